Source: an optimization exercise on an open RTL-to-GDS flow (aim: small area, a short achievable clock period and few clock cycles). Production flows keep margins and buffers that such runs may drop. Where RTL was checked, it was by simulation tests only, not by an equivalence proof against the original. Order is by start time. A run may have started before the one above it ended, and the first run may already hold edits. The series may have gaps, and a smaller design here may also do less where the tests do not look. Only the layout flow was run in runs 6, 7, 10 and 13; the RTL was not checked for function there. Power figures rest on the tool's default switching activity, not on a simulated workload.

File: flow/config.mk
export PLATFORM = sky130hd
export DESIGN_NAME = sfr_top
export DESIGN_NICKNAME = sfr_top
export VERILOG_FILES = /design/flow/design.v
export SDC_FILE = /design/flow/constraint.sdc
export NUM_CORES = 4
export LEC_CHECK = 0
export CAP_MARGIN = 20
export CORE_MARGIN = 2
export CORE_UTILIZATION = 40
export SLEW_MARGIN = 20
File: flow/design.v
module sfr_div #(
    parameter integer W = 24
) (
    input  wire [W-1:0] a,
    input  wire [W-1:0] b,
    output wire [W-1:0] diff,
    output wire         borrow
);
    assign {borrow, diff} = {1'b0, a} - {1'b0, b};
endmodule
module sfr_top (
    input  wire        clk,
    input  wire        rst,
    input  wire        evt_valid,
    input  wire [31:0] evt_data,
    output wire        evt_ready,
    output wire        rec_valid,
    output reg  [2:0]  rec_port,
    output reg         rec_last,
    output reg  [7:0]  rec_data,
    output wire [15:0] status,
    output wire [31:0] config_word,
    output wire [31:0] baud_word,
    output wire [31:0] stage_word
);
    localparam [7:0] STX = 8'h02;
    localparam [2:0] P_STD = 3'd0, P_BCAST = 3'd1, P_SPEC = 3'd2, P_ANY = 3'd3, P_TXP = 3'd4;
    localparam [1:0] RX_START = 2'd0, RX_LEN = 2'd1, RX_BODY = 2'd2;
    localparam [1:0] TX_IDLE = 2'd0, TX_WAIT = 2'd1, TX_SEND = 2'd2;
    localparam [2:0] R_NONE = 3'd0, R_OK = 3'd1, R_BCC = 3'd2, R_LEN = 3'd3,
                     R_LINE = 3'd4, R_TIMEOUT = 3'd5;
    localparam [1:0] F_TX_BUSY = 2'd1, F_CONFIG = 2'd2, F_ILLEGAL = 2'd3;
    localparam [1:0] PH_STX = 2'd0, PH_LGE = 2'd1, PH_BODY = 2'd2, PH_BCC = 2'd3;
    reg        run;
    reg [1:0]  rx_state;
    reg [1:0]  tx_state;
    reg [2:0]  last_result;
    reg        fault;
    reg [1:0]  fault_cause;
    reg [4:0]  cfg_node;
    reg [3:0]  cfg_en;
    reg [23:0] cfg_baud;
    reg [23:0] baud_stage;
    reg [6:0]  lge;
    reg [5:0]  wp;
    reg        last_q;        
    reg [7:0]  bcc;
    reg [8*63-1:0] rxb;
    reg        armed;
    reg        rfirst;
    reg [23:0] rs;
    reg [8*63-1:0] txb;
    reg [6:0]  tx_lge;
    reg [7:0]  tx_bcc;
    reg        tfirst;
    reg [17:0] ts;
    reg        em;
    reg        src_tx;
    reg [1:0]  ph;
    reg [5:0]  p;
    reg        any_pend;
    reg        rv_q;
    assign evt_ready = !em;
    wire take = evt_valid && !em;
    assign rec_valid   = rv_q && !fault;
    assign status      = {5'd0, fault_cause, fault, last_result, run, tx_state, rx_state};
    assign config_word = {20'd0, cfg_en, 3'd0, cfg_node};
    assign baud_word   = {8'd0, cfg_baud};
    assign stage_word  = {8'd0, baud_stage};
    wire [3:0] op = evt_data[31:28];
    wire [7:0] d  = evt_data[7:0];
    wire z27_24 = (evt_data[27:24] == 4'd0);
    wire z23_12 = (evt_data[23:12] == 12'd0);
    wire z11_8  = (evt_data[11:8] == 4'd0);
    wire z7_5   = (evt_data[7:5] == 3'd0);
    wire z4_2   = (evt_data[4:2] == 3'd0);
    wire z1_0   = (evt_data[1:0] == 2'd0);
    wire z27_12 = z27_24 && z23_12;
    wire z27_8  = z27_12 && z11_8;
    wire z27_0  = z27_8 && z7_5 && z4_2 && z1_0;
    reg legal;
    always @(*) begin
        case (op)
            4'h1:    legal = z27_8;
            4'h2:    legal = z27_8 && z7_5 && z4_2 && !(evt_data[1] && evt_data[0]);
            4'h3:    legal = z27_0;
            4'h4:    legal = z27_0;
            4'h5:    legal = z27_24;
            4'h6:    legal = z27_12 && z7_5;
            4'h7:    legal = z27_0;
            default: legal = 1'b0;
        endcase
    end
    wire is_rx   = (op == 4'h1);
    wire is_err  = (op == 4'h2);
    wire is_tick = (op == 4'h3);
    wire is_done = (op == 4'h4);
    wire is_baud = (op == 4'h5);
    wire is_start= (op == 4'h6);
    wire is_stop = (op == 4'h7);
    wire [7:0] adr = rxb[7:0];
    wire node_eq   = (adr[4:0] == cfg_node);
    wire c_spec    = adr[7];
    wire c_mirror  = !adr[7] && adr[6] && node_eq;
    wire c_bcast   = !adr[7] && !c_mirror && adr[5];
    wire c_std     = (adr[7:5] == 3'b000) && node_eq;
    wire tx_idle   = (tx_state == TX_IDLE);
    wire tx_wait   = (tx_state == TX_WAIT);
    wire cls_on    = (c_spec && cfg_en[2]) || (c_bcast && cfg_en[1]) || (c_std && cfg_en[0]);
    wire [2:0] cls_port = c_spec ? P_SPEC : c_bcast ? P_BCAST : P_STD;
    wire mir_busy  = c_mirror && !tx_idle;
    wire any_on    = cfg_en[3] && !mir_busy;
    wire stage_bad = (baud_stage < 24'd155);
    wire [9:0]  m5   = {3'd0, lge} + {1'b0, lge, 2'd0};         
    wire [12:0] m45  = {3'd0, m5} + {m5, 3'd0};                 
    wire [18:0] m2475m1 = {m45, 6'd0} - {3'd0, m45, 3'd0} - {6'd0, m45} - 19'd1;
    wire [23:0] rs_init = {m2475m1[17:0], 6'h3F};
    wire [23:0] rs_sub;
    wire        rs_bor;
    sfr_div #(.W(24)) u_rsub (.a(rs), .b(cfg_baud), .diff(rs_sub), .borrow(rs_bor));
    wire        rs_exp = rs_bor;
    wire [17:0] ts_sub;
    wire        ts_bor;
    sfr_div #(.W(18)) u_tsub (.a(ts), .b(cfg_baud[17:0]), .diff(ts_sub), .borrow(ts_bor));
    wire        ts_exp = ts_bor || (cfg_baud[23:18] != 6'd0);
    wire d_lge_ok = (d >= 8'd2) && (d <= 8'd64);
    wire bcc_ok   = (bcc == d);
    wire [8*63-1:0] buf_sel = src_tx ? txb : rxb;
    wire [7:0] body_byte = buf_sel[8*p +: 8];
    wire [6:0] len_sel   = src_tx ? tx_lge : lge;
    wire [7:0] bcc_sel   = src_tx ? tx_bcc : bcc;
    wire body_end        = ({1'b0, p} == len_sel - 7'd2);
    genvar gi;
    generate
        for (gi = 0; gi < 63; gi = gi + 1) begin : g_buf
            always @(posedge clk) begin
                if (rx_state == RX_BODY && wp == gi)
                    rxb[8*gi +: 8] <= d;
                if (tx_idle)
                    txb[8*gi +: 8] <= rxb[8*gi +: 8];
            end
        end
    endgenerate
    always @(posedge clk) begin
        if (tx_idle) begin
            tx_lge <= lge;
            tx_bcc <= bcc;
        end
    end
    always @(posedge clk) begin
        if (rst) begin
            run         <= 1'b0;
            rx_state    <= RX_START;
            tx_state    <= TX_IDLE;
            last_result <= R_NONE;
            fault       <= 1'b0;
            fault_cause <= 2'd0;
            cfg_node    <= 5'd0;
            cfg_en      <= 4'd0;
            cfg_baud    <= 24'd0;
            baud_stage  <= 24'd0;
            lge         <= 7'd0;
            wp          <= 6'd0;
            last_q      <= 1'b0;
            bcc         <= 8'd0;
            armed       <= 1'b0;
            rfirst      <= 1'b0;
            rs          <= 24'd0;
            tfirst      <= 1'b0;
            ts          <= 18'd0;
            em          <= 1'b0;
            src_tx      <= 1'b0;
            ph          <= PH_STX;
            p           <= 6'd0;
            any_pend    <= 1'b0;
            rv_q        <= 1'b0;
            rec_port    <= 3'd0;
            rec_last    <= 1'b0;
            rec_data    <= 8'd0;
        end else begin
            rv_q     <= 1'b0;
            rec_last <= 1'b0;
            if (rfirst)
                rs <= rs_init;
            if (em) begin
                rv_q <= 1'b1;
                case (ph)
                PH_STX: begin
                    rec_data <= STX;
                    rec_port <= P_ANY;
                    ph       <= PH_LGE;
                end
                PH_LGE: begin
                    rec_data <= {1'b0, len_sel};
                    ph       <= PH_BODY;
                    p        <= 6'd0;
                end
                PH_BODY: begin
                    rec_data <= body_byte;
                    p        <= p + 6'd1;
                    if (body_end)
                        ph <= PH_BCC;
                end
                default: begin
                    rec_data <= bcc_sel;
                    rec_last <= 1'b1;
                    ph       <= PH_STX;
                    if (any_pend) begin
                        any_pend <= 1'b0;
                    end else begin
                        em <= 1'b0;
                    end
                end
                endcase
            end else if (take) begin
                if (!fault && !legal) begin
                    fault       <= 1'b1;
                    fault_cause <= F_ILLEGAL;
                end
                if (is_rx && run) begin
                    case (rx_state)
                    RX_START: if (d == STX)
                        rx_state <= RX_LEN;
                    RX_LEN: if (d_lge_ok) begin
                        lge      <= d[6:0];
                        wp       <= 6'd0;
                        last_q   <= 1'b0;
                        bcc      <= STX ^ d;
                        armed    <= 1'b1;
                        rfirst   <= 1'b1;
                        rx_state <= RX_BODY;
                    end else begin
                        last_result <= R_LEN;
                        rx_state    <= RX_START;
                        armed       <= 1'b0;
                    end
                    default: begin
                        wp     <= wp + 6'd1;
                        last_q <= ({1'b0, wp} + 7'd2 == lge);
                        if (!last_q) begin
                            bcc <= bcc ^ d;
                        end else begin
                            rx_state <= RX_START;
                            armed    <= 1'b0;
                            rfirst   <= 1'b0;
                            if (!bcc_ok) begin
                                last_result <= R_BCC;
                            end else begin
                                last_result <= R_OK;
                                src_tx <= 1'b0;
                                if (c_mirror) begin
                                    if (!tx_idle) begin
                                        if (!fault && legal) begin
                                            fault       <= 1'b1;
                                            fault_cause <= F_TX_BUSY;
                                        end
                                    end else begin
                                        tx_state <= TX_WAIT;
                                        tfirst   <= 1'b1;
                                        ts       <= 18'd211199;
                                    end
                                end
                                if (cls_on) begin
                                    em       <= 1'b1;
                                    rv_q     <= 1'b1;
                                    rec_data <= STX;
                                    rec_port <= cls_port;
                                    ph       <= PH_LGE;
                                    any_pend <= any_on;
                                end else if (any_on) begin
                                    em       <= 1'b1;
                                    rv_q     <= 1'b1;
                                    rec_data <= STX;
                                    rec_port <= P_ANY;
                                    ph       <= PH_LGE;
                                    any_pend <= 1'b0;
                                end
                            end
                        end
                    end
                    endcase
                end
                if (is_err && run) begin
                    if (rx_state != RX_START)
                        last_result <= R_LINE;
                    rx_state <= RX_START;
                    armed    <= 1'b0;
                    rfirst   <= 1'b0;
                end
                if (is_tick) begin
                    if (armed) begin
                        rfirst <= 1'b0;
                        if (!rfirst) begin
                            rs <= rs_sub;
                            if (rs_exp) begin
                                last_result <= R_TIMEOUT;
                                rx_state    <= RX_START;
                                armed       <= 1'b0;
                            end
                        end
                    end
                    if (tx_wait) begin
                        tfirst <= 1'b0;
                        if (!tfirst) begin
                            ts <= ts_sub;
                            if (ts_exp) begin
                                tx_state <= TX_SEND;
                                em       <= 1'b1;
                                src_tx   <= 1'b1;
                                rv_q     <= 1'b1;
                                rec_data <= STX;
                                rec_port <= P_TXP;
                                ph       <= PH_LGE;
                                any_pend <= 1'b0;
                            end
                        end
                    end
                end
                if (is_done && tx_state == TX_SEND)
                    tx_state <= TX_IDLE;
                if (is_baud && legal && !fault)
                    baud_stage <= evt_data[23:0];
                if (is_start || is_stop) begin
                    run      <= 1'b0;
                    rx_state <= RX_START;
                    armed    <= 1'b0;
                    rfirst   <= 1'b0;
                    if (tx_wait)
                        tx_state <= TX_IDLE;
                end
                if (is_start) begin
                    if (stage_bad) begin
                        if (!fault && legal) begin
                            fault       <= 1'b1;
                            fault_cause <= F_CONFIG;
                        end
                    end else begin
                        if (legal && !fault) begin
                            cfg_node <= evt_data[4:0];
                            cfg_en   <= evt_data[11:8];
                            cfg_baud <= baud_stage;
                        end
                        last_result <= R_NONE;
                        run         <= 1'b1;
                    end
                end
            end
        end
    end
endmodule
File: flow/constraint.sdc
create_clock -name core_clock -period 10.0 [get_ports {clk}]
set_input_delay 2.0000 -clock core_clock [delete_from_list [all_inputs] [get_ports {clk}]]
set_output_delay 2.0000 -clock core_clock [all_outputs]
set_load 0.01 [all_outputs]
File: flow/run.sh
#!/bin/bash
# synth_recipe.tcl (not shown) runs the flow's synth.tcl, then flattens the netlist and writes it again
# the make line also repeats each setting of config.mk as NAME=value (left out here)
make -C /OpenROAD-flow-scripts/flow DESIGN_CONFIG=/design/flow/config.mk WORK_HOME=/design/flow/orfs CLKGATE_MAP_FILE= SYNTH_SCRIPT=/design/flow/synth_recipe.tcl finish
==> results.toml, run 1 <==
[run_status]
status = "complete, no violations"

[critical_path]
required_ns = 10.62
cp.arrival_ns = 6.69
reg2reg_to = "rs[22]"
crit_buf_inv = 3
critPathKind = "reg -> reg"
crit_path_max_incr_delay_ns = 0.67
critPathTopFamily = "adder cells"
r2r_setup_slack_ns = 3.93
cp_cell_sequence = "inv_1 > fa_1 > xnor2_1 > inv_1 > fa_1 > nor2b_1 > o21ai_0 > a211oi_1 > mux2i_1 > a21boi_1 > o21ai_0 > xor2_1 > fa_1 > inv_1 > ha_1 > or2_2 > a211oi_1 > a21oi_1 > or4b_1 > a311oi_1 > a21boi_1"
end_kind = "flop"
worstPathMaxFanout = 13
r2r_cells = 21
critical-path-slowest-cell = "dfxtp_1"
worstReg2RegStart = "lge[1]"
start_kind = "flop"

[logic_synthesis]
synth_edf_count = 1023
seq_area_frac_synth_pct = 66.63
synthesis.area_um2 = 50880
yosys-top-cells-area = "edfxtp_1 60%, mux4_2 11%, dfxtp_1 6.3%"
yosys.area.top_type = "edfxtp_1"
syn_inst = 3194
synth_top_area_share_pct = 60.38
ys_warn_count = 1
async_reset_ff_share_pct = 0
ys.flop_type = "edfxtp_1"
avgSynthCellArea_um2 = 15.93
synth_cell_types = 79
ys_ff_latch = 1182

[drt]
via_per_inst = 5.665
wl_per_cell_um = 24.97
drt-total-wl_mm = 126.7
vias = 28740
ant_nets = 0
drcViolationCount = 0
drt_iter0_drc = 3026
first_pass_iters = 6

[cells_and_area]
layout_common_cells = "1023 x edfxtp_1, 257 x mux4_2, 209 x nor2_1, 183 x nand2_1, 174 x a21oi_1"
final_common_cell = "edfxtp_1"
multi_input_area_um2 = 15590
fin_area_um2 = 57420
n_fill_cell = 10940
seq_area_um2 = 33920
fin_nets = 3456
layout-drive-gt1-share_pct = 15.80
syn2layout_area_growth_pct = 12.85

[global_routing]
grt_max_degree = 167
grt_pass1_vias = 27840
grt_pass1_wl_mm = 187.7
grt_use_total_pct = 19.16
antenna_found_initial = 3
grt-ovfl-total = 0

[flow_run]
max_cap_viol_count = 0

[pwr]
p_per_area_nw_per_um2 = 171.4
p_clk_share_pct = 44.9
switching_share_pct = 20.15
switchingPower_mw = 1.983
seqPwrFrac_pct = 54.0
vdd_ir_drop_max_v = 0.0001492
internal_power_mw = 7.859
p_leak_nw = 18.95
p_comb_share_pct = 1.1

[floorplanning]
fp.dieH_um = 360.6
start_util_pct = 40.41
dieArea_um2 = 130100
pin_count = 161
core_area_um2 = 125900
die_w_um = 360.6
rows = 130

[placement]
hpwl_mm = 80.15
placed_area_um2 = 53530
place_congestion = 0.8468
port_buffers = 116

[sta]
final.setup.tns_ns = 0
slew_violations = 0
period_needed_ns = 6.068
tightest_slew_ns = 1.143
final_hold_viol_count = 0
maxSlewHeadroom_pct = 21.81
rsz0062_at_grt = "no"
clock_skew_ns = 0.03298
fmax_mhz = 164.8
fin_crit_sh_pct = 60.68
setup_viol = 0

[cts]
cts_tree = "done"
cts_root_buffer = "clkbuf_16"
post_cts_buffers = 0
cts_max_path_buffers = 3
cts_buffers = 116
cts_htree_levels = 3
cts.sink_count = 1182
cts-hold-fix-buffers = 0
cts.reportedPaths.clkPinSlew_ns = 0.06
clk_latency_ns = 0.73
cts_resized = 0

[hold_path]
min_delay_worst_endpoint = "txb[166]"
hold_start = "rxb[166]"
holdPathStages = 0
hp-class = "reg -> reg"
## final cells by class
type	instances	area share [%]
clock inverter	72	1.240
antenna	1	0.004358
tap	1650	3.596
clock buffer	148	5.513
inverter	90	0.5927
timing repair buffer	176	2.833
sequential	1182	59.07
multi-input combinational	1755	27.15
## how the worst max path moves through the flow
stage                start  cells past startpoint           to  slack, ns
4_1_cts             lge[1]                     21       rs[22]       3.86
3_3_place_gp        lge[1]                     25       rs[22]       4.01
5_1_grt             lge[1]                     21       rs[22]       3.39
2_1_floorplan  tx_state[1]                      6  rec_data[7]       0.57
6_report            lge[1]                     21       rs[22]       3.93
3_5_place_dp        lge[1]                     21       rs[22]       3.88
## cell families (layout without fill, tap and decap cells)
group | Yosys count | in the layout | share of synthesized area [%]
DFF | 1182 | 1182 | 66.63
muxes | 402 | 402 | 14.30
adders and majority gates | 100 | 100 | 2.607
xor gates and xnor gates | 85 | 85 | 1.463
AOI/OAI and AO/OA | 510 | 510 | 6.433
other | 1 | 45 | 0.007370
buffers and inverters | 300 | 486 | 3.091
and+or+nand+nor | 614 | 614 | 5.469
## through the flow
step                setup slack (ns)  utilization, %  hold WS (ns)  cells  power, mW
detailed placement             3.884           42.52        0.4270   4853      5.531
global placement               4.014           42.52        0.4229   4853      5.530
CTS                            3.857           45.60        0.4280   5073      9.932
finish                         3.932           45.61        0.4341   5074      9.842
global route                   3.387           45.60        0.4457   5073      10.11
floorplan                     0.5676               -        0.4176   3237      5.465
## registers in the layout (all words and copies together), names as in the netlist, 3 cells and up
register,flops
rxb,504
txb,504
baud_stage,24
cfg_baud,24
rs,24
ts,18
bcc,8
rec_data,8
tx_bcc,8
lge,7
tx_lge,7
p,6
wp,6
cfg_node,5
cfg_en,4
last_result,3
rec_port,3
## cell usage after synthesis, drive strengths merged (25+ instances only)
library cell,n
nor3,39
dfxtp,159
a211oi,32
nor2,214
a21oi,175
xnor2,48
o221ai,32
buf,124
inv,87
nand2,183
ha,90
mux2i,130
mux4,258
a21o,25
xor2,37
clkbuf,86
o21ai,89
edfxtp,1023
nand3,47
## routing by layer
| metal | vias up | global-route usage, % | share of wire, % |
|---|---|---|---|
| met3 | 169 | 3.803 | 7.5 |
| met4 | 2 | 4.250 | 2.1 |
| li1 | 12730 | - | - |
| met1 | 14770 | 28.48 | 45 |
| met2 | 1073 | 29.13 | 45 |
| met5 | - | 0 | 0.010 |
## power groups by stage
| stage | sequential [mW] | combinational [mW] | clock, mW |
|---|---|---|---|
| after CTS | 5.31 | 0.113 | 4.51 |
| final | 5.31 | 0.112 | 4.42 |
| after global routing | 5.31 | 0.120 | 4.68 |
| after global placement | 5.42 | 0.112 | 0 |
| after detailed placement | 5.42 | 0.113 | 0 |
| after floorplan | 5.42 | 0.0452 | 0 |
## worst reg2reg max path, delay by kind of cell (launching register included)
| kind | cells | cell delay [ns] |
|---|---|---|
| and+or+nand+nor | 3 | 0.89 |
| xor gates and xnor gates | 2 | 0.75 |
| AOI/OAI and AO/OA | 8 | 1.46 |
| DFF | 1 | 0.67 |
| adders and majority gates | 4 | 1.64 |
| buffers and inverters | 3 | 0.45 |
| muxes | 1 | 0.13 |
Testbench counts, summed over its fixed seeds: cycles 88,023.
==> run 2: changes to the inputs <==
--- a/flow/config.mk
+++ b/flow/config.mk
@@ -7,2 +7,3 @@
 export LEC_CHECK = 0
+export ABC_CLOCK_PERIOD_IN_PS = 3000
 export CAP_MARGIN = 20
@@ -10,2 +11,3 @@
 export CORE_UTILIZATION = 40
+export SETUP_SLACK_MARGIN = 5
 export SLEW_MARGIN = 20
==> results.toml, run 2 <==
[run_status]
status = "complete, no violations"

[cts]
cts_tree = "done"
cts_buffers = 116
clk_latency_ns = 0.77
cts.sink_count = 1182
cts.reportedPaths.clkPinSlew_ns = 0.06
cts_htree_levels = 3
cts_root_buffer = "clkbuf_16"
cts_max_path_buffers = 3

[cells_and_area]
n_fill_cell = 10930
final_common_cell = "edfxtp_1"
multi_input_area_um2 = 15800
layout_common_cells = "1023 x edfxtp_1, 257 x mux4_2, 203 x nor2_1, 182 x nand2_1, 168 x a21oi_1"
syn2layout_area_growth_pct = 13.62
fin_nets = 3464
layout-drive-gt1-share_pct = 17.67
seq_area_um2 = 33940
reg.largest.list = "rxb: 504 flops, txb: 504 flops"

[pwr]
switchingPower_mw = 2.028
vdd_ir_drop_max_v = 0.0001400
total_power_mw = 9.936
p_per_area_nw_per_um2 = 171.9
p_clk_share_pct = 45.4
switching_share_pct = 20.41
p_leak_nw = 19.09
internal_power_mw = 7.908
p_comb_share_pct = 1.1
seqPwrFrac_pct = 53.5

[hold_path]
hold_start = "rxb[343]"
hp-class = "reg -> reg"

[critical_path]
end_kind = "flop"
worstSetupStartpoint = "lge[2]"
worstPathMaxFanout = 6
start_kind = "flop"
required_ns = 10.64
worstReg2RegStart = "lge[2]"
cp.arrival_ns = 5.62
critPathKind = "reg -> reg"

[placement]
place_congestion = 0.8849
port_buffers = 116
hpwl_mm = 79.80

[logic_synthesis]
yosys.area.top_type = "edfxtp_1"
avgSynthCellArea_um2 = 15.93
ys_warn_count = 1
synth_most_common_cell = "edfxtp_1"
synth_cell_types = 79
ys_ff_latch = 1182
seq_area_frac_synth_pct = 66.63
yosys-top-cells-area = "edfxtp_1 60%, mux4_2 11%, dfxtp_1 6.3%"
ys.flop_type = "edfxtp_1"
async_reset_ff_share_pct = 0
synth_edf_count = 1023
synth.top_cells.by_count = "1023 x edfxtp_1, 257 x mux4_2, 214 x nor2_1"
syn_inst = 3194
synth_top_area_share_pct = 60.38
synthesis.area_um2 = 50880

[sta]
setup_viol = 0
rsz0062_at_grt = "yes"
clock_skew_ns = 0.05716
fmax_mhz = 200.7
tightest_slew_ns = 1.137
period_needed_ns = 4.982
fin_crit_sh_pct = 49.82
final.setup.tns_ns = 0
maxSlewHeadroom_pct = 23.95
slew_violations = 0
final_hold_viol_count = 0

[global_routing]
grt_pass1_wl_mm = 189.1
grt_max_degree = 165
grt_pass1_vias = 28500
grt-ovfl-total = 0
antenna_found_initial = 8
grt_use_total_pct = 19.26

[floorplanning]
dieArea_um2 = 130100
rows = 130
core_area_um2 = 125900
die_w_um = 360.6
start_util_pct = 40.41
fp.dieH_um = 360.6
pin_count = 161

[drt]
first_pass_iters = 5
drcViolationCount = 0
drt_iter0_drc = 2968
vias = 28830
drt-total-wl_mm = 127.3
via_per_inst = 5.673
wl_per_cell_um = 25.06
ant_nets = 0

[flow_run]
max_cap_viol_count = 0
run 2: path summary, 6_finish.rpt:
check        slack [ns]        to  depth (start not counted)
min                0.41  txb[343]                          0
max                5.02    rs[22]                         23
min reg2reg        0.41  txb[343]                          0
max reg2reg        5.02    rs[22]                         23
run 2: what timing repair did:
action / 4_1_cts / 5_1_grt
setup buffers: 11 / 1
hold buffers: 0 / 0
resized for setup: 21 / 10
endpoints found under the setup margin: 6 / 5
cloned: 0 / 0
pin swaps: 21 / 13
run 2: metrics by stage:
stage / utilization [%] / hold slack (ns) / setup slack (ns) / std cells / instance area [um^2]
after CTS: 45.87 / 0.3925 / 5.006 / 5078 / 57750
after global routing: 45.91 / 0.4231 / 4.691 / 5079 / 57800
after global placement: 42.57 / 0.4225 / 4.408 / 4848 / 53590
final: 45.92 / 0.4079 / 5.018 / 5081 / 57810
after floorplan: - / 0.4176 / 0.7886 / 3237 / 51150
after detailed placement: 42.59 / 0.4285 / 4.431 / 4849 / 53620
run 2: area by class of cell:
cell class              instances  area share [%]
well taps                    1650           3.571
flip-flops and latches       1182           58.71
clock buffers                 138           5.268
diodes                          2        0.008658
inverters                      90          0.5931
clock inverters                80           1.576
repair buffers                184           2.939
multi-input cells            1755           27.33
run 2: worst max-delay path, stage by stage (launching register included):
cell and delay [ns]:
dfxtp_4 0.39, ha_4 0.14, inv_2 0.03, fa_2 0.35, buf_4 0.16, xnor2_4 0.19
inv_1 0.12, fa_2 0.36, nor2b_1 0.15, o21ai_2 0.09, a211oi_2 0.18, mux2i_1 0.12
a21boi_2 0.18, o21ai_2 0.08, xor2_2 0.20, fa_1 0.50, inv_2 0.05, ha_4 0.21
or2_4 0.25, a211oi_2 0.19, a21oi_2 0.06, or4b_1 0.51, a311oi_1 0.20, a21boi_2 0.18
run 2: power by group through the flow:
stage | Sequential (mW) | Clock, mW | Combinational, mW
CTS | 5.31 | 4.60 | 0.114
finish | 5.31 | 4.51 | 0.113
global route | 5.31 | 4.78 | 0.120
floorplan | 5.42 | 0 | 0.0453
detailed placement | 5.42 | 0 | 0.114
global placement | 5.42 | 0 | 0.112
run 2: layer usage:
metal	global-route usage [%]	wire length [um]
met3	3.041	7995
met2	29.98	58720
met1	28.10	57370
met4	5.349	3229
met5	0	0
run 2: kinds of logic after synthesis:
group	Yosys count	synth area share, %
flops	1182	66.63
fa+ha+maj	100	2.607
xor+xnor	85	1.463
simple gates	614	5.469
buf+inv	300	3.091
other cells	1	0.007370
mux	402	14.30
compound gates	510	6.433
==> run 3: changes to the inputs <==
--- a/flow/design.v
+++ b/flow/design.v
@@ -56,3 +56,3 @@
     reg [17:0] ts;
-    reg        em;
+    reg        rdy;           
     reg        src_tx;
@@ -62,5 +62,6 @@
     reg        rv_q;
-    assign evt_ready = !em;
-    wire take = evt_valid && !em;
-    assign rec_valid   = rv_q && !fault;
+    wire em = !rdy;
+    assign evt_ready = rdy;
+    wire take = evt_valid && rdy;
+    assign rec_valid   = rv_q;
     assign status      = {5'd0, fault_cause, fault, last_result, run, tx_state, rx_state};
@@ -113,6 +114,29 @@
     wire stage_bad = (baud_stage < 24'd155);
-    wire [9:0]  m5   = {3'd0, lge} + {1'b0, lge, 2'd0};         
-    wire [12:0] m45  = {3'd0, m5} + {m5, 3'd0};                 
-    wire [18:0] m2475m1 = {m45, 6'd0} - {3'd0, m45, 3'd0} - {6'd0, m45} - 19'd1;
-    wire [23:0] rs_init = {m2475m1[17:0], 6'h3F};
+    reg [17:0] ra;
+    reg [14:0] rb;
+    always @(*) begin
+        case (lge[2:0])
+            3'd0: ra = 18'h3FFFF;
+            3'd1: ra = 18'd2474;
+            3'd2: ra = 18'd4949;
+            3'd3: ra = 18'd7424;
+            3'd4: ra = 18'd9899;
+            3'd5: ra = 18'd12374;
+            3'd6: ra = 18'd14849;
+            default: ra = 18'd17324;
+        endcase
+        case (lge[6:3])
+            4'd0: rb = 15'd0;
+            4'd1: rb = 15'd2475;
+            4'd2: rb = 15'd4950;
+            4'd3: rb = 15'd7425;
+            4'd4: rb = 15'd9900;
+            4'd5: rb = 15'd12375;
+            4'd6: rb = 15'd14850;
+            4'd7: rb = 15'd17325;
+            default: rb = 15'd19800;
+        endcase
+    end
+    wire [17:0] rsum = ra + {rb, 3'd0};
+    wire [23:0] rs_init = {rsum, 6'h3F};
     wire [23:0] rs_sub;
@@ -150,32 +174,3 @@
     always @(posedge clk) begin
-        if (rst) begin
-            run         <= 1'b0;
-            rx_state    <= RX_START;
-            tx_state    <= TX_IDLE;
-            last_result <= R_NONE;
-            fault       <= 1'b0;
-            fault_cause <= 2'd0;
-            cfg_node    <= 5'd0;
-            cfg_en      <= 4'd0;
-            cfg_baud    <= 24'd0;
-            baud_stage  <= 24'd0;
-            lge         <= 7'd0;
-            wp          <= 6'd0;
-            last_q      <= 1'b0;
-            bcc         <= 8'd0;
-            armed       <= 1'b0;
-            rfirst      <= 1'b0;
-            rs          <= 24'd0;
-            tfirst      <= 1'b0;
-            ts          <= 18'd0;
-            em          <= 1'b0;
-            src_tx      <= 1'b0;
-            ph          <= PH_STX;
-            p           <= 6'd0;
-            any_pend    <= 1'b0;
-            rv_q        <= 1'b0;
-            rec_port    <= 3'd0;
-            rec_last    <= 1'b0;
-            rec_data    <= 8'd0;
-        end else begin
+        begin
             rv_q     <= 1'b0;
@@ -210,3 +205,3 @@
                     end else begin
-                        em <= 1'b0;
+                        rdy <= 1'b1;
                     end
@@ -262,4 +257,4 @@
                                 end
-                                if (cls_on) begin
-                                    em       <= 1'b1;
+                                if (cls_on && legal && !fault) begin
+                                    rdy      <= 1'b0;
                                     rv_q     <= 1'b1;
@@ -269,4 +264,4 @@
                                     any_pend <= any_on;
-                                end else if (any_on) begin
-                                    em       <= 1'b1;
+                                end else if (any_on && legal && !fault) begin
+                                    rdy      <= 1'b0;
                                     rv_q     <= 1'b1;
@@ -307,5 +302,7 @@
                                 tx_state <= TX_SEND;
-                                em       <= 1'b1;
                                 src_tx   <= 1'b1;
-                                rv_q     <= 1'b1;
+                                if (legal && !fault) begin
+                                    rdy  <= 1'b0;
+                                    rv_q <= 1'b1;
+                                end
                                 rec_data <= STX;
@@ -348,2 +345,17 @@
         end
+        if (rst) begin
+            run         <= 1'b0;
+            rx_state    <= RX_START;
+            tx_state    <= TX_IDLE;
+            last_result <= R_NONE;
+            fault       <= 1'b0;
+            fault_cause <= 2'd0;
+            cfg_node    <= 5'd0;
+            cfg_en      <= 4'd0;
+            cfg_baud    <= 24'd0;
+            baud_stage  <= 24'd0;
+            armed       <= 1'b0;
+            rdy         <= 1'b1;
+            rv_q        <= 1'b0;
+        end
     end
--- a/flow/config.mk
+++ b/flow/config.mk
@@ -7,6 +7,5 @@
 export LEC_CHECK = 0
-export ABC_CLOCK_PERIOD_IN_PS = 3000
 export CAP_MARGIN = 20
 export CORE_MARGIN = 2
-export CORE_UTILIZATION = 40
+export CORE_UTILIZATION = 60
 export SETUP_SLACK_MARGIN = 5
==> results.toml, run 3 <==
[critical_path]
cp_cell_sequence = "clkbuf_4 > buf_4 > xor2_1 > nor4_1 > nand4_1 > nor4_1 > and2_1 > or2_4 > o22ai_1 > a211oi_1"
worstPathMaxFanout = 40
crit_buf_inv = 2
cp.arrival_ns = 5.25
critPathTopFamily = "simple AND/OR/NAND/NOR gates"
cp.depth = 10
start_kind = "primary input"
critical-path-slowest-cell = "buf_4"
critPathKind = "in -> reg"
end_kind = "flop"
crit_path_max_incr_delay_ns = 0.53
r2r_cells = 9
crit_path_frequent_cell = "nor4_1"
required_ns = 10.48

[pwr]
p_leak_nw = 19.56
switching_share_pct = 20.10
vdd_ir_drop_max_v = 0.0001887
p_per_area_nw_per_um2 = 176.6
internal_power_mw = 7.969
p_clk_share_pct = 44.2
switchingPower_mw = 2.005
p_comb_share_pct = 1.5
seqPwrFrac_pct = 54.3

[hold_path]
hp-class = "reg -> reg"
holdPathStages = 0

[cts]
cts.sink_count = 1194
cts_buffers = 117
post_cts_buffers = 0
cts-hold-fix-buffers = 0
cts_max_path_buffers = 3
clk_latency_ns = 0.72
cts_root_buffer = "clkbuf_16"
cts_tree = "done"
cts.reportedPaths.clkPinSlew_ns = 0.06
cts_htree_levels = 3

[logic_synthesis]
ys.flop_type = "edfxtp_1"
synth_most_common_cell = "edfxtp_1"
synth_edf_count = 1086
synth.top_cells.by_count = "1086 x edfxtp_1, 265 x mux4_2, 247 x nand2_1"
synth_cell_types = 91
ys_ff_latch = 1194
syn_inst = 3079
async_reset_ff_share_pct = 0
synth_top_area_share_pct = 64.41
avgSynthCellArea_um2 = 16.44
yosys.area.top_type = "edfxtp_1"
synthesis.area_um2 = 50630
seq_area_frac_synth_pct = 68.68
yosys-top-cells-area = "edfxtp_1 64%, mux4_2 12%, dfxtp_1 4.3%"
ys_warn_count = 1

[cells_and_area]
layout_common_cells = "1086 x edfxtp_1, 265 x mux4_2, 246 x nand2_1, 162 x nor2_1, 162 x a21oi_1"
syn2layout_area_growth_pct = 11.56
reg.largest.list = "rxb: 504 flops, txb: 504 flops"
final_cells = 4384
fin_nets = 3315
final_common_cell = "edfxtp_1"
fin_area_um2 = 56480
layout-drive-gt1-share_pct = 16.38

[floorplanning]
rows = 106
core_area_um2 = 83560
start_util_pct = 60.60
fp.dieH_um = 294.5
die_w_um = 294.5
dieArea_um2 = 86720
pin_count = 161

[sta]
period_needed_ns = 4.764
setup_viol = 0
fmax_mhz = 209.9
maxSlewHeadroom_pct = 26.69
rsz0062_at_grt = "yes"
tightest_slew_ns = 1.096
final.setup.tns_ns = 0
clock_skew_ns = 0.06560
fin_crit_sh_pct = 47.64
final_hold_viol_count = 0
slew_violations = 0

[drt]
wl_per_cell_um = 28.77
via_per_inst = 6.579
drt-total-wl_mm = 126.1
drt_iter0_drc = 3105
drcViolationCount = 0
first_pass_iters = 5
ant_nets = 0
vias = 28840

[placement]
placed_cells = 4162
port_buffers = 116
placed_area_um2 = 52570
place_congestion = 0.9542
hpwl_mm = 80.54

[global_routing]
grt_pass1_vias = 28300
grt_pass1_wl_mm = 187.2
grt_use_total_pct = 29.45
antenna_found_initial = 2
grt-ovfl-total = 0
grt_max_degree = 155

[run_status]
status = "complete, no violations"

[flow_run]
max_cap_viol_count = 0
-- run 3: layout make-up --
cell class                 count  area (um^2)
antenna                        2        5.005
sequential                  1194        34780
inverter                      79        299.0
multi-input combinational   1651        14670
fill                        5628        27070
clock buffer                 141         3059
tap                         1080         1351
clock inverter                78        812.0
timing repair buffer         159         1509
-- run 3: power by group through the flow --
stage          logic (mW)  clock network, mW  registers [mW]
2_1_floorplan      0.0741                  0            5.52
3_3_place_gp        0.146                  0            5.52
3_5_place_dp        0.150                  0            5.52
4_1_cts             0.150               4.47            5.41
5_1_grt             0.163               4.66            5.41
6_report            0.151               4.41            5.41
-- run 3: kinds of logic (layout without fill, tap and decap cells) --
kind of cell | after synthesis | in the layout | share of synthesized area (%)
flops | 1194 | 1194 | 68.68
simple gates | 632 | 632 | 5.765
compound gates | 475 | 475 | 6.067
mux | 346 | 346 | 13.42
buf+inv | 277 | 457 | 2.775
fa+ha+maj | 78 | 78 | 1.972
xor+xnor | 76 | 76 | 1.315
other cells | 1 | 46 | 0.007407
-- run 3: stage by stage --
step / utilization [%] / hold slack [ns] / total power [mW] / setup WS, ns
finish: 67.60 / 0.4257 / 9.975 / 5.236
global route: 67.59 / 0.4232 / 10.23 / 4.888
CTS: 67.55 / 0.4204 / 10.03 / 5.021
detailed placement: 62.91 / 0.4288 / 5.669 / 4.278
global placement: 62.87 / 0.4228 / 5.665 / 4.463
floorplan: - / 0.4180 / 5.591 / -0.01227
-- run 3: worst paths after layout --
kind,startpoint,to,slack [ns]
setup / recovery,evt_data[7],ts[17],5.24
hold / removal,rxb[249],txb[249],0.43
setup reg to reg,src_tx,rec_data[6],5.49
hold reg to reg,rxb[249],txb[249],0.43
-- run 3: per-layer routing --
layer	global-route usage, %	share of wire, %
met4	8.449	2.7
met5	0	0
met2	44.81	46
met3	5.641	8.7
met1	44.05	42
-- run 3: repair_timing --
action,in CTS,in global routing
setup endpoints to repair,2,56
pin swaps,0,0
resized for setup,1,4
Testbench counts for the RTL of run 3, summed over its fixed seeds: cycles 88,023.
==> run 4: changes to the inputs <==
==> flow/flow/run.sh (new file) <==
#!/bin/bash
set -euo pipefail
MARGIN=${MARGIN:-6.6}
TNS=${TNS:-10}
bash standard.sh SETUP_SLACK_MARGIN=$MARGIN TNS_END_PERCENT=$TNS finish > flow_make.log 2>&1
==> flow/standard.sh (new file) <==
#!/bin/bash
# synth_recipe.tcl (not shown) runs the flow's synth.tcl, then flattens the netlist and writes it again
# the make line also repeats each setting of config.mk as NAME=value (left out here)
make -C /OpenROAD-flow-scripts/flow DESIGN_CONFIG=/design/flow/config.mk WORK_HOME=/design/flow/orfs CLKGATE_MAP_FILE= SYNTH_SCRIPT=/design/flow/synth_recipe.tcl "${@:-finish}"
--- a/flow/config.mk
+++ b/flow/config.mk
@@ -10,3 +10,2 @@
 export CORE_UTILIZATION = 60
-export SETUP_SLACK_MARGIN = 5
 export SLEW_MARGIN = 20
removed: flow/run.sh
==> results.toml, run 4 <==
[run_status]
status = "complete, no violations"

[placement]
placed_cells = 4162
hpwl_mm = 80.54
pre_cts_slack_ns = 4.278
port_buffers = 116
place_congestion = 0.9542

[logic_synthesis]
ys_ff_latch = 1194
synth_most_common_cell = "edfxtp_1"
synth_top_area_share_pct = 64.41
synth_cell_types = 91
seq_area_frac_synth_pct = 68.68
synth_edf_count = 1086
yosys.area.top_type = "edfxtp_1"
async_reset_ff_share_pct = 0
synthesis.area_um2 = 50630
ys_warn_count = 1
avgSynthCellArea_um2 = 16.44
synth.top_cells.by_count = "1086 x edfxtp_1, 265 x mux4_2, 247 x nand2_1"
yosys-top-cells-area = "edfxtp_1 64%, mux4_2 12%, dfxtp_1 4.3%"
syn_inst = 3079
ys.flop_type = "edfxtp_1"

[critical_path]
critPathKind = "in -> reg"
cp.arrival_ns = 4.29
worstSetupStartpoint = "evt_data[4]"
crit_path_max_incr_delay_ns = 0.33
required_ns = 10.46
worstPathMaxFanout = 7
start_kind = "primary input"
r2r_setup_slack_ns = 6.21
end_kind = "flop"
worstReg2RegStart = "src_tx"
critical-path-slowest-cell = "or3_4"
cp_cell_sequence = "buf_6 > buf_12 > or3_4 > buf_4 > buf_12 > nor2b_4 > o2111a_2 > o211ai_1 > a2111oi_4 > buf_6 > nor3_4 > a221o_1"

[drt]
drt_iter0_drc = 3373
vias = 29810
wl_per_cell_um = 30.03
first_pass_iters = 7
ant_nets = 0
via_per_inst = 6.624
drt-total-wl_mm = 135.1
drcViolationCount = 0

[cts]
cts.reportedPaths.clkPinSlew_ns = 0.06
cts-hold-fix-buffers = 0
cts_root_buffer = "clkbuf_16"
cts.sink_count = 1194
clk_latency_ns = 0.72
cts_buffers = 117
cts_htree_levels = 3
cts_max_path_buffers = 3
cts_tree = "done"

[global_routing]
grt_pass1_vias = 29480
grt_pass1_wl_mm = 196.7
grt_use_total_pct = 31.19
grt_max_degree = 155
antenna_found_initial = 3
grt-ovfl-total = 0

[flow_run]
max_cap_viol_count = 0

[floorplanning]
start_util_pct = 60.60
fp.dieH_um = 294.5
core_area_um2 = 83560
dieArea_um2 = 86720
rows = 106
pin_count = 161
die_w_um = 294.5

[cells_and_area]
fin_nets = 3433
layout_common_cells = "1086 x edfxtp_1, 265 x mux4_2, 221 x nand2_1, 157 x nor2_1, 142 x a21oi_1"
reg.largest.list = "rxb: 504 flops, txb: 504 flops"
syn2layout_area_growth_pct = 15.82
final_common_cell = "edfxtp_1"
layout-drive-gt1-share_pct = 22.63
diodes = 0
final_cells = 4500

[sta]
setup_ws_ns = 6.168
final_hold_viol_count = 0
setup_viol = 0
fin_crit_sh_pct = 38.32
slew_violations = 0
fmax_mhz = 261.0
final.setup.tns_ns = 0
rsz0062_at_grt = "yes"
tightest_slew_ns = 1.104
clock_skew_ns = 0.06475
maxSlewHeadroom_pct = 26.42
period_needed_ns = 3.832

[pwr]
total_power_mw = 10.03
p_per_area_nw_per_um2 = 171.1
p_leak_nw = 20.57
vdd_ir_drop_max_v = 0.0001903

[hold_path]
hp-class = "reg -> reg"
hold_start = "rxb[249]"
==> run 4: cell counts after synthesis <==
Identical to the previous run, type by type.
==> run 4: power breakdown <==
part	internal, mW	total [mW]	switching [mW]
Combinational	0.0645	0.192	0.128
Clock	2.52	4.43	1.91
Sequential	5.40	5.41	0.00692
Total	7.99	10.0	2.04
==> run 4: repair_timing <==
item	4_1_cts	5_1_grt
cloned	17	4
setup endpoints to repair	477	472
resized for setup	212	76
pin swaps	84	21
setup buffers	78	19
==> run 4: layout make-up <==
type,instances,area [um^2]
Tap cell,1080,1351
Timing Repair Buffer,266,2878
Clock buffer,141,3059
Inverter,79,302.8
Multi-Input combinational cell,1662,15440
Clock inverter,78,812.0
Fill cell,5405,24920
Sequential cell,1194,34790
==> run 4: cell families after synthesis <==
| group | count (synthesis) | synth area share (%) |
|---|---|---|
| DFF | 1194 | 68.68 |
| xor gates and xnor gates | 76 | 1.315 |
| AOI/OAI and AO/OA | 475 | 6.067 |
| adders and majority gates | 78 | 1.972 |
| buffers and inverters | 277 | 2.775 |
| other | 1 | 0.007407 |
| muxes | 346 | 13.42 |
| and+or+nand+nor | 632 | 5.765 |
==> run 4: metrics by stage <==
stage / instance area, um^2 / hold slack [ns] / util, %
global route: 58640 / 0.4233 / 70.18
detailed placement: 52570 / 0.4288 / 62.91
finish: 58640 / 0.4289 / 70.18
global placement: 52530 / 0.4228 / 62.87
CTS: 58050 / 0.4204 / 69.48
floorplan: 50830 / 0.4180 / -
==> run 4: layer usage <==
| layer | GRT usage, % | part of all wire (%) | vias up |
|---|---|---|---|
| met1 | 44.90 | 41 | 15410 |
| met3 | 7.337 | 9.4 | 256 |
| li1 | - | - | 12570 |
| met2 | 47.07 | 46 | 1575 |
| met5 | 0 | 0 | - |
| met4 | 11.57 | 3.9 | 0 |
==> run 4: final timing paths <==
path,to,depth (start not counted)
min reg2reg,txb[249],0
min,txb[249],0
max reg2reg,rec_data[4],10
max,rec_data[3],12
==> run 4: critical path: cells and delay by family <==
family	cells	cell delay, ns
AOI/OAI and AO/OA	4	1.07
buffers and inverters	5	0.69
and+or+nand+nor	3	0.50
==> run 5: changes to the inputs <==
==> flow/flow/run.sh (replaced) <==
#!/bin/bash
set -euo pipefail
MARGIN=${MARGIN:-7.0}
TNS=${TNS:-10}
bash standard.sh SETUP_SLACK_MARGIN=$MARGIN TNS_END_PERCENT=$TNS MATCH_CELL_FOOTPRINT=0 \
  "BUFFER_PORTS_ARGS=-buffer_cell sky130_fd_sc_hd__buf_4" finish > flow_make.log 2>&1
--- a/flow/config.mk
+++ b/flow/config.mk
@@ -9,3 +9,3 @@
 export CORE_MARGIN = 2
-export CORE_UTILIZATION = 60
+export CORE_UTILIZATION = 50
 export SLEW_MARGIN = 20
==> results.toml, run 5 <==
[drt]
drcViolationCount = 0
drt_iter0_drc = 3347
vias = 29320
ant_nets = 0
drt-total-wl_mm = 134.6
wl_per_cell_um = 28.40
first_pass_iters = 5
via_per_inst = 6.185

[cells_and_area]
final_common_cell = "edfxtp_1"
fin_nets = 3389
final_cells = 4741
seq_area_um2 = 34780
fin_util_pct = 58.42
syn2layout_area_growth_pct = 15.72
n_fill_cell = 7603
layout-drive-gt1-share_pct = 23.94
reg.largest.list = "rxb: 504 flops, txb: 504 flops"
fin_area_um2 = 58590
multi_input_area_um2 = 15270
layout_common_cells = "1086 x edfxtp_1, 265 x mux4_2, 241 x nand2_1, 171 x buf_4, 159 x a21oi_1"

[sta]
fin_crit_sh_pct = 37.18
final.setup.tns_ns = 0
setup_viol = 0
rsz0062_at_grt = "yes"
period_needed_ns = 3.718
final_hold_viol_count = 0
clock_skew_ns = 0.03129
fmax_mhz = 269.0
maxSlewHeadroom_pct = 24.52
slew_violations = 0
tightest_slew_ns = 1.128

[pwr]
internal_power_mw = 8.294
p_per_area_nw_per_um2 = 177.8
switchingPower_mw = 2.125
p_leak_nw = 20.59
vdd_ir_drop_max_v = 0.0001359
total_power_mw = 10.42
seqPwrFrac_pct = 52.0
switching_share_pct = 20.39
p_clk_share_pct = 46.4
p_comb_share_pct = 1.6

[global_routing]
grt_pass1_vias = 28930
grt_max_degree = 185
grt-ovfl-total = 0
antenna_found_initial = 3
grt_use_total_pct = 25.33
grt_pass1_wl_mm = 194.0

[placement]
placed_cells = 4432
placed_area_um2 = 52630
place_congestion = 0.9021
hpwl_mm = 80.28
port_buffers = 116

[cts]
clk_latency_ns = 0.73
cts_max_path_buffers = 3
cts_htree_levels = 3
cts_root_buffer = "clkbuf_16"
cts.reportedPaths.clkPinSlew_ns = 0.06
cts-hold-fix-buffers = 0
cts.sink_count = 1194
cts_buffers = 119
cts_tree = "done"

[logic_synthesis]
yosys-top-cells-area = "edfxtp_1 64%, mux4_2 12%, dfxtp_1 4.3%"
avgSynthCellArea_um2 = 16.44
synth_top_area_share_pct = 64.41
yosys.area.top_type = "edfxtp_1"
ys_ff_latch = 1194
synth.top_cells.by_count = "1086 x edfxtp_1, 265 x mux4_2, 247 x nand2_1"
synth_cell_types = 91
seq_area_frac_synth_pct = 68.68
ys.flop_type = "edfxtp_1"
synthesis.area_um2 = 50630
async_reset_ff_share_pct = 0
synth_edf_count = 1086
ys_warn_count = 1
synth_most_common_cell = "edfxtp_1"
syn_inst = 3079

[floorplanning]
start_util_pct = 50.48
pin_count = 161
die_w_um = 322.2
core_area_um2 = 100300
dieArea_um2 = 103800
fp.dieH_um = 322.2
rows = 116

[critical_path]
cp.arrival_ns = 4.33
critPathKind = "in -> reg"
start_kind = "primary input"
worstPathMaxFanout = 4
critPathTopFamily = "simple AND/OR/NAND/NOR gates"
critical-path-slowest-cell = "or4b_4"
cp_cell_sequence = "buf_12 > or3_4 > or4b_4 > a21oi_4 > nand4_4 > mux2i_4 > buf_6 > ha_4 > mux2_4"
crit_path_max_incr_delay_ns = 0.50
required_ns = 10.62
crit_buf_inv = 2
end_kind = "flop"

[run_status]
status = "complete, no violations"

[flow_run]
max_cap_viol_count = 0

[hold_path]
hp-class = "reg -> reg"
==> run 5: cell counts after synthesis <==
No cell type changed its count.
==> run 5: power by group through the flow <==
stage | clock [mW] | combinational, mW | sequential, mW
3_5_place_dp | 0 | 0.144 | 5.52
2_1_floorplan | 0 | 0.0741 | 5.52
5_1_grt | 5.09 | 0.182 | 5.41
3_3_place_gp | 0 | 0.141 | 5.52
6_report | 4.84 | 0.169 | 5.41
4_1_cts | 4.91 | 0.158 | 5.41
==> run 5: layout make-up <==
cell class	count	share of cell area [%]
clock buffer	136	5.407
sequential	1194	59.36
antenna	1	0.004271
multi-input combinational	1659	26.06
inverter	79	0.5104
timing repair buffer	223	3.859
tap	1357	2.898
clock inverter	92	1.903
==> run 5: path summary, 6_finish.rpt <==
path,startpoint,to,slack [ns],cells past startpoint
setup / recovery,evt_data[4],flop,6.28,9
setup reg to reg,p[2],rec_data[6],6.55,10
hold reg to reg,rxb[456],txb[456],0.43,0
hold / removal,rxb[456],txb[456],0.43,0
==> run 5: per-stage QoR <==
step	worst slack (ns)	hold slack, ns
2_1_floorplan	0.004118	0.4180
3_3_place_gp	4.743	0.4235
3_5_place_dp	4.605	0.4265
4_1_cts	6.302	0.4280
5_1_grt	6.259	0.4341
6_report	6.282	0.4288
==> run 5: cells by family (layout without fill, tap and decap cells) <==
kind of cell	count (synthesis)	after routing	synth area share (%)
muxes	346	346	13.42
DFF	1194	1194	68.68
other	1	45	0.007407
adders and majority gates	78	78	1.972
and+or+nand+nor	632	640	5.765
AOI/OAI and AO/OA	475	475	6.067
buffers and inverters	277	530	2.775
xor gates and xnor gates	76	76	1.315
==> run 5: layer usage <==
layer  global-route usage [%]  wire length (um)  vias up
li1                         -                 -    12510
met1                    37.10             57820    15240
met2                    38.58             61290     1324
met3                    5.042             11300      250
met4                    7.954              4229        0
met5                        0                 0        -
==> run 5: repair_timing <==
| item | in CTS | in global routing |
|---|---|---|
| pin swaps | 13 | 36 |
| setup endpoints to repair | 390 | 310 |
| setup buffers | 18 | 39 |
| resized for setup | 91 | 88 |
| cloned | 13 | 9 |
==> run 6: changes to the inputs <==
--- a/flow/design.v
+++ b/flow/design.v
@@ -56,2 +56,3 @@
     reg [17:0] ts;
+    reg        tpend;         
     reg        rdy;           
@@ -114,37 +115,46 @@
     wire stage_bad = (baud_stage < 24'd155);
-    reg [17:0] ra;
-    reg [14:0] rb;
-    always @(*) begin
-        case (lge[2:0])
-            3'd0: ra = 18'h3FFFF;
-            3'd1: ra = 18'd2474;
-            3'd2: ra = 18'd4949;
-            3'd3: ra = 18'd7424;
-            3'd4: ra = 18'd9899;
-            3'd5: ra = 18'd12374;
-            3'd6: ra = 18'd14849;
-            default: ra = 18'd17324;
-        endcase
-        case (lge[6:3])
-            4'd0: rb = 15'd0;
-            4'd1: rb = 15'd2475;
-            4'd2: rb = 15'd4950;
-            4'd3: rb = 15'd7425;
-            4'd4: rb = 15'd9900;
-            4'd5: rb = 15'd12375;
-            4'd6: rb = 15'd14850;
-            4'd7: rb = 15'd17325;
-            default: rb = 15'd19800;
-        endcase
-    end
+    wire [17:0] ra;
+    wire [14:0] rb;
+    assign ra[0] = (lge[2:0] == 3'd0) | (lge[2:0] == 3'd2) | (lge[2:0] == 3'd4) | (lge[2:0] == 3'd6);
+    assign ra[1] = (lge[2:0] == 3'd0) | (lge[2:0] == 3'd1) | (lge[2:0] == 3'd4) | (lge[2:0] == 3'd5);
+    assign ra[2] = (lge[2:0] == 3'd0) | (lge[2:0] == 3'd2) | (lge[2:0] == 3'd5) | (lge[2:0] == 3'd7);
+    assign ra[3] = (lge[2:0] == 3'd0) | (lge[2:0] == 3'd1) | (lge[2:0] == 3'd4) | (lge[2:0] == 3'd7);
+    assign ra[4] = (lge[2:0] == 3'd0) | (lge[2:0] == 3'd2) | (lge[2:0] == 3'd5);
+    assign ra[5] = (lge[2:0] == 3'd0) | (lge[2:0] == 3'd1) | (lge[2:0] == 3'd4) | (lge[2:0] == 3'd7);
+    assign ra[6] = (lge[2:0] == 3'd0) | (lge[2:0] == 3'd2) | (lge[2:0] == 3'd5);
+    assign ra[7] = (lge[2:0] == 3'd0) | (lge[2:0] == 3'd1) | (lge[2:0] == 3'd4) | (lge[2:0] == 3'd7);
+    assign ra[8] = (lge[2:0] == 3'd0) | (lge[2:0] == 3'd1) | (lge[2:0] == 3'd2) | (lge[2:0] == 3'd3) | (lge[2:0] == 3'd7);
+    assign ra[9] = (lge[2:0] == 3'd0) | (lge[2:0] == 3'd2) | (lge[2:0] == 3'd4) | (lge[2:0] == 3'd6) | (lge[2:0] == 3'd7);
+    assign ra[10] = (lge[2:0] == 3'd0) | (lge[2:0] == 3'd3) | (lge[2:0] == 3'd4);
+    assign ra[11] = (lge[2:0] == 3'd0) | (lge[2:0] == 3'd1) | (lge[2:0] == 3'd3) | (lge[2:0] == 3'd6);
+    assign ra[12] = (lge[2:0] == 3'd0) | (lge[2:0] == 3'd2) | (lge[2:0] == 3'd3) | (lge[2:0] == 3'd5) | (lge[2:0] == 3'd6);
+    assign ra[13] = (lge[2:0] == 3'd0) | (lge[2:0] == 3'd4) | (lge[2:0] == 3'd5) | (lge[2:0] == 3'd6);
+    assign ra[14] = (lge[2:0] == 3'd0) | (lge[2:0] == 3'd7);
+    assign ra[15] = (lge[2:0] == 3'd0);
+    assign ra[16] = (lge[2:0] == 3'd0);
+    assign ra[17] = (lge[2:0] == 3'd0);
+    assign rb[0] = (lge[6:3] == 4'd1) | (lge[6:3] == 4'd3) | (lge[6:3] == 4'd5) | (lge[6:3] == 4'd7);
+    assign rb[1] = (lge[6:3] == 4'd1) | (lge[6:3] == 4'd2) | (lge[6:3] == 4'd5) | (lge[6:3] == 4'd6);
+    assign rb[2] = (lge[6:3] == 4'd2) | (lge[6:3] == 4'd4) | (lge[6:3] == 4'd5) | (lge[6:3] == 4'd7);
+    assign rb[3] = (lge[6:3] == 4'd1) | (lge[6:3] == 4'd4) | (lge[6:3] == 4'd7) | (lge[6:3] == 4'd8);
+    assign rb[4] = (lge[6:3] == 4'd2) | (lge[6:3] == 4'd5) | (lge[6:3] == 4'd8);
+    assign rb[5] = (lge[6:3] == 4'd1) | (lge[6:3] == 4'd4) | (lge[6:3] == 4'd7);
+    assign rb[6] = (lge[6:3] == 4'd2) | (lge[6:3] == 4'd5) | (lge[6:3] == 4'd8);
+    assign rb[7] = (lge[6:3] == 4'd1) | (lge[6:3] == 4'd4) | (lge[6:3] == 4'd7);
+    assign rb[8] = (lge[6:3] == 4'd1) | (lge[6:3] == 4'd2) | (lge[6:3] == 4'd3) | (lge[6:3] == 4'd7) | (lge[6:3] == 4'd8);
+    assign rb[9] = (lge[6:3] == 4'd2) | (lge[6:3] == 4'd4) | (lge[6:3] == 4'd6) | (lge[6:3] == 4'd7);
+    assign rb[10] = (lge[6:3] == 4'd3) | (lge[6:3] == 4'd4) | (lge[6:3] == 4'd8);
+    assign rb[11] = (lge[6:3] == 4'd1) | (lge[6:3] == 4'd3) | (lge[6:3] == 4'd6) | (lge[6:3] == 4'd8);
+    assign rb[12] = (lge[6:3] == 4'd2) | (lge[6:3] == 4'd3) | (lge[6:3] == 4'd5) | (lge[6:3] == 4'd6);
+    assign rb[13] = (lge[6:3] == 4'd4) | (lge[6:3] == 4'd5) | (lge[6:3] == 4'd6);
+    assign rb[14] = (lge[6:3] == 4'd7) | (lge[6:3] == 4'd8);
     wire [17:0] rsum = ra + {rb, 3'd0};
     wire [23:0] rs_init = {rsum, 6'h3F};
-    wire [23:0] rs_sub;
-    wire        rs_bor;
-    sfr_div #(.W(24)) u_rsub (.a(rs), .b(cfg_baud), .diff(rs_sub), .borrow(rs_bor));
-    wire        rs_exp = rs_bor;
-    wire [17:0] ts_sub;
-    wire        ts_bor;
-    sfr_div #(.W(18)) u_tsub (.a(ts), .b(cfg_baud[17:0]), .diff(ts_sub), .borrow(ts_bor));
-    wire        ts_exp = ts_bor || (cfg_baud[23:18] != 6'd0);
+    wire        rs_act = armed && !rfirst;
+    wire        ts_act = tx_wait && !tfirst;
+    wire        sel_ts = tpend || !rs_act;
+    wire [23:0] sub_a  = sel_ts ? {6'd0, ts} : rs;
+    wire [23:0] sub_d;
+    wire        sub_bor;
+    sfr_div #(.W(24)) u_sub (.a(sub_a), .b(cfg_baud), .diff(sub_d), .borrow(sub_bor));
     wire d_lge_ok = (d >= 8'd2) && (d <= 8'd64);
@@ -179,3 +189,18 @@
                 rs <= rs_init;
-            if (em) begin
+            if (tpend) begin
+                tpend <= 1'b0;
+                ts    <= sub_d[17:0];
+                if (sub_bor) begin
+                    tx_state <= TX_SEND;
+                    src_tx   <= 1'b1;
+                    rv_q     <= !fault;
+                    rec_data <= STX;
+                    rec_port <= P_TXP;
+                    ph       <= PH_LGE;
+                    any_pend <= 1'b0;
+                    rdy      <= fault;
+                end else begin
+                    rdy <= 1'b1;
+                end
+            end else if (em) begin
                 rv_q <= 1'b1;
@@ -288,4 +313,4 @@
                         if (!rfirst) begin
-                            rs <= rs_sub;
-                            if (rs_exp) begin
+                            rs <= sub_d;
+                            if (sub_bor) begin
                                 last_result <= R_TIMEOUT;
@@ -299,14 +324,19 @@
                         if (!tfirst) begin
-                            ts <= ts_sub;
-                            if (ts_exp) begin
-                                tx_state <= TX_SEND;
-                                src_tx   <= 1'b1;
-                                if (legal && !fault) begin
-                                    rdy  <= 1'b0;
-                                    rv_q <= 1'b1;
+                            if (rs_act) begin
+                                tpend <= 1'b1;
+                                rdy   <= 1'b0;
+                            end else begin
+                                ts <= sub_d[17:0];
+                                if (sub_bor) begin
+                                    tx_state <= TX_SEND;
+                                    src_tx   <= 1'b1;
+                                    if (legal && !fault) begin
+                                        rdy  <= 1'b0;
+                                        rv_q <= 1'b1;
+                                    end
+                                    rec_data <= STX;
+                                    rec_port <= P_TXP;
+                                    ph       <= PH_LGE;
+                                    any_pend <= 1'b0;
                                 end
-                                rec_data <= STX;
-                                rec_port <= P_TXP;
-                                ph       <= PH_LGE;
-                                any_pend <= 1'b0;
                             end
@@ -358,2 +388,3 @@
             rdy         <= 1'b1;
+            tpend       <= 1'b0;
             rv_q        <= 1'b0;
==> results.toml, run 6 <==
[run_status]
status = "complete, no violations"

[logic_synthesis]
ys.flop_type = "edfxtp_1"
seq_area_frac_synth_pct = 69.37
synthesis.area_um2 = 49810
synth_cell_types = 82
yosys-top-cells-area = "edfxtp_1 65%, mux4_2 10%, mux2i_1 4.2%"
yosys.area.top_type = "edfxtp_1"
synth_edf_count = 1086
ys_ff_latch = 1183
synth_most_common_cell = "edfxtp_1"
synth.top_cells.by_count = "1086 x edfxtp_1, 229 x mux4_2, 220 x nor2_1"
ys_warn_count = 1
syn_inst = 2949
avgSynthCellArea_um2 = 16.89
synth_top_area_share_pct = 65.47
async_reset_ff_share_pct = 0

[pwr]
vdd_ir_drop_max_v = 0.0001506
p_leak_nw = 20.62
p_per_area_nw_per_um2 = 172.5

[critical_path]
cp.arrival_ns = 4.38
critPathTopFamily = "compound AO/OA/AOI/OAI gates"
crit_path_frequent_cell = "buf_4"
cp_cell_sequence = "nor2b_4 > and2_4 > mux2i_2 > ha_2 > inv_2 > fa_2 > a211oi_2 > o211ai_1 > a211o_1 > and3_4 > o31a_1 > nor2_4 > buf_4 > buf_4 > o21ai_0 > a221oi_1"
cp.depth = 16
critical-path-slowest-cell = "edfxtp_1"
r2r_setup_slack_ns = 6.18
start_kind = "flop"
end_kind = "flop"
reg2reg_to = "tx_state[1]"
crit_path_max_incr_delay_ns = 0.44
required_ns = 10.56
crit_buf_inv = 3
worstReg2RegStart = "rfirst"
critPathKind = "reg -> reg"
r2r_cells = 16
worstPathMaxFanout = 5

[placement]
place_congestion = 0.8432
port_buffers = 116
hpwl_mm = 74.75

[cts]
cts_tree = "done"
cts_htree_levels = 3
cts.sink_count = 1183
cts_root_buffer = "clkbuf_16"
clk_latency_ns = 0.69
cts_max_path_buffers = 3
cts_buffers = 118
cts.reportedPaths.clkPinSlew_ns = 0.06

[drt]
drcViolationCount = 0
ant_nets = 0
first_pass_iters = 6
via_per_inst = 6.183
drt_iter0_drc = 2989
vias = 28110
drt-total-wl_mm = 128.0
wl_per_cell_um = 28.16

[cells_and_area]
fin_util_pct = 58.22
fin_nets = 3247
reg.largest.list = "rxb: 504 flops, txb: 504 flops"
layout-drive-gt1-share_pct = 24.72
final_common_cell = "edfxtp_1"
syn2layout_area_growth_pct = 15.20
layout_common_cells = "1086 x edfxtp_1, 229 x mux4_2, 209 x mux2i_1, 199 x nor2_1, 197 x buf_4"

[sta]
tightest_slew_ns = 1.145
final.setup.tns_ns = 0
hold_slack_ns = 0.4358
period_needed_ns = 3.819
fin_crit_sh_pct = 38.19
rsz0062_at_grt = "yes"
clock_skew_ns = 0.01741
slew_violations = 0
setup_viol = 0
maxSlewHeadroom_pct = 23.41
final_hold_viol_count = 0
fmax_mhz = 261.8

[floorplanning]
core_area_um2 = 98560
dieArea_um2 = 102200
fp.dieH_um = 319.6
die_w_um = 319.6
pin_count = 161
rows = 115
start_util_pct = 50.54

[global_routing]
antenna_found_initial = 5
grt_max_degree = 174
grt_pass1_wl_mm = 186.6
grt_use_total_pct = 24.57
grt-ovfl-total = 0
grt_pass1_vias = 28040

[hold_path]
hold_start = "rxb[491]"
holdPathStages = 0
min_delay_worst_endpoint = "txb[491]"
hp-class = "reg -> reg"

[flow_run]
max_cap_viol_count = 0
==> run 6: cell types whose count changed in the layout (fill, tap and decap cells not counted), sizes merged, moves of 30 or more <==
cell,before,now
mux4,265,229
a21oi,163,106
mux2i,72,210
nand2,247,93
buf,210,240
nor2,172,221
inv,85,53
==> run 6: cell type report <==
class / count / area, um^2
fill: 7428 / 41180
sequential: 1183 / 34560
multi-input combinational: 1555 / 14780
clock buffer: 140 / 3162
timing repair buffer: 252 / 2481
tap: 1287 / 1610
clock inverter: 76 / 576.8
inverter: 51 / 202.7
antenna: 2 / 5.005
==> run 6: cells by family after synthesis <==
kind of cell | count (synthesis) | synth area share [%]
fa+ha+maj | 51 | 1.311
other cells | 1 | 0.007529
buf+inv | 258 | 2.753
simple gates | 522 | 4.981
compound gates | 399 | 5.215
mux | 459 | 15.03
xor+xnor | 76 | 1.336
flops | 1183 | 69.37
==> run 6: worst max-delay path by stage <==
stage                        end        start
finish               tx_state[1]       rfirst
global route         rec_data[4]       rfirst
CTS                  rec_data[0]       rfirst
detailed placement   cfg_baud[8]  evt_data[4]
global placement    cfg_baud[10]  evt_data[4]
floorplan                 ts[14]  tx_state[0]
==> run 6: repair_timing <==
| action | in CTS | in global routing |
|---|---|---|
| setup endpoints to repair | 438 | 470 |
| hold buffers | 0 | 0 |
| setup buffers | 47 | 34 |
| cloned | 11 | 5 |
| pin swaps | 36 | 38 |
| gates resized for setup | 142 | 84 |
==> run 6: stage by stage <==
| stage | cell area, um^2 | cells | setup WS [ns] | power, mW |
|---|---|---|---|---|
| finish | 57380 | 4546 | 6.181 | 9.897 |
| global route | 57380 | 4546 | 6.110 | 10.15 |
| CTS | 56630 | 4505 | 6.174 | 9.932 |
| detailed placement | 51690 | 4231 | 4.580 | 5.641 |
| global placement | 51670 | 4231 | 4.704 | 5.636 |
| floorplan | 50000 | 2992 | 0.4763 | 5.571 |
==> run 6: power breakdown <==
group | leakage [nW] | internal [mW] | switching (mW) | total [mW]
Sequential | 11.4 | 5.37 | 0.00908 | 5.38
Clock | 1.83 | 2.45 | 1.86 | 4.30
Combinational | 7.43 | 0.0823 | 0.135 | 0.217
Total | 20.6 | 7.90 | 2.00 | 9.90
==> run 6: per-layer routing <==
metal	wire, um	track usage (%)
met1	54380	35.14
met2	60780	39.31
met3	9041	4.040
met4	3774	6.876
met5	27	0
==> run 7: changes to the inputs <==
--- a/flow/design.v
+++ b/flow/design.v
@@ -159,3 +159,3 @@
     sfr_div #(.W(24)) u_sub (.a(sub_a), .b(cfg_baud), .diff(sub_d), .borrow(sub_bor));
-    wire d_lge_ok = (d >= 8'd2) && (d <= 8'd64);
+    wire d_lge_ok = (!d[7] && !d[6] && (d[5:1] != 5'd0)) || (d == 8'h40);
     wire bcc_ok   = (bcc == d);
@@ -243,3 +243,3 @@
                         rx_state <= RX_LEN;
-                    RX_LEN: if (d_lge_ok) begin
+                    RX_LEN: begin
                         lge      <= d[6:0];
@@ -248,9 +248,7 @@
                         bcc      <= STX ^ d;
-                        armed    <= 1'b1;
                         rfirst   <= 1'b1;
-                        rx_state <= RX_BODY;
-                    end else begin
-                        last_result <= R_LEN;
-                        rx_state    <= RX_START;
-                        armed       <= 1'b0;
+                        armed    <= d_lge_ok;
+                        rx_state <= d_lge_ok ? RX_BODY : RX_START;
+                        if (!d_lge_ok)
+                            last_result <= R_LEN;
                     end
==> flow/flow/run.sh (replaced) <==
#!/bin/bash
# Own layout flow: the standard ORFS flow (standard.sh) with these changes to how
# the layout is optimised (the design, clock period and constraints are unchanged):
#  - the port buffers are plain buffers (buf_4) instead of the delay cell buffer_ports
#    picks by default;
#  - the sizer may change a cell's footprint (MATCH_CELL_FOOTPRINT 0);
#  - clock tree synthesis adds no dummy loads;
set -euo pipefail
MARGIN=${MARGIN:-7.0}
TNS=${TNS:-10}
bash standard.sh SETUP_SLACK_MARGIN=$MARGIN TNS_END_PERCENT=$TNS MATCH_CELL_FOOTPRINT=0 \
  "BUFFER_PORTS_ARGS=-buffer_cell sky130_fd_sc_hd__buf_4" \
  "CTS_ARGS=-sink_clustering_enable -repair_clock_nets -dont_use_dummy_load" \
  finish > flow_make.log 2>&1
==> results.toml, run 7 <==
[pwr]
total_power_mw = 9.624
p_per_area_nw_per_um2 = 170.9
p_comb_share_pct = 3.4
seqPwrFrac_pct = 57.1
p_leak_nw = 19.90
switchingPower_mw = 1.944
p_clk_share_pct = 39.5
switching_share_pct = 20.20
internal_power_mw = 7.680
vdd_ir_drop_max_v = 0.0001397

[sta]
setup_ws_ns = 6.253
clock_skew_ns = 0.09720
slew_violations = 0
hold_slack_ns = 0.4020
rsz0062_at_grt = "yes"
tightest_slew_ns = 1.145
fin_crit_sh_pct = 37.47
setup_viol = 0
final_hold_viol_count = 0
period_needed_ns = 3.747
maxSlewHeadroom_pct = 23.41
fmax_mhz = 266.9
final.setup.tns_ns = 0

[logic_synthesis]
ys_ff_latch = 1183
ys.flop_type = "edfxtp_1"
ys_warn_count = 1
yosys-top-cells-area = "edfxtp_1 66%, mux4_2 10%, mux2i_1 4.1%"
synth_top_area_share_pct = 65.63
seq_area_frac_synth_pct = 69.53
synth_cell_types = 78
avgSynthCellArea_um2 = 16.71
async_reset_ff_share_pct = 0
synth_edf_count = 1086
yosys.area.top_type = "edfxtp_1"
synthesis.area_um2 = 49690
synth.top_cells.by_count = "1086 x edfxtp_1, 224 x mux4_2, 211 x nor2_1"
syn_inst = 2973
synth_most_common_cell = "edfxtp_1"

[drt]
drt-total-wl_mm = 131.2
via_per_inst = 6.317
wl_per_cell_um = 29.57
ant_nets = 0
first_pass_iters = 6
drcViolationCount = 0
vias = 28040
drt_iter0_drc = 3201

[critical_path]
start_kind = "primary input"
crit_end = "rec_data[7]"
required_ns = 10.46
worstSetupStartpoint = "evt_data[31]"
end_kind = "flop"
cp.arrival_ns = 4.21
r2r_setup_slack_ns = 6.28
r2r_cells = 18
critPathKind = "in -> reg"
worstPathMaxFanout = 7
worstReg2RegStart = "rfirst"
reg2reg_to = "rec_data[7]"

[floorplanning]
fp.dieH_um = 319.3
pin_count = 161
die_w_um = 319.3
rows = 115
core_area_um2 = 98420
dieArea_um2 = 101900
start_util_pct = 50.49

[cts]
cts.sink_count = 1183
cts_max_path_buffers = 3
cts_tree = "done"
cts_root_buffer = "clkbuf_16"
cts.reportedPaths.clkPinSlew_ns = 0.06
cts_buffers = 121
cts-hold-fix-buffers = 0
clk_latency_ns = 0.72
cts_htree_levels = 3

[cells_and_area]
final_common_cell = "edfxtp_1"
seq_area_um2 = 34560
fin_util_pct = 57.22
layout_common_cells = "1086 x edfxtp_1, 224 x mux4_2, 206 x mux2i_1, 193 x nor2_1, 178 x buf_4"
n_fill_cell = 7561
multi_input_area_um2 = 14680
fin_nets = 3240
layout-drive-gt1-share_pct = 22.21
diodes = 0
reg.largest.list = "rxb: 504 flops, txb: 504 flops"
syn2layout_area_growth_pct = 13.33

[global_routing]
grt_pass1_vias = 28180
grt-ovfl-total = 0
antenna_found_initial = 2
grt_pass1_wl_mm = 190.8
grt_max_degree = 186
grt_use_total_pct = 25.44

[placement]
hpwl_mm = 75.80
port_buffers = 116
pre_cts_slack_ns = 4.264
place_congestion = 0.8464

[flow_run]
max_cap_viol_count = 0

[run_status]
status = "complete, no violations"

[hold_path]
holdPathStages = 0
hp-class = "reg -> reg"
-- run 7: cell types whose count changed in the layout (fill, tap and decap cells not counted), sizes merged, moves of 7 or more --
cell    before  now
clkinv      58    1
nand2       93  132
buf        240  204
clkbuf     152  137
o21ai       90  104
nor2       221  211
a211o       13    4
a21oi      106   98
bufinv       8    0
nor4        11   19
o22ai       27   34
-- run 7: cell type report --
| type | count | area share, % |
|---|---|---|
| clock buffer | 121 | 5.377 |
| inverter | 50 | 0.3510 |
| multi-input combinational | 1578 | 26.06 |
| sequential | 1183 | 61.37 |
| tap | 1287 | 2.859 |
| timing repair buffer | 220 | 3.979 |
-- run 7: logic make-up after synthesis --
kind of cell               after synthesis  synth area share [%]
other                                    1              0.007546
xor gates and xnor gates                77                 1.357
buffers and inverters                  255                 2.621
adders and majority gates               51                 1.314
muxes                                  452                 14.80
AOI/OAI and AO/OA                      403                 5.199
and+or+nand+nor                        551                 5.167
DFF                                   1183                 69.53
-- run 7: worst min-delay path by stage --
stage,endpoint,slack [ns],from
after floorplan,txb[317],0.42,rxb[317]
after global placement,txb[472],0.42,rxb[472]
after detailed placement,txb[462],0.43,rxb[462]
after CTS,txb[8],0.40,rxb[8]
after global routing,txb[8],0.41,rxb[8]
final,txb[8],0.40,rxb[8]
-- run 7: through the flow --
stage	std cells	area, um^2
CTS	4420	55970
floorplan	3016	49880
detailed placement	4249	51610
global route	4439	56320
finish	4439	56320
global placement	4249	51600
-- run 7: power groups by stage --
stage          sequential (mW)  clock, mW  combinational (mW)
2_1_floorplan             5.61          0               0.171
6_report                  5.50       3.80               0.330
3_5_place_dp              5.60          0               0.278
5_1_grt                   5.50       4.05               0.353
3_3_place_gp              5.60          0               0.271
4_1_cts                   5.50       3.87               0.316
-- run 7: critical path, stage by stage --
cell and delay [ns]:
buf_4 0.15, nand2b_1 0.26, nor2_1 0.14, nand2_1 0.18, nor4b_2 0.46, nand2_1 0.25
nor2_4 0.20, nor3_4 0.08, buf_4 0.16, a221o_1 0.31
-- run 7: metal layers --
layer  share of wire (%)  wire length [um]  global-route usage (%)  up-vias
met2                  47             62310                   40.15     1156
li1                    -                 -                       -    11970
met1                  42             55770                   37.04    14730
met5                   0                 0                       0        -
met4                 2.4              3149                   6.782        0
met3                 7.6             10020                   4.121      190
-- run 7: what timing repair did --
action	in CTS	in global routing
setup buffers	35	17
pin swaps	26	15
gates cloned	15	2
resized for setup	169	28
endpoints found under the setup margin	326	327
==> run 8: changes to the inputs <==
--- a/flow/design.v
+++ b/flow/design.v
@@ -56,3 +56,2 @@
     reg [17:0] ts;
-    reg        tpend;         
     reg        rdy;           
@@ -152,9 +151,10 @@
     wire [23:0] rs_init = {rsum, 6'h3F};
-    wire        rs_act = armed && !rfirst;
-    wire        ts_act = tx_wait && !tfirst;
-    wire        sel_ts = tpend || !rs_act;
-    wire [23:0] sub_a  = sel_ts ? {6'd0, ts} : rs;
-    wire [23:0] sub_d;
-    wire        sub_bor;
-    sfr_div #(.W(24)) u_sub (.a(sub_a), .b(cfg_baud), .diff(sub_d), .borrow(sub_bor));
+    wire [23:0] rs_sub;
+    wire        rs_bor;
+    sfr_div #(.W(24)) u_rsub (.a(rs), .b(cfg_baud), .diff(rs_sub), .borrow(rs_bor));
+    wire        rs_exp = rs_bor;
+    wire [17:0] ts_sub;
+    wire        ts_bor;
+    sfr_div #(.W(18)) u_tsub (.a(ts), .b(cfg_baud[17:0]), .diff(ts_sub), .borrow(ts_bor));
+    wire        ts_exp = ts_bor || (cfg_baud[23:18] != 6'd0);
     wire d_lge_ok = (!d[7] && !d[6] && (d[5:1] != 5'd0)) || (d == 8'h40);
@@ -189,18 +189,3 @@
                 rs <= rs_init;
-            if (tpend) begin
-                tpend <= 1'b0;
-                ts    <= sub_d[17:0];
-                if (sub_bor) begin
-                    tx_state <= TX_SEND;
-                    src_tx   <= 1'b1;
-                    rv_q     <= !fault;
-                    rec_data <= STX;
-                    rec_port <= P_TXP;
-                    ph       <= PH_LGE;
-                    any_pend <= 1'b0;
-                    rdy      <= fault;
-                end else begin
-                    rdy <= 1'b1;
-                end
-            end else if (em) begin
+            if (em) begin
                 rv_q <= 1'b1;
@@ -311,4 +296,4 @@
                         if (!rfirst) begin
-                            rs <= sub_d;
-                            if (sub_bor) begin
+                            rs <= rs_sub;
+                            if (rs_exp) begin
                                 last_result <= R_TIMEOUT;
@@ -322,19 +307,14 @@
                         if (!tfirst) begin
-                            if (rs_act) begin
-                                tpend <= 1'b1;
-                                rdy   <= 1'b0;
-                            end else begin
-                                ts <= sub_d[17:0];
-                                if (sub_bor) begin
-                                    tx_state <= TX_SEND;
-                                    src_tx   <= 1'b1;
-                                    if (legal && !fault) begin
-                                        rdy  <= 1'b0;
-                                        rv_q <= 1'b1;
-                                    end
-                                    rec_data <= STX;
-                                    rec_port <= P_TXP;
-                                    ph       <= PH_LGE;
-                                    any_pend <= 1'b0;
+                            ts <= ts_sub;
+                            if (ts_exp) begin
+                                tx_state <= TX_SEND;
+                                src_tx   <= 1'b1;
+                                if (legal && !fault) begin
+                                    rdy  <= 1'b0;
+                                    rv_q <= 1'b1;
                                 end
+                                rec_data <= STX;
+                                rec_port <= P_TXP;
+                                ph       <= PH_LGE;
+                                any_pend <= 1'b0;
                             end
@@ -386,3 +366,2 @@
             rdy         <= 1'b1;
-            tpend       <= 1'b0;
             rv_q        <= 1'b0;
==> results.toml, run 8 <==
[critical_path]
worstPathMaxFanout = 8
end_kind = "flop"
start_kind = "primary input"
cp.arrival_ns = 4.17
critPathKind = "in -> reg"
required_ns = 10.42

[floorplanning]
start_util_pct = 50.19
core_area_um2 = 99710
fp.dieH_um = 320.4
dieArea_um2 = 102600
die_w_um = 320.4
rows = 116
pin_count = 161

[cells_and_area]
fin_nets = 3328
n_fill_cell = 7492
layout-drive-gt1-share_pct = 22.32
final_common_cell = "edfxtp_1"
reg.largest.list = "rxb: 504 flops, txb: 504 flops"
fin_area_um2 = 56980
syn2layout_area_growth_pct = 13.84
layout_common_cells = "1086 x edfxtp_1, 234 x mux4_2, 212 x nor2_1, 199 x buf_4, 186 x mux2i_1"

[global_routing]
grtUsageMet2_pct = 39.55
top_usage_layer = "met2"
grt_use_met1_pct = 37.13
grt_pass1_vias = 28370
grtUsageMet3_pct = 3.953
grt_use_total_pct = 25.32
antenna_found_initial = 5
grt-ovfl-total = 0
grt_max_degree = 187
grt_pass1_wl_mm = 191.5

[cts]
cts_tree = "done"
cts.sink_count = 1182
cts_buffers = 121
clk_latency_ns = 0.71
cts.reportedPaths.clkPinSlew_ns = 0.05
cts_max_path_buffers = 3
cts_htree_levels = 3
cts_root_buffer = "clkbuf_16"

[pwr]
p_per_area_nw_per_um2 = 165.0
vdd_ir_drop_max_v = 0.0001561
p_leak_nw = 20.27

[sta]
tightest_slew_ns = 1.290
period_needed_ns = 3.751
maxSlewHeadroom_pct = 13.99
clock_skew_ns = 0.06421
setup_viol = 0
slew_violations = 0
rsz0062_at_grt = "yes"
hold_slack_ns = 0.3917
fmax_mhz = 266.6
final_hold_viol_count = 0
final.setup.tns_ns = 0
fin_crit_sh_pct = 37.51

[logic_synthesis]
ys_ff_latch = 1182
synthesis.area_um2 = 50050
syn_inst = 2994
avgSynthCellArea_um2 = 16.72
yosys.area.top_type = "edfxtp_1"
yosys-top-cells-area = "edfxtp_1 65%, mux4_2 11%, dfxtp_1 3.8%"
ys.flop_type = "edfxtp_1"
synth_top_area_share_pct = 65.16
synth_cell_types = 78
ys_warn_count = 1
synth_edf_count = 1086
async_reset_ff_share_pct = 0
seq_area_frac_synth_pct = 69.00
synth_most_common_cell = "edfxtp_1"
synth.top_cells.by_count = "1086 x edfxtp_1, 234 x mux4_2, 224 x nor2_1"

[hold_path]
hp-class = "reg -> reg"

[drt]
drcViolationCount = 0
ant_nets = 0
wl_per_cell_um = 29.39
vias = 28490
via_per_inst = 6.302
drt_iter0_drc = 3420
first_pass_iters = 6
drt-total-wl_mm = 132.8

[placement]
port_buffers = 116
placed_area_um2 = 52030
hpwl_mm = 76.84
place_congestion = 0.8887

[flow_run]
max_cap_viol_count = 0

[run_status]
status = "complete, no violations"
-- run 8: cell families after synthesis --
kind of cell    synth area share, %
other cells                0.007493
compound gates                5.190
buf+inv                       2.757
mux                           14.40
simple gates                  5.257
xor+xnor                      1.592
fa+ha+maj                     1.795
flops                         69.00
-- run 8: what timing repair did --
item,CTS,global route
setup buffers,22,56
resized for setup,116,76
pin swaps,8,32
hold buffers,0,0
setup endpoints to repair,379,503
cloned,14,7
-- run 8: worst paths after layout --
path	cells past startpoint	startpoint	endpoint	slack, ns
worst max register to register	9	p[2]	rec_data[4]	6.34
worst max-delay path	10	evt_data[29]	rec_data[7]	6.25
worst min-delay path	0	rxb[323]	txb[323]	0.39
worst min register to register	0	rxb[323]	txb[323]	0.39
-- run 8: worst max-delay path, cell delays in order --
cell	delay, ns
buf_4	0.14
nand2b_1	0.26
nor3b_4	0.28
a41oi_2	0.07
or4_4	0.47
buf_4	0.16
a211oi_4	0.29
buf_12	0.17
nor3b_4	0.06
a211o_1	0.26
-- run 8: metal layers --
layer	routed length, um	up-vias
met5	0	-
met4	3409	0
met3	9518	200
met2	62200	1254
met1	57700	14870
li1	-	12160
-- run 8: stage by stage --
stage                     util [%]  worst slack [ns]  std cells  power, mW
after global routing         57.14             6.208       4519      9.659
final                        57.14             6.249       4520      9.399
after CTS                    56.19             6.312       4453      9.445
after global placement       52.18             4.184       4296      5.643
after floorplan                  -            0.3986       3037      5.569
after detailed placement     52.19             4.012       4296      5.648
-- run 8: final cells by class --
cell class / instances / area, um^2 / area share, %
Sequential cell: 1182 / 34540 / 60.61
Multi-Input combinational cell: 1597 / 14860 / 26.09
Clock buffer: 121 / 3028 / 5.314
Timing Repair Buffer: 258 / 2689 / 4.719
Tap cell: 1298 / 1624 / 2.850
Inverter: 63 / 236.5 / 0.4150
Antenna cell: 1 / 2.502 / 0.004392
-- run 8: report_power, final --
part	total (mW)	leakage (nW)	switching, mW	internal [mW]
clock network	3.81	1.49	1.71	2.10
registers	5.37	11.3	0.0100	5.36
logic	0.218	7.46	0.140	0.0781
total	9.40	20.3	1.86	7.54
Testbench counts for the RTL of run 8, summed over its fixed seeds: cycles 88,023.
==> run 9: changes to the inputs <==
==> flow/flow/run.sh (replaced) <==
#!/bin/bash
# Own layout flow: the standard ORFS flow (standard.sh) with these changes to how
# the layout is optimised (the design, clock period and constraints are unchanged):
#  - the port buffers are plain buffers (buf_2) instead of the delay cell buffer_ports
#    picks by default;
#  - the sizer may change a cell's footprint (MATCH_CELL_FOOTPRINT 0);
#  - clock tree synthesis adds no dummy loads and uses clkbuf_8 below a clkbuf_16 root;
set -euo pipefail
MARGIN=${MARGIN:-7.0}
TNS=${TNS:-10}
bash standard.sh SETUP_SLACK_MARGIN=$MARGIN TNS_END_PERCENT=$TNS MATCH_CELL_FOOTPRINT=0 \
  "BUFFER_PORTS_ARGS=-buffer_cell sky130_fd_sc_hd__buf_2" \
  "CTS_ARGS=-sink_clustering_enable -repair_clock_nets -dont_use_dummy_load -root_buf sky130_fd_sc_hd__clkbuf_16 -buf_list sky130_fd_sc_hd__clkbuf_8" \
  finish > flow_make.log 2>&1
==> results.toml, run 9 <==
[drt]
ant_nets = 0
top_layer_used = "met4"
wl_per_cell_um = 28.24
dr_wl_met2_mm = 60.98
vias = 28450
met1_length_mm = 54.78
via_per_inst = 6.229
first_pass_iters = 6
dr_wl_met3_mm = 9.372
drt-total-wl_mm = 129.0
drt_iter0_drc = 3048
drcViolationCount = 0

[sta]
period_needed_ns = 3.709
fmax_mhz = 269.6
tightest_slew_ns = 1.142
final.setup.tns_ns = 0
rsz0062_at_grt = "yes"
maxSlewHeadroom_pct = 23.84
fin_crit_sh_pct = 37.09
final_hold_viol_count = 0
slew_violations = 0
clock_skew_ns = 0.06962
setup_viol = 0

[critical_path]
worstSetupStartpoint = "evt_data[0]"
critPathKind = "in -> reg"
worstPathMaxFanout = 34
worstReg2RegStart = "src_tx"
cp.arrival_ns = 4.30
start_kind = "primary input"
end_kind = "flop"
required_ns = 10.59

[pwr]
vdd_ir_drop_max_v = 0.0001223
seqPwrFrac_pct = 60.3
switching_share_pct = 20.48
p_per_area_nw_per_um2 = 159.5
p_leak_nw = 19.89
p_comb_share_pct = 2.1
switchingPower_mw = 1.826
p_clk_share_pct = 37.6
internal_power_mw = 7.090

[floorplanning]
start_util_pct = 50.19
core_area_um2 = 99710
fp.dieH_um = 320.4
pin_count = 161
dieArea_um2 = 102600
rows = 116
die_w_um = 320.4

[global_routing]
antenna_found_initial = 1
grt-ovfl-total = 0
grt_pass1_wl_mm = 187.8
grt_use_total_pct = 24.81
grt_max_degree = 176
grt_pass1_vias = 28500

[cts]
cts_htree_levels = 4
cts-hold-fix-buffers = 0
cts.reportedPaths.clkPinSlew_ns = 0.06
cts_tree = "done"
cts_max_path_buffers = 3
clk_latency_ns = 0.73
cts_root_buffer = "clkbuf_16"
cts_buffers = 189
cts.sink_count = 1182

[placement]
hpwl_mm = 77.74
place_congestion = 0.8686
placed_area_um2 = 51810
port_buffers = 116

[logic_synthesis]
seq_area_frac_synth_pct = 69.00
synth_cell_types = 78
synthesis.area_um2 = 50050
async_reset_ff_share_pct = 0
yosys-top-cells-area = "edfxtp_1 65%, mux4_2 11%, dfxtp_1 3.8%"
syn_inst = 2994
ys_ff_latch = 1182
ys_warn_count = 1
synth_top_area_share_pct = 65.16
synth_edf_count = 1086
synth_most_common_cell = "edfxtp_1"
synth.top_cells.by_count = "1086 x edfxtp_1, 234 x mux4_2, 224 x nor2_1"
ys.flop_type = "edfxtp_1"
yosys.area.top_type = "edfxtp_1"
avgSynthCellArea_um2 = 16.72

[cells_and_area]
final_common_cell = "edfxtp_1"
layout-drive-gt1-share_pct = 23.62
fin_nets = 3376
fin_area_um2 = 55910
multi_input_area_um2 = 14840
syn2layout_area_growth_pct = 11.70
n_fill_cell = 7635
diodes = 0
reg.largest.list = "rxb: 504 flops, txb: 504 flops"
seq_area_um2 = 34540
layout_common_cells = "1086 x edfxtp_1, 234 x mux4_2, 208 x nor2_1, 188 x clkbuf_8, 182 x mux2i_1"

[hold_path]
hp-class = "reg -> reg"
hold_start = "rxb[222]"

[run_status]
status = "complete, no violations"

[flow_run]
max_cap_viol_count = 0
==> run 9: cell types whose count changed in the layout (fill, tap and decap cells not counted), moves of 5 or more <==
cell and change:
nor3_4 -5, nor3_1 +6, buf_4 -112, buf_2 +104, buf_12 -8, clkbuf_16 -128, clkbuf_8 +188
==> run 9: final timing paths <==
check | slack [ns] | depth (start not counted) | end
worst max-delay path | 6.29 | 11 | rdy
worst min-delay path | 0.40 | 0 | txb[222]
worst max register to register | 6.43 | 8 | rec_data[3]
worst min register to register | 0.40 | 0 | txb[222]
==> run 9: cell families (layout without fill, tap and decap cells) <==
logic type,count (synthesis),count (layout),share of synthesized area [%]
DFF,1182,1182,69.00
and+or+nand+nor,560,562,5.257
muxes,427,427,14.40
AOI/OAI and AO/OA,401,401,5.190
buffers and inverters,262,492,2.757
xor gates and xnor gates,91,91,1.592
adders and majority gates,70,70,1.795
other,1,44,0.007493
==> run 9: what timing repair did <==
action / CTS / global route
hold endpoints to repair: 0 / 0
gates resized for setup: 68 / 98
pin swaps: 9 / 37
endpoints found under the setup margin: 398 / 467
setup buffers: 27 / 38
gates cloned: 5 / 6
==> run 9: metrics by stage <==
| step | hold slack, ns | utilization [%] | power (mW) | instances | setup WS [ns] |
|---|---|---|---|---|---|
| finish | 0.3972 | 56.07 | 8.916 | 4567 | 6.291 |
| global route | 0.4083 | 56.07 | 9.205 | 4567 | 6.273 |
| CTS | 0.3917 | 55.18 | 8.983 | 4523 | 6.292 |
| detailed placement | 0.4284 | 51.96 | 5.644 | 4302 | 4.570 |
| global placement | 0.4238 | 51.94 | 5.638 | 4301 | 4.623 |
| floorplan | 0.4207 | - | 5.569 | 3037 | 0.3986 |
==> run 9: layout make-up <==
class                           instances  area share, %
Multi-Input combinational cell       1595          26.55
Timing Repair Buffer                  240          3.677
Inverter                               63         0.4230
Clock buffer                          189          4.673
Sequential cell                      1182          61.78
Tap cell                             1298          2.905
==> run 9: power by group through the flow <==
stage | clock (mW) | sequential [mW] | combinational, mW
floorplan | 0 | 5.47 | 0.0961
global placement | 0 | 5.47 | 0.163
detailed placement | 0 | 5.48 | 0.168
CTS | 3.43 | 5.37 | 0.176
global route | 3.63 | 5.37 | 0.201
finish | 3.35 | 5.38 | 0.185
==> run 9: per-layer routing <==
| metal | vias to the layer above | global-route usage [%] |
|---|---|---|
| met3 | 225 | 4.502 |
| met4 | 0 | 8.388 |
| met2 | 1207 | 38.79 |
| met1 | 14810 | 35.43 |
| li1 | 12210 | - |
| met5 | - | 0 |
==> run 9: critical path, cell delays in order <==
cell,delay [ns]
buf_12,0.13
xor2_1,0.21
nor4_1,0.31
nand2_1,0.17
or3_4,0.42
a211oi_4,0.22
buf_6,0.20
buf_6,0.12
nand2_2,0.04
and3_4,0.16
a211o_1,0.23
==> run 10: changes to the inputs <==
==> flow/design.v: back to that of run 7 <==
--- a/flow/flow/run.sh
+++ b/flow/flow/run.sh
@@ -6,3 +6,3 @@
 #  - the sizer may change a cell's footprint (MATCH_CELL_FOOTPRINT 0);
-#  - clock tree synthesis adds no dummy loads and uses clkbuf_8 below a clkbuf_16 root;
+#  - clock tree synthesis adds no dummy loads and uses clkbuf_8 below a clkbuf_16 root, with up to 20 sinks per leaf buffer;
 set -euo pipefail
@@ -12,3 +12,3 @@
   "BUFFER_PORTS_ARGS=-buffer_cell sky130_fd_sc_hd__buf_2" \
-  "CTS_ARGS=-sink_clustering_enable -repair_clock_nets -dont_use_dummy_load -root_buf sky130_fd_sc_hd__clkbuf_16 -buf_list sky130_fd_sc_hd__clkbuf_8" \
+  "CTS_ARGS=-sink_clustering_enable -repair_clock_nets -dont_use_dummy_load -sink_clustering_size 20 -root_buf sky130_fd_sc_hd__clkbuf_16 -buf_list sky130_fd_sc_hd__clkbuf_8" \
   finish > flow_make.log 2>&1
==> results.toml, run 10 <==
[critical_path]
cp_cell_sequence = "buf_8 > buf_16 > or3_4 > nor4_4 > o2111a_1 > o21ai_4 > nor4_4 > nor3_4 > buf_12 > a221o_1"
critPathKind = "in -> reg"
crit_path_frequent_cell = "nor4_4"
crit_path_max_incr_delay_ns = 0.40
end_kind = "flop"
worstReg2RegStart = "rfirst"
worstPathMaxFanout = 5
critical-path-slowest-cell = "or3_4"
r2r_setup_slack_ns = 6.17
cp.arrival_ns = 4.35
reg2reg_to = "rec_data[7]"
required_ns = 10.46
r2r_cells = 19
start_kind = "primary input"

[global_routing]
grt_pass1_vias = 28890
antenna_found_initial = 3
grt_pass1_wl_mm = 194.4
grtUsageMet3_pct = 5.792
grt_use_met1_pct = 36.72
grt_use_total_pct = 26.02
grtUsageMet2_pct = 40.51
grt_max_degree = 194
top_usage_layer = "met2"
grt-ovfl-total = 0

[sta]
period_needed_ns = 3.889
rsz0062_at_grt = "yes"
final.setup.tns_ns = 0
slew_violations = 0
fin_crit_sh_pct = 38.89
setup_ws_ns = 6.111
tightest_slew_ns = 1.207
setup_viol = 0
maxSlewHeadroom_pct = 19.56
clock_skew_ns = 0.06984
final_hold_viol_count = 0
fmax_mhz = 257.1
hold_slack_ns = 0.3962

[logic_synthesis]
ys.flop_type = "edfxtp_1"
yosys-top-cells-area = "edfxtp_1 66%, mux4_2 10%, mux2i_1 4.1%"
synth_cell_types = 78
ys_warn_count = 1
synthesis.area_um2 = 49690
synth_top_area_share_pct = 65.63
synth_most_common_cell = "edfxtp_1"
async_reset_ff_share_pct = 0
seq_area_frac_synth_pct = 69.53
ys_ff_latch = 1183
avgSynthCellArea_um2 = 16.71
synth_edf_count = 1086
yosys.area.top_type = "edfxtp_1"
synth.top_cells.by_count = "1086 x edfxtp_1, 224 x mux4_2, 211 x nor2_1"
syn_inst = 2973

[cts]
cts.sink_count = 1183
cts_buffers = 191
clk_latency_ns = 0.75
cts_htree_levels = 4
cts_tree = "done"
cts-hold-fix-buffers = 0
cts_root_buffer = "clkbuf_16"
cts.reportedPaths.clkPinSlew_ns = 0.06
cts_max_path_buffers = 3

[pwr]
p_per_area_nw_per_um2 = 164.1
internal_power_mw = 7.276
switchingPower_mw = 1.952
p_leak_nw = 20.05
seqPwrFrac_pct = 59.6
vdd_ir_drop_max_v = 0.0001224
p_clk_share_pct = 36.7
p_comb_share_pct = 3.7
switching_share_pct = 21.16

[floorplanning]
die_w_um = 319.3
pin_count = 161
dieArea_um2 = 101900
rows = 115
core_area_um2 = 98420
start_util_pct = 50.49
fp.dieH_um = 319.3

[drt]
drt_iter0_drc = 3004
vias = 28370
first_pass_iters = 6
wl_per_cell_um = 29.05
drcViolationCount = 0
via_per_inst = 6.224
ant_nets = 0
drt-total-wl_mm = 132.4

[flow_run]
max_cap_viol_count = 0

[cells_and_area]
layout_common_cells = "1086 x edfxtp_1, 224 x mux4_2, 206 x mux2i_1, 196 x nor2_1, 191 x clkbuf_8"
syn2layout_area_growth_pct = 13.19
fin_nets = 3355
multi_input_area_um2 = 14810
layout-drive-gt1-share_pct = 25.16
final_common_cell = "edfxtp_1"
seq_area_um2 = 34560
fin_util_pct = 57.15
n_fill_cell = 7701
reg.largest.list = "rxb: 504 flops, txb: 504 flops"

[placement]
hpwl_mm = 77.44
port_buffers = 116
pre_cts_slack_ns = 4.674
place_congestion = 0.8618

[hold_path]
hp-class = "reg -> reg"
holdPathStages = 0
min_delay_worst_endpoint = "txb[124]"
hold_start = "rxb[124]"

[run_status]
status = "complete, no violations"
[run 10: metrics by stage]
stage	instance area (um^2)	total power, mW	instances
after floorplan	49880	5.783	3016
after global placement	51390	5.866	4259
after detailed placement	51430	5.877	4262
after CTS	55560	9.290	4517
after global routing	56240	9.533	4554
final	56250	9.229	4558
[run 10: repair_timing]
| action | CTS | global route |
|---|---|---|
| pin swaps | 24 | 40 |
| cloned | 16 | 1 |
| setup buffers | 48 | 33 |
| resized for setup | 176 | 71 |
| endpoints found under the setup margin | 248 | 240 |
[run 10: worst max path at each step]
stage | slack (ns) | to | startpoint | cells past startpoint
2_1_floorplan | 0.59 | rec_data[0] | tx_state[0] | 7
3_3_place_gp | 4.72 | ts[17] | evt_data[4] | 10
3_5_place_dp | 4.67 | rec_data[1] | rfirst | 16
4_1_cts | 6.23 | rec_data[0] | evt_data[3] | 10
5_1_grt | 6.01 | rec_data[6] | rfirst | 19
6_report | 6.11 | rec_data[7] | evt_data[4] | 10
[run 10: logic make-up (layout without fill, tap and decap cells)]
logic type                 Yosys count  count (layout)  share of synthesized area [%]
DFF                               1183            1183                          69.53
and+or+nand+nor                    551             551                          5.167
muxes                              452             452                          14.80
AOI/OAI and AO/OA                  403             403                          5.199
buffers and inverters              255             506                          2.621
xor gates and xnor gates            77              77                          1.357
adders and majority gates           51              51                          1.314
other                                1              48                       0.007546
[run 10: power by group through the flow]
| stage | clock [mW] | combinational (mW) | sequential, mW |
|---|---|---|---|
| after detailed placement | 0 | 0.277 | 5.60 |
| after CTS | 3.47 | 0.325 | 5.50 |
| after floorplan | 0 | 0.171 | 5.61 |
| final | 3.38 | 0.344 | 5.50 |
| after global placement | 0 | 0.270 | 5.60 |
| after global routing | 3.66 | 0.368 | 5.50 |
[run 10: cell type report]
type / instances / share of cell area [%]
sequential: 1183 / 61.44
multi-input combinational: 1578 / 26.33
clock buffer: 191 / 4.694
timing repair buffer: 265 / 4.309
tap: 1287 / 2.863
inverter: 50 / 0.3448
antenna: 4 / 0.01780
[run 10: per-layer routing]
layer	up-vias	part of all wire [%]
li1	12150	-
met1	14670	42
met2	1311	47
met3	240	8.1
met4	2	2.9
met5	-	0.0083
[run 10: critical path, delay by kind of cell]
kind	cells	cell delay, ns
AO/OA/AOI/OAI	3	0.72
AND/OR/NAND/NOR	4	1.19
buffers and inverters	3	0.44
==> run 11: changes to the inputs <==
==> flow/design.v: back to that of run 8 <==
--- a/flow/flow/run.sh
+++ b/flow/flow/run.sh
@@ -6,3 +6,3 @@
 #  - the sizer may change a cell's footprint (MATCH_CELL_FOOTPRINT 0);
-#  - clock tree synthesis adds no dummy loads and uses clkbuf_8 below a clkbuf_16 root, with up to 20 sinks per leaf buffer;
+#  - clock tree synthesis adds no dummy loads and uses clkbuf_16 with up to 22 sinks per leaf buffer;
 set -euo pipefail
@@ -12,3 +12,3 @@
   "BUFFER_PORTS_ARGS=-buffer_cell sky130_fd_sc_hd__buf_2" \
-  "CTS_ARGS=-sink_clustering_enable -repair_clock_nets -dont_use_dummy_load -sink_clustering_size 20 -root_buf sky130_fd_sc_hd__clkbuf_16 -buf_list sky130_fd_sc_hd__clkbuf_8" \
+  "CTS_ARGS=-sink_clustering_enable -repair_clock_nets -dont_use_dummy_load -sink_clustering_size 22 -sink_clustering_max_diameter 100 -buf_list sky130_fd_sc_hd__clkbuf_16" \
   finish > flow_make.log 2>&1
==> results.toml, run 11 <==
[run_status]
status = "complete, no violations"

[logic_synthesis]
yosys.area.top_type = "edfxtp_1"
syn_inst = 2994
avgSynthCellArea_um2 = 16.72
yosys-top-cells-area = "edfxtp_1 65%, mux4_2 11%, dfxtp_1 3.8%"
synth_cell_types = 78
seq_area_frac_synth_pct = 69.00
ys_ff_latch = 1182
synth.top_cells.by_count = "1086 x edfxtp_1, 234 x mux4_2, 224 x nor2_1"
synth_most_common_cell = "edfxtp_1"
synth_edf_count = 1086
synthesis.area_um2 = 50050
ys_warn_count = 1
ys.flop_type = "edfxtp_1"
synth_top_area_share_pct = 65.16
async_reset_ff_share_pct = 0

[cells_and_area]
reg.largest.list = "rxb: 504 flops, txb: 504 flops"
layout_common_cells = "1086 x edfxtp_1, 234 x mux4_2, 207 x nor2_1, 184 x mux2i_1, 107 x buf_2"
diodes = 0
layout-drive-gt1-share_pct = 20.33
final_common_cell = "edfxtp_1"
multi_input_area_um2 = 14830
n_fill_cell = 7710
final_cells = 4432
syn2layout_area_growth_pct = 9.205
fin_util_pct = 54.81
seq_area_um2 = 34540
fin_nets = 3241

[placement]
hpwl_mm = 77.74
place_congestion = 0.8686
port_buffers = 116
pre_cts_slack_ns = 4.570
placed_cells = 4302

[critical_path]
critPathKind = "in -> reg"
worstReg2RegStart = "cfg_node[4]"
cp.arrival_ns = 4.27
required_ns = 10.52
worstPathMaxFanout = 8
start_kind = "primary input"
end_kind = "flop"
worstSetupStartpoint = "evt_data[5]"

[sta]
fmax_mhz = 266.5
final.setup.tns_ns = 0
rsz0062_at_grt = "yes"
setup_viol = 0
hold_slack_ns = 0.4269
final_hold_viol_count = 0
period_needed_ns = 3.753
setup_ws_ns = 6.247
fin_crit_sh_pct = 37.53
tightest_slew_ns = 1.145
slew_violations = 0
clock_skew_ns = 0.04970
maxSlewHeadroom_pct = 23.69

[flow_run]
max_cap_viol_count = 0

[floorplanning]
core_area_um2 = 99710
die_w_um = 320.4
start_util_pct = 50.19
pin_count = 161
rows = 116
dieArea_um2 = 102600
fp.dieH_um = 320.4

[pwr]
p_clk_share_pct = 31.5
p_comb_share_pct = 2.3
p_leak_nw = 19.19
internal_power_mw = 6.473
p_per_area_nw_per_um2 = 148.1
seqPwrFrac_pct = 66.2
switching_share_pct = 20.02
vdd_ir_drop_max_v = 0.0001147
switchingPower_mw = 1.620

[hold_path]
hold_start = "rxb[33]"
hp-class = "reg -> reg"

[global_routing]
grt_use_total_pct = 24.11
grt_use_met1_pct = 35.57
grt_pass1_vias = 27360
grt_max_degree = 176
grtUsageMet3_pct = 2.980
antenna_found_initial = 3
top_usage_layer = "met2"
grtUsageMet2_pct = 38.35
grt_pass1_wl_mm = 183.9
grt-ovfl-total = 0

[cts]
cts_htree_levels = 2
cts.sink_count = 1182
cts_root_buffer = "clkbuf_16"
cts_tree = "done"
cts.reportedPaths.clkPinSlew_ns = 0.10
clk_latency_ns = 0.69
cts_buffers = 60
cts_max_path_buffers = 3
cts-hold-fix-buffers = 0

[drt]
vias = 27900
via_per_inst = 6.295
first_pass_iters = 5
drt-total-wl_mm = 126.8
drcViolationCount = 0
ant_nets = 0
drt_iter0_drc = 3016
wl_per_cell_um = 28.61
==> run 11: metal layers <==
metal | share of wire [%] | wire (um) | up-vias
met5 | 0.010 | 13 | -
li1 | - | - | 11960
met3 | 6.2 | 7836 | 184
met2 | 47 | 60240 | 1077
met4 | 2.7 | 3446 | 2
met1 | 44 | 55280 | 14680
==> run 11: final timing paths <==
kind | end | slack [ns] | cells past startpoint
worst max-delay path | baud_stage[19] | 6.25 | 11
worst min register to register | txb[33] | 0.43 | 0
worst min-delay path | txb[33] | 0.43 | 0
worst max register to register | rec_data[1] | 6.41 | 10
==> run 11: cells by family after synthesis <==
family                   Yosys count  synth area share, %
flip-flops                      1182                69.00
buffers and inverters            262                2.757
AO/OA/AOI/OAI                    401                5.190
XOR/XNOR                          91                1.592
adder cells (fa/ha/maj)           70                1.795
AND/OR/NAND/NOR                  560                5.257
multiplexers                     427                14.40
other                              1             0.007493
==> run 11: layout make-up <==
| cell class | count | share of cell area (%) |
|---|---|---|
| flip-flops and latches | 1182 | 63.19 |
| multi-input cells | 1596 | 27.14 |
| repair buffers | 233 | 3.514 |
| well taps | 1298 | 2.971 |
| clock buffers | 60 | 2.747 |
| inverters | 63 | 0.4327 |
==> run 11: critical path, cell delays in order <==
cell and delay, ns:
buf_16 0.13, nor3_4 0.32, nand2_2 0.10, o41ai_2 0.07, a41oi_2 0.16, or4_4 0.49, a21oi_4 0.21, and3_4 0.29
buf_12 0.16, mux2i_2 0.23, nor2_1 0.07
==> run 11: power groups by stage <==
stage	combinational, mW	clock, mW	sequential (mW)
after global placement	0.163	0	5.47
after CTS	0.175	2.60	5.36
final	0.183	2.55	5.36
after global routing	0.199	2.76	5.36
after detailed placement	0.168	0	5.48
after floorplan	0.0961	0	5.47
==> run 11: what timing repair did <==
action / 4_1_cts / 5_1_grt
setup buffers: 27 / 32
pin swaps: 12 / 26
endpoints found under the hold margin: 0 / 0
endpoints found under the setup margin: 389 / 473
gates resized for setup: 67 / 77
cloned: 5 / 6
==> run 11: per-stage QoR <==
step	area, um^2	total power [mW]
2_1_floorplan	50300	5.569
3_3_place_gp	51790	5.638
3_5_place_dp	51810	5.644
4_1_cts	53920	8.141
5_1_grt	54660	8.318
6_report	54660	8.094
Testbench counts for the RTL of run 11, summed over its fixed seeds: cycles 88,023.
==> run 12: changes to the inputs <==
--- a/flow/flow/run.sh
+++ b/flow/flow/run.sh
@@ -6,3 +6,3 @@
 #  - the sizer may change a cell's footprint (MATCH_CELL_FOOTPRINT 0);
-#  - clock tree synthesis adds no dummy loads and uses clkbuf_16 with up to 22 sinks per leaf buffer;
+#  - clock tree synthesis adds no dummy loads and uses clkbuf_16 with up to 26 sinks per leaf buffer;
 set -euo pipefail
@@ -12,3 +12,3 @@
   "BUFFER_PORTS_ARGS=-buffer_cell sky130_fd_sc_hd__buf_2" \
-  "CTS_ARGS=-sink_clustering_enable -repair_clock_nets -dont_use_dummy_load -sink_clustering_size 22 -sink_clustering_max_diameter 100 -buf_list sky130_fd_sc_hd__clkbuf_16" \
+  "CTS_ARGS=-sink_clustering_enable -repair_clock_nets -dont_use_dummy_load -sink_clustering_size 26 -sink_clustering_max_diameter 80 -buf_list sky130_fd_sc_hd__clkbuf_16" \
   finish > flow_make.log 2>&1
==> results.toml, run 12 <==
[critical_path]
critPathKind = "in -> reg"
worstPathMaxFanout = 6
cp.arrival_ns = 4.14
required_ns = 10.42
end_kind = "flop"
r2r_setup_slack_ns = 6.41
start_kind = "primary input"

[sta]
final.setup.tns_ns = 0
clock_skew_ns = 0.05647
rsz0062_at_grt = "yes"
period_needed_ns = 3.720
slew_violations = 0
fin_crit_sh_pct = 37.20
tightest_slew_ns = 1.150
setup_viol = 0
hold_slack_ns = 0.4294
fmax_mhz = 268.9
final_hold_viol_count = 0
maxSlewHeadroom_pct = 23.03

[pwr]
switchingPower_mw = 1.602
p_per_area_nw_per_um2 = 146.8
internal_power_mw = 6.408
p_leak_nw = 19.14
seqPwrFrac_pct = 67.0
vdd_ir_drop_max_v = 0.0001145
p_clk_share_pct = 30.8
switching_share_pct = 20.00
p_comb_share_pct = 2.3

[run_status]
status = "complete, no violations"

[drt]
first_pass_iters = 5
drt-total-wl_mm = 126.8
via_per_inst = 6.272
drcViolationCount = 0
vias = 27740
drt_iter0_drc = 3187
ant_nets = 0
wl_per_cell_um = 28.66

[cts]
cts_buffers = 56
cts_max_path_buffers = 3
cts.sink_count = 1182
cts.reportedPaths.clkPinSlew_ns = 0.10
cts-hold-fix-buffers = 0
cts_root_buffer = "clkbuf_16"
cts_htree_levels = 2
cts_tree = "done"
clk_latency_ns = 0.69

[logic_synthesis]
synth_top_area_share_pct = 65.16
synth_cell_types = 78
async_reset_ff_share_pct = 0
avgSynthCellArea_um2 = 16.72
yosys.area.top_type = "edfxtp_1"
seq_area_frac_synth_pct = 69.00
syn_inst = 2994
yosys-top-cells-area = "edfxtp_1 65%, mux4_2 11%, dfxtp_1 3.8%"
ys_warn_count = 1
synth.top_cells.by_count = "1086 x edfxtp_1, 234 x mux4_2, 224 x nor2_1"
ys_ff_latch = 1182
synth_most_common_cell = "edfxtp_1"
synthesis.area_um2 = 50050
ys.flop_type = "edfxtp_1"
synth_edf_count = 1086

[global_routing]
antenna_found_initial = 2
grt_pass1_vias = 27330
grt_max_degree = 176
grt_use_total_pct = 24.22
grt-ovfl-total = 0
grt_pass1_wl_mm = 184.2

[floorplanning]
fp.dieH_um = 320.4
core_area_um2 = 99710
rows = 116
start_util_pct = 50.19
die_w_um = 320.4
dieArea_um2 = 102600
pin_count = 161

[cells_and_area]
layout_common_cells = "1086 x edfxtp_1, 234 x mux4_2, 208 x nor2_1, 182 x mux2i_1, 105 x buf_2"
fin_nets = 3232
syn2layout_area_growth_pct = 9.022
final_cells = 4423
layout-drive-gt1-share_pct = 20.13
final_common_cell = "edfxtp_1"
fin_util_pct = 54.72
diodes = 0
reg.largest.list = "rxb: 504 flops, txb: 504 flops"
n_fill_cell = 7718

[placement]
port_buffers = 116
place_congestion = 0.8686
hpwl_mm = 77.74
placed_cells = 4302

[hold_path]
hp-class = "reg -> reg"

[flow_run]
max_cap_viol_count = 0
[run 12: cell type report]
class	instances	area, um^2	area share [%]
Timing Repair Buffer	228	1911	3.501
Multi-Input combinational cell	1596	14850	27.22
Inverter	63	236.5	0.4334
Clock buffer	56	1401	2.568
Tap cell	1298	1624	2.976
Sequential cell	1182	34540	63.30
[run 12: cells by family (layout without fill, tap and decap cells)]
logic type | after synthesis | in the layout | share of synthesized area (%)
buf+inv | 262 | 347 | 2.757
simple gates | 560 | 563 | 5.257
mux | 427 | 427 | 14.40
other cells | 1 | 44 | 0.007493
compound gates | 401 | 401 | 5.190
xor+xnor | 91 | 91 | 1.592
fa+ha+maj | 70 | 70 | 1.795
flops | 1182 | 1182 | 69.00
[run 12: per-layer routing]
metal  part of all wire, %  vias up  global-route usage (%)  wire length, um
li1                      -    11930                       -                -
met1                    43    14530                   35.57            54860
met5                     0        -                       0                0
met4                   2.8        0                   6.750             3544
met2                    47     1098                   38.39            59980
met3                   6.6      181                   3.170             8396
[run 12: critical path: stages]
cell	delay (ns)
buf_16	0.13
nor3_4	0.32
nand2_2	0.11
o41ai_2	0.07
a41oi_2	0.16
or4_4	0.49
a21oi_4	0.22
or3b_4	0.45
o22ai_2	0.10
o21ai_1	0.08
[run 12: stage by stage]
stage                     cell area [um^2]  setup slack [ns]  power [mW]
after floorplan                      50300            0.3986       5.569
after global routing                 54560             6.272       8.235
after CTS                            53850             6.293       8.066
after global placement               51790             4.623       5.638
final                                54560             6.280       8.010
after detailed placement             51810             4.570       5.644
[run 12: path summary, 6_finish.rpt]
kind	start	to	depth (start not counted)
setup / recovery	evt_data[5]	rec_port[1]	10
hold / removal	rxb[271]	txb[271]	0
setup reg to reg	src_tx	rec_data[0]	7
hold reg to reg	rxb[271]	txb[271]	0
[run 12: repair_timing]
action / in CTS / in global routing
pin swaps: 11 / 28
cloned: 5 / 6
endpoints found under the setup margin: 397 / 476
setup buffers: 28 / 26
gates resized for setup: 70 / 80
[run 12: power groups by stage]
stage / registers, mW / clock network, mW / logic [mW]
floorplan: 5.47 / 0 / 0.0961
global placement: 5.47 / 0 / 0.163
detailed placement: 5.48 / 0 / 0.168
CTS: 5.36 / 2.53 / 0.176
global route: 5.36 / 2.67 / 0.199
finish: 5.36 / 2.46 / 0.183
==> run 13: changes to the inputs <==
==> flow/design.v: back to that of run 7 <==
==> results.toml, run 13 <==
[drt]
first_pass_iters = 5
drt-total-wl_mm = 129.2
top_layer_used = "met5"
drt_iter0_drc = 3113
dr_wl_met3_mm = 9.843
drcViolationCount = 0
vias = 27580
ant_nets = 0
via_per_inst = 6.266
dr_wl_met2_mm = 61.14
wl_per_cell_um = 29.36
met1_length_mm = 54.71

[sta]
tightest_slew_ns = 1.143
fmax_mhz = 261.0
clock_skew_ns = 0.08101
setup_viol = 0
final.setup.tns_ns = 0
maxSlewHeadroom_pct = 23.54
final_hold_viol_count = 0
period_needed_ns = 3.832
fin_crit_sh_pct = 38.32
slew_violations = 0
rsz0062_at_grt = "yes"

[cells_and_area]
fin_area_um2 = 54720
final_common_cell = "edfxtp_1"
layout-drive-gt1-share_pct = 21.23
reg.largest.list = "rxb: 504 flops, txb: 504 flops"
layout_common_cells = "1086 x edfxtp_1, 224 x mux4_2, 206 x mux2i_1, 196 x nor2_1, 126 x nand2_1"
syn2layout_area_growth_pct = 10.11
fin_nets = 3201

[floorplanning]
pin_count = 161
dieArea_um2 = 101900
die_w_um = 319.3
start_util_pct = 50.49
fp.dieH_um = 319.3
rows = 115
core_area_um2 = 98420

[critical_path]
critPathKind = "reg -> reg"
required_ns = 10.40
r2r_setup_slack_ns = 6.17
cp.arrival_ns = 4.23
end_kind = "flop"
worstPathMaxFanout = 5
start_kind = "flop"

[placement]
place_congestion = 0.8618
hpwl_mm = 77.44
port_buffers = 116
placed_area_um2 = 51430

[logic_synthesis]
synth_edf_count = 1086
async_reset_ff_share_pct = 0
syn_inst = 2973
seq_area_frac_synth_pct = 69.53
synth_comb_area_leader = "multiplexers"
synth_top_area_share_pct = 65.63
yosys.area.top_type = "edfxtp_1"
synth.top_cells.by_count = "1086 x edfxtp_1, 224 x mux4_2, 211 x nor2_1"
synth-compound-area-share_pct = 5.199
ys_warn_count = 1
synth-simple-area-share_pct = 5.167
avgSynthCellArea_um2 = 16.71
synthesis.area_um2 = 49690
ys.flop_type = "edfxtp_1"
synth_fa_ha_area_share_pct = 1.314
yosys-top-cells-area = "edfxtp_1 66%, mux4_2 10%, mux2i_1 4.1%"
synth_cell_types = 78
synthMuxAreaShare_pct = 14.80
synth-xor-area-share_pct = 1.357
synth_most_common_cell = "edfxtp_1"
ys_ff_latch = 1183

[cts]
cts_root_buffer = "clkbuf_16"
clk_latency_ns = 0.71
cts.reportedPaths.clkPinSlew_ns = 0.10
cts_max_path_buffers = 3
cts.sink_count = 1183
cts-hold-fix-buffers = 0
cts_htree_levels = 2
cts_buffers = 57
cts_tree = "done"

[pwr]
p_per_area_nw_per_um2 = 151.7
p_leak_nw = 19.22
vdd_ir_drop_max_v = 0.0001691

[global_routing]
grt_pass1_wl_mm = 189.6
grt_use_total_pct = 25.22
grt_pass1_vias = 27670
antenna_found_initial = 3
grt_max_degree = 194
grt-ovfl-total = 0

[hold_path]
hp-class = "reg -> reg"

[run_status]
status = "complete, no violations"

[flow_run]
max_cap_viol_count = 0
-- run 13: repair_timing --
action	CTS	global route
pin swaps	25	23
endpoints found under the hold margin	0	0
gates resized for setup	165	50
cloned	16	0
setup buffers	38	24
setup endpoints to repair	249	247
-- run 13: cell families after synthesis --
| family | after synthesis |
|---|---|
| fa+ha+maj | 51 |
| xor+xnor | 77 |
| buf+inv | 255 |
| mux | 452 |
| compound gates | 403 |
| other cells | 1 |
| simple gates | 551 |
| flops | 1183 |
-- run 13: metrics by stage --
step           hold slack, ns  utilization (%)  std cells  worst slack, ns  total power [mW]
3_3_place_gp           0.4227            52.22       4259            4.724             5.866
2_1_floorplan          0.4204                -       3016           0.5903             5.783
4_1_cts                0.4190            55.10       4373            6.190             8.345
3_5_place_dp           0.4278            52.26       4262            4.674             5.877
6_report               0.4233            55.60       4401            6.168             8.299
5_1_grt                0.4266            55.59       4400            5.965             8.551
-- run 13: critical path, cell delays in order (launching register included) --
cell        delay (ns)
edfxtp_1          0.44
buf_12            0.15
clkinvlp_4        0.09
nand2_4           0.06
nor2_4            0.11
buf_6             0.16
buf_6             0.10
mux2_4            0.31
ha_4              0.30
and3_4            0.18
nor3b_4           0.20
o21ai_2           0.10
o21ai_2           0.21
a41oi_2           0.19
o21ai_4           0.28
nor2_4            0.08
nor3_4            0.31
clkbuf_16         0.22
a221oi_1          0.07
-- run 13: report_power, final --
group          switching, mW  leakage [nW]  internal [mW]
logic                  0.217          7.29          0.116
clock network           1.47         0.702           1.01
registers             0.0288          11.2           5.46
-- run 13: path summary, 6_finish.rpt --
kind	cells after the start	startpoint	to
worst min register to register	0	rxb[362]	txb[362]
worst min-delay path	0	rxb[362]	txb[362]
worst max-delay path	18	rfirst	rec_data[1]
worst max register to register	18	rfirst	rec_data[1]
-- run 13: layout make-up --
| cell class | count | area (um^2) |
|---|---|---|
| antenna | 1 | 2.502 |
| clock buffer | 57 | 1426 |
| fill | 7749 | 43700 |
| inverter | 50 | 191.4 |
| multi-input combinational | 1578 | 14720 |
| sequential | 1183 | 34560 |
| tap | 1287 | 1610 |
| timing repair buffer | 245 | 2203 |
-- run 13: layer usage --
layer,up-vias,track usage [%]
li1,11860,-
met4,4,7.055
met2,1075,39.92
met3,175,3.975
met5,-,0
met1,14460,36.56
==> run 14: changes to the inputs <==
==> flow/design.v: back to that of run 8 <==
--- a/flow/flow/run.sh
+++ b/flow/flow/run.sh
@@ -9,3 +9,3 @@
 MARGIN=${MARGIN:-7.0}
-TNS=${TNS:-10}
+TNS=${TNS:-3}
 bash standard.sh SETUP_SLACK_MARGIN=$MARGIN TNS_END_PERCENT=$TNS MATCH_CELL_FOOTPRINT=0 \
==> results.toml, run 14 <==
[floorplanning]
start_util_pct = 50.19
dieArea_um2 = 102600
fp.dieH_um = 320.4
die_w_um = 320.4
core_area_um2 = 99710
rows = 116
pin_count = 161

[global_routing]
grtUsageMet3_pct = 3.246
grtUsageMet2_pct = 38.03
grt_use_met1_pct = 34.92
grt_use_total_pct = 23.87
grt_max_degree = 183
antenna_found_initial = 5
grt_pass1_wl_mm = 182.9
top_usage_layer = "met2"
grt_pass1_vias = 27420
grt-ovfl-total = 0

[logic_synthesis]
synth_most_common_cell = "edfxtp_1"
ys.flop_type = "edfxtp_1"
synth_cell_types = 78
ys_warn_count = 1
syn_inst = 2994
synthesis.area_um2 = 50050
synth.top_cells.by_count = "1086 x edfxtp_1, 234 x mux4_2, 224 x nor2_1"
async_reset_ff_share_pct = 0
yosys.area.top_type = "edfxtp_1"
synth_edf_count = 1086
avgSynthCellArea_um2 = 16.72
synth_top_area_share_pct = 65.16
yosys-top-cells-area = "edfxtp_1 65%, mux4_2 11%, dfxtp_1 3.8%"
seq_area_frac_synth_pct = 69.00
ys_ff_latch = 1182

[critical_path]
end_kind = "flop"
critPathKind = "in -> reg"
crit_buf_inv = 4
reg2reg_to = "rec_data[0]"
r2r_setup_slack_ns = 6.33
required_ns = 10.58
cp.depth = 12
worstSetupStartpoint = "evt_data[3]"
crit_path_frequent_cell = "nand2_1"
worstReg2RegStart = "p[0]"
crit_path_max_incr_delay_ns = 0.45
worstPathMaxFanout = 6
cp.arrival_ns = 4.31
critical-path-slowest-cell = "or3_4"
start_kind = "primary input"
r2r_cells = 10
critPathTopFamily = "simple AND/OR/NAND/NOR gates"
crit_end = "rdy"
cp_cell_sequence = "buf_8 > buf_16 > xor2_1 > nor4_1 > nand2_1 > or3_4 > a211oi_4 > buf_4 > buf_6 > nand2_1 > and3_1 > a211o_1"

[cells_and_area]
layout_common_cells = "1086 x edfxtp_1, 234 x mux4_2, 213 x nor2_1, 185 x mux2i_1, 105 x buf_2"
reg.largest.list = "rxb: 504 flops, txb: 504 flops"
fin_util_pct = 54.94
final_common_cell = "edfxtp_1"
layout-drive-gt1-share_pct = 19.51
syn2layout_area_growth_pct = 9.452
diodes = 0
fin_nets = 3254

[sta]
fmax_mhz = 268.4
tightest_slew_ns = 1.135
setup_viol = 0
clock_skew_ns = 0.05065
final.setup.tns_ns = 0
fin_crit_sh_pct = 37.26
period_needed_ns = 3.726
final_hold_viol_count = 0
rsz0062_at_grt = "yes"
slew_violations = 0
maxSlewHeadroom_pct = 24.06

[placement]
port_buffers = 116
place_congestion = 0.8894
hpwl_mm = 78.30

[pwr]
p_leak_nw = 19.32
total_power_mw = 8.025
p_per_area_nw_per_um2 = 146.5
vdd_ir_drop_max_v = 0.0001243

[drt]
first_pass_iters = 7
ant_nets = 0
drt-total-wl_mm = 128.6
drt_iter0_drc = 3124
vias = 27950
drcViolationCount = 0
wl_per_cell_um = 28.92
via_per_inst = 6.289

[cts]
clk_latency_ns = 0.69
cts-hold-fix-buffers = 0
cts_buffers = 55
cts_max_path_buffers = 3
cts_tree = "done"
cts_root_buffer = "clkbuf_16"
cts.reportedPaths.clkPinSlew_ns = 0.10
cts.sink_count = 1182
cts_htree_levels = 2

[flow_run]
max_cap_viol_count = 0

[run_status]
status = "complete, no violations"

[hold_path]
hp-class = "reg -> reg"
hold_start = "rxb[102]"
[run 14: how the worst min path moves through the flow]
stage	end	slack, ns	depth (start not counted)
floorplan	txb[104]	0.42	0
global route	txb[152]	0.45	0
global placement	txb[237]	0.42	0
detailed placement	txb[172]	0.43	0
finish	txb[102]	0.45	0
CTS	txb[113]	0.45	0
[run 14: layer usage]
layer	up-vias	part of all wire (%)
met1	14660	42
met5	-	0
met4	0	3.0
met3	198	6.9
met2	1109	48
li1	11990	-
[run 14: area by class of cell]
type	instances	area [um^2]
fill	7737	44930
sequential	1182	34540
multi-input combinational	1596	14620
timing repair buffer	251	2386
tap	1298	1624
clock buffer	55	1376
inverter	63	236.5
[run 14: what timing repair did]
item	4_1_cts	5_1_grt
setup endpoints to repair	545	564
gates resized for setup	88	85
gates cloned	4	17
setup buffers	11	43
pin swaps	7	22
[run 14: stage by stage]
step	cells	area, um^2	worst slack (ns)	hold WS [ns]
after CTS	4383	53660	6.170	0.4475
after global routing	4445	54780	6.273	0.4549
after detailed placement	4313	51810	4.706	0.4279
final	4445	54780	6.274	0.4465
after global placement	4312	51790	4.782	0.4220
after floorplan	3037	50240	0.3986	0.4207
[run 14: cells by family after synthesis]
| group | count (synthesis) | synth area share [%] |
|---|---|---|
| buffers and inverters | 262 | 2.757 |
| XOR/XNOR | 91 | 1.592 |
| AND/OR/NAND/NOR | 560 | 5.257 |
| AO/OA/AOI/OAI | 401 | 5.190 |
| adder cells (fa/ha/maj) | 70 | 1.795 |
| flip-flops | 1182 | 69.00 |
| multiplexers | 427 | 14.40 |
| other | 1 | 0.007493 |
[run 14: worst register-to-register path, cell delays in order, from the launching register on]
cell and delay (ns):
edfxtp_1 0.39, buf_6 0.23, nor2b_1 0.55, nand2_2 0.30
buf_6 0.30, o22ai_1 0.33, a2111oi_4 0.12, nor3_1 0.59
o21ai_0 0.17, a31oi_1 0.37, a211o_1 0.16
[run 14: power breakdown]
group | internal (mW) | switching [mW]
Combinational | 0.0734 | 0.133
Sequential | 5.35 | 0.0114
Clock | 0.982 | 1.47
Testbench counts for the RTL of run 14, summed over its fixed seeds: cycles 88,023.
==> run 15: changes to the inputs <==
--- a/flow/flow/run.sh
+++ b/flow/flow/run.sh
@@ -9,3 +9,3 @@
 MARGIN=${MARGIN:-7.0}
-TNS=${TNS:-3}
+TNS=${TNS:-10}
 bash standard.sh SETUP_SLACK_MARGIN=$MARGIN TNS_END_PERCENT=$TNS MATCH_CELL_FOOTPRINT=0 \
--- a/flow/config.mk
+++ b/flow/config.mk
@@ -9,3 +9,3 @@
 export CORE_MARGIN = 2
-export CORE_UTILIZATION = 50
+export CORE_UTILIZATION = 40
 export SLEW_MARGIN = 20
==> results.toml, run 15 <==
[run_status]
status = "complete, no violations"

[cts]
cts.sink_count = 1182
cts_htree_levels = 2
cts_root_buffer = "clkbuf_16"
clk_latency_ns = 0.70
cts_tree = "done"
cts.reportedPaths.clkPinSlew_ns = 0.09
cts_buffers = 55
cts-hold-fix-buffers = 0
cts_max_path_buffers = 3

[pwr]
total_power_mw = 8.004
p_leak_nw = 19.08
vdd_ir_drop_max_v = 0.0001192
p_per_area_nw_per_um2 = 146.1

[critical_path]
cp_cell_sequence = "buf_8 > and4bb_2 > nand2_4 > o41ai_4 > a41oi_2 > or4_4 > buf_4 > a211oi_4 > nor3b_4 > buf_4 > nand2_1 > o211ai_1"
end_kind = "flop"
worstReg2RegStart = "p[2]"
required_ns = 10.43
cp.arrival_ns = 4.33
worstPathMaxFanout = 7
critical-path-slowest-cell = "or4_4"
worstSetupStartpoint = "evt_data[28]"
crit_path_frequent_cell = "buf_4"
critPathKind = "in -> reg"
start_kind = "primary input"
crit_path_max_incr_delay_ns = 0.57

[placement]
placed_cells = 4641
pre_cts_slack_ns = 4.085
placed_area_um2 = 52270
hpwl_mm = 77.02
port_buffers = 116
place_congestion = 0.8532

[hold_path]
hp-class = "reg -> reg"
hold_start = "rxb[421]"

[global_routing]
grtUsageMet3_pct = 2.539
grt_pass1_wl_mm = 182.6
grtUsageMet2_pct = 30.61
grt_pass1_vias = 26560
grt_use_total_pct = 19.16
grt_max_degree = 182
top_usage_layer = "met2"
grt_use_met1_pct = 28.30
grt-ovfl-total = 0
antenna_found_initial = 4

[cells_and_area]
reg.largest.list = "rxb: 504 flops, txb: 504 flops"
diodes = 0
fin_util_pct = 44.19
fin_area_um2 = 54780
final_common_cell = "edfxtp_1"
final_cells = 4753
layout-drive-gt1-share_pct = 18.71
syn2layout_area_growth_pct = 9.455
fin_nets = 3223
layout_common_cells = "1086 x edfxtp_1, 234 x mux4_2, 222 x nor2_1, 186 x mux2i_1, 102 x buf_2"

[sta]
final_hold_viol_count = 0
rsz0062_at_grt = "yes"
slew_violations = 0
fmax_mhz = 256.2
tightest_slew_ns = 1.170
clock_skew_ns = 0.07820
setup_ws_ns = 6.097
hold_slack_ns = 0.4070
fin_crit_sh_pct = 39.03
maxSlewHeadroom_pct = 21.71
setup_viol = 0
period_needed_ns = 3.903
final.setup.tns_ns = 0

[logic_synthesis]
yosys-top-cells-area = "edfxtp_1 65%, mux4_2 11%, dfxtp_1 3.8%"
ys_warn_count = 1
synthesis.area_um2 = 50050
synth_top_area_share_pct = 65.16
synth_cell_types = 78
async_reset_ff_share_pct = 0
yosys.area.top_type = "edfxtp_1"
seq_area_frac_synth_pct = 69.00
synth_edf_count = 1086
ys_ff_latch = 1182
synth_most_common_cell = "edfxtp_1"
syn_inst = 2994
synth.top_cells.by_count = "1086 x edfxtp_1, 234 x mux4_2, 224 x nor2_1"
avgSynthCellArea_um2 = 16.72
ys.flop_type = "edfxtp_1"

[drt]
wl_per_cell_um = 26.62
ant_nets = 0
drt-total-wl_mm = 126.5
drt_iter0_drc = 2965
drcViolationCount = 0
vias = 27230
first_pass_iters = 5
via_per_inst = 5.729

[floorplanning]
core_area_um2 = 124000
fp.dieH_um = 357.7
rows = 129
dieArea_um2 = 128000
start_util_pct = 40.38
pin_count = 161
die_w_um = 357.7

[flow_run]
max_cap_viol_count = 0
[run 15: cell counts after synthesis]
Identical to the previous run, type by type.
[run 15: path summary, 6_finish.rpt]
kind | slack [ns] | endpoint | cells after the start
setup / recovery | 6.10 | rec_data[3] | 12
hold / removal | 0.41 | txb[421] | 0
setup reg to reg | 6.23 | rec_data[7] | 10
hold reg to reg | 0.41 | txb[421] | 0
[run 15: repair_timing]
| item | in CTS | in global routing |
|---|---|---|
| pin swaps | 10 | 7 |
| setup endpoints to repair | 341 | 355 |
| setup buffers | 26 | 17 |
| hold endpoints to repair | 0 | 0 |
| cloned | 5 | 8 |
| resized for setup | 59 | 69 |
[run 15: where the power goes]
part           total (mW)  switching, mW  internal, mW  leakage [nW]
Combinational       0.192          0.130        0.0622          7.08
Sequential           5.36        0.00939          5.35          11.3
Clock                2.45           1.47         0.982         0.678
Total                8.00           1.61          6.40          19.1
[run 15: cell type report]
cell class	instances	area, um^2
Clock buffer	55	1376
Inverter	63	240.2
Fill cell	10870	69180
Multi-Input combinational cell	1597	14680
Tap cell	1637	2048
Timing Repair Buffer	219	1897
Sequential cell	1182	34540
[run 15: logic make-up (layout without fill, tap and decap cells)]
logic type | Yosys count | in the layout | share of synthesized area, %
flip-flops | 1182 | 1182 | 69.00
AND/OR/NAND/NOR | 560 | 564 | 5.257
multiplexers | 427 | 427 | 14.40
AO/OA/AOI/OAI | 401 | 401 | 5.190
buffers and inverters | 262 | 337 | 2.757
XOR/XNOR | 91 | 91 | 1.592
adder cells (fa/ha/maj) | 70 | 70 | 1.795
other | 1 | 44 | 0.007493
[run 15: metal layers]
metal / vias up / wire length (um)
met5: - / 0
met4: 0 / 2554
met3: 117 / 7557
li1: 11920 / -
met1: 14270 / 57000
met2: 920 / 59400
[run 15: worst max-delay path, delay by kind of cell]
family                 cells  cell delay [ns]
AOI/OAI and AO/OA          4             0.63
buffers and inverters      3             0.44
and+or+nand+nor            5             1.23
==> run 16: changes to the inputs <==
--- a/flow/config.mk
+++ b/flow/config.mk
@@ -9,3 +9,3 @@
 export CORE_MARGIN = 2
-export CORE_UTILIZATION = 40
+export CORE_UTILIZATION = 65
 export SLEW_MARGIN = 20
==> results.toml, run 16 <==
[cells_and_area]
layout_common_cells = "1086 x edfxtp_1, 234 x mux4_2, 210 x nor2_1, 187 x mux2i_1, 104 x buf_2"
syn2layout_area_growth_pct = 9.265
fin_nets = 3259
reg.largest.list = "rxb: 504 flops, txb: 504 flops"
final_common_cell = "edfxtp_1"
n_fill_cell = 4890
fin_area_um2 = 54690
layout-drive-gt1-share_pct = 20.53

[logic_synthesis]
avgSynthCellArea_um2 = 16.72
ys_ff_latch = 1182
ys.flop_type = "edfxtp_1"
ys_warn_count = 1
synth_top_area_share_pct = 65.16
seq_area_frac_synth_pct = 69.00
synthesis.area_um2 = 50050
synth.top_cells.by_count = "1086 x edfxtp_1, 234 x mux4_2, 224 x nor2_1"
yosys.area.top_type = "edfxtp_1"
async_reset_ff_share_pct = 0
synth_edf_count = 1086
yosys-top-cells-area = "edfxtp_1 65%, mux4_2 11%, dfxtp_1 3.8%"
synth_most_common_cell = "edfxtp_1"
syn_inst = 2994
synth_cell_types = 78

[critical_path]
crit_path_max_incr_delay_ns = 0.41
crit_path_frequent_cell = "buf_12"
r2r_setup_slack_ns = 6.41
worstPathMaxFanout = 6
reg2reg_to = "rec_data[1]"
worstReg2RegStart = "src_tx"
critical-path-slowest-cell = "or3_4"
cp_cell_sequence = "buf_12 > buf_12 > buf_16 > xor2_2 > nor4_2 > nand2_1 > or3_4 > a211oi_4 > buf_4 > nand2_2 > and3_4 > a211o_1"
critPathKind = "in -> reg"
r2r_cells = 9
critPathTopFamily = "simple AND/OR/NAND/NOR gates"
required_ns = 10.50
end_kind = "flop"
crit_buf_inv = 4
start_kind = "primary input"
cp.arrival_ns = 4.38

[floorplanning]
start_util_pct = 65.79
pin_count = 161
dieArea_um2 = 79230
core_area_um2 = 76080
die_w_um = 281.5
rows = 101
fp.dieH_um = 281.5

[drt]
drt_iter0_drc = 3382
ant_nets = 0
drcViolationCount = 0
via_per_inst = 6.754
vias = 28250
first_pass_iters = 6
drt-total-wl_mm = 125.6
wl_per_cell_um = 30.04

[sta]
slew_violations = 0
fin_crit_sh_pct = 38.83
final_hold_viol_count = 0
fmax_mhz = 257.5
tightest_slew_ns = 1.202
period_needed_ns = 3.883
clock_skew_ns = 0.07206
final.setup.tns_ns = 0
rsz0062_at_grt = "yes"
hold_slack_ns = 0.3900
setup_viol = 0
maxSlewHeadroom_pct = 19.88

[global_routing]
grt-ovfl-total = 0
grt_pass1_wl_mm = 178.7
grt_max_degree = 183
grt_use_total_pct = 30.86
antenna_found_initial = 2
grt_pass1_vias = 27680

[cts]
clk_latency_ns = 0.66
cts.sink_count = 1182
cts_htree_levels = 2
cts.reportedPaths.clkPinSlew_ns = 0.10
cts_buffers = 54
cts_tree = "done"
cts_max_path_buffers = 3
cts_root_buffer = "clkbuf_16"

[pwr]
p_leak_nw = 19.37
vdd_ir_drop_max_v = 0.0001618
p_per_area_nw_per_um2 = 145.6
total_power_mw = 7.961

[hold_path]
holdPathStages = 0
hp-class = "reg -> reg"
min_delay_worst_endpoint = "txb[395]"
hold_start = "rxb[395]"

[run_status]
status = "complete, no violations"

[placement]
place_congestion = 0.9328
placed_area_um2 = 51430
port_buffers = 116
hpwl_mm = 74.64

[flow_run]
max_cap_viol_count = 0
run 16: cell count changes in the layout (fill, tap and decap cells not counted), moves of 7 or more:
| cell | previous run | this run |
|---|---|---|
| nor2_1 | 222 | 210 |
| buf_4 | 72 | 87 |
| a2111oi_0 | 12 | 4 |
| clkbuf_16 | 64 | 71 |
| buf_12 | 9 | 17 |
| nor2_2 | 0 | 10 |
run 16: timing repair:
action                     in CTS  in global routing
setup buffers                  18                 58
resized for setup              72                139
pin swaps                       6                 40
setup endpoints to repair     306                495
cloned                          7                 15
hold buffers                    0                  0
run 16: through the flow:
step,setup WS [ns],utilization (%),cells
2_1_floorplan,0.3986,-,3037
3_3_place_gp,4.302,67.59,4029
3_5_place_dp,4.193,67.61,4029
4_1_cts,6.106,70.18,4108
5_1_grt,6.102,71.88,4182
6_report,6.117,71.88,4183
run 16: where the power goes:
part           internal [mW]  switching (mW)  total (mW)  leakage, nW
logic                 0.0714           0.137       0.208         7.38
registers               5.35         0.00867        5.36         11.3
clock network          0.965            1.43        2.39        0.665
run 16: how the worst max path moves through the flow:
stage          slack, ns         from  cells after the start      endpoint
6_report            6.12  evt_data[3]                     12           rdy
5_1_grt             6.10  evt_data[3]                     12           rdy
4_1_cts             6.11  evt_data[6]                     13  cfg_baud[18]
3_5_place_dp        4.19  evt_data[6]                     11  cfg_baud[19]
3_3_place_gp        4.30  evt_data[6]                     11   cfg_node[3]
2_1_floorplan       0.40  tx_state[1]                      6   rec_data[0]
run 16: area by class of cell:
type	instances	area, um^2	share of cell area [%]
flip-flops and latches	1182	34540	63.15
multi-input cells	1597	14820	27.11
repair buffers	256	2445	4.471
clock buffers	54	1351	2.471
well taps	1030	1289	2.357
inverters	63	240.2	0.4393
diodes	1	2.502	0.004576
run 16: worst register-to-register path, stage by stage (launching register included):
cell and delay, ns:
edfxtp_1 0.42, buf_12 0.28, buf_12 0.34, mux4_2 0.61, mux2i_1 0.14, nor2_1 0.09, a2111oi_1 0.69, nor3_1 0.22
o21ai_0 0.35, o22ai_1 0.12
run 16: layer usage:
layer	vias to the layer above	routed length, um	track usage, %
met4	4	5841	12.33
met1	14530	48700	42.83
met5	-	27	0
met3	246	11060	5.626
li1	12000	-	-
met2	1471	60010	49.31
run 16: cell families after synthesis:
logic type               count (synthesis)  synth area share, %
AO/OA/AOI/OAI                          401                5.190
flip-flops                            1182                69.00
AND/OR/NAND/NOR                        560                5.257
adder cells (fa/ha/maj)                 70                1.795
buffers and inverters                  262                2.757
XOR/XNOR                                91                1.592
multiplexers                           427                14.40
other                                    1             0.007493

==> what the ideal ports hide <==
The flow's constraints put no driver on any port. The routed layouts listed below were extracted and timed again, unchanged, in two steps. Step 1 (the two cells are an assumption about what drives the block):
set clk [get_ports {clk}]
set_driving_cell -lib_cell sky130_fd_sc_hd__clkbuf_16 $clk
set_driving_cell -lib_cell sky130_fd_sc_hd__buf_2 [delete_from_list [all_inputs] $clk]
Step 2 times the ports against the registers' clock, not the clock port: input delays grow and output delays shrink by t, the midpoint of the rising clock arrivals with the driver on. Slacks: ideal / step 1 / step 2; pairs: ideal / step 1.
run	t, ns	setup WS [ns]	latest minus earliest clock arrival (ns)	worst slew at a driven data input, ns	pins driven straight from the clock port
run 1	0.782	3.932 / 3.932 / 3.932	0.042 / 0.042	0.07	1
run 2	0.805	5.018 / 5.018 / 4.800	0.068 / 0.068	0.12	1
run 3	0.750	5.236 / 5.282 / 4.532	0.075 / 0.075	0.19	1
run 4	0.750	6.168 / 6.155 / 5.405	0.071 / 0.071	0.29	1
run 5	0.790	6.282 / 6.136 / 5.346	0.035 / 0.035	0.42	1
run 6	0.752	6.181 / 6.028 / 5.276	0.023 / 0.023	0.45	1
run 7	0.736	6.253 / 6.140 / 5.404	0.102 / 0.102	0.42	1
run 8	0.750	6.249 / 6.123 / 5.373	0.065 / 0.065	0.36	1
run 9	0.763	6.291 / 6.164 / 5.401	0.079 / 0.078	0.36	1
run 10	0.777	6.111 / 6.143 / 5.366	0.089 / 0.088	0.08	1
run 11	0.730	6.247 / 6.104 / 5.374	0.075 / 0.075	0.38	1
run 12	0.730	6.280 / 6.136 / 5.407	0.059 / 0.059	0.38	1
run 13	0.750	6.168 / 6.168 / 5.475	0.082 / 0.082	0.08	1
run 14	0.740	6.274 / 6.151 / 5.410	0.056 / 0.057	0.36	1
run 15	0.734	6.097 / 6.000 / 5.266	0.080 / 0.080	0.32	1
run 16	0.691	6.117 / 6.063 / 5.372	0.073 / 0.072	0.31	1
After both steps every run listed still meets setup and hold. The setup slack of run 5, which loses most, moves by -0.146 ns with the drivers and by -0.936 ns with both steps.
